Source: an optimization exercise on an open RTL-to-GDS flow (aim: small area, a short achievable clock period and few clock cycles per item). Production flows keep margins and buffers that such runs may drop. In this exercise RTL edits were held to simulation tests only and were not proved equivalent to the original. Order is by start time. A run may have started before the one above it ended, and the first run may already hold edits. Not every run is shown, and edits may drop behaviour that the tests do not exercise. Power is estimated from default activity; no workload was simulated.

File: design.v
module rgpfe_lane #(
    parameter W = 8
) (
    input  wire [7:0]   mode,
    input  wire [W-1:0] c,
    input  wire [W-1:0] a1,
    input  wire [W-1:0] a2,
    input  wire [W-1:0] a3,
    input  wire [W-1:0] a4,
    input  wire [W-1:0] a5,
    input  wire [W-1:0] a6,
    input  wire [W-1:0] a7,
    input  wire [W-1:0] a8,
    output reg  [W-1:0] y
);
    wire [W-1:0] l0 [0:7];
    wire [W-1:0] l1 [0:7];
    wire [W-1:0] l2 [0:7];
    wire [W-1:0] l3 [0:7];
    wire [W-1:0] l4 [0:7];
    wire [W-1:0] l5 [0:7];
    wire [W-1:0] l6 [0:7];
    assign l0[0] = a1; assign l0[1] = a2; assign l0[2] = a3; assign l0[3] = a4;
    assign l0[4] = a5; assign l0[5] = a6; assign l0[6] = a7; assign l0[7] = a8;
    assign l1[0] = (l0[0] < l0[1]) ? l0[0] : l0[1];
    assign l1[1] = (l0[0] > l0[1]) ? l0[0] : l0[1];
    assign l1[2] = (l0[2] < l0[3]) ? l0[2] : l0[3];
    assign l1[3] = (l0[2] > l0[3]) ? l0[2] : l0[3];
    assign l1[4] = (l0[4] < l0[5]) ? l0[4] : l0[5];
    assign l1[5] = (l0[4] > l0[5]) ? l0[4] : l0[5];
    assign l1[6] = (l0[6] < l0[7]) ? l0[6] : l0[7];
    assign l1[7] = (l0[6] > l0[7]) ? l0[6] : l0[7];
    assign l2[0] = (l1[0] < l1[2]) ? l1[0] : l1[2];
    assign l2[2] = (l1[0] > l1[2]) ? l1[0] : l1[2];
    assign l2[1] = (l1[1] < l1[3]) ? l1[1] : l1[3];
    assign l2[3] = (l1[1] > l1[3]) ? l1[1] : l1[3];
    assign l2[4] = (l1[4] < l1[6]) ? l1[4] : l1[6];
    assign l2[6] = (l1[4] > l1[6]) ? l1[4] : l1[6];
    assign l2[5] = (l1[5] < l1[7]) ? l1[5] : l1[7];
    assign l2[7] = (l1[5] > l1[7]) ? l1[5] : l1[7];
    assign l3[0] = l2[0];
    assign l3[1] = (l2[1] < l2[2]) ? l2[1] : l2[2];
    assign l3[2] = (l2[1] > l2[2]) ? l2[1] : l2[2];
    assign l3[3] = l2[3];
    assign l3[4] = l2[4];
    assign l3[5] = (l2[5] < l2[6]) ? l2[5] : l2[6];
    assign l3[6] = (l2[5] > l2[6]) ? l2[5] : l2[6];
    assign l3[7] = l2[7];
    assign l4[0] = (l3[0] < l3[4]) ? l3[0] : l3[4];
    assign l4[4] = (l3[0] > l3[4]) ? l3[0] : l3[4];
    assign l4[1] = (l3[1] < l3[5]) ? l3[1] : l3[5];
    assign l4[5] = (l3[1] > l3[5]) ? l3[1] : l3[5];
    assign l4[2] = (l3[2] < l3[6]) ? l3[2] : l3[6];
    assign l4[6] = (l3[2] > l3[6]) ? l3[2] : l3[6];
    assign l4[3] = (l3[3] < l3[7]) ? l3[3] : l3[7];
    assign l4[7] = (l3[3] > l3[7]) ? l3[3] : l3[7];
    assign l5[0] = l4[0];
    assign l5[1] = l4[1];
    assign l5[2] = (l4[2] < l4[4]) ? l4[2] : l4[4];
    assign l5[4] = (l4[2] > l4[4]) ? l4[2] : l4[4];
    assign l5[3] = (l4[3] < l4[5]) ? l4[3] : l4[5];
    assign l5[5] = (l4[3] > l4[5]) ? l4[3] : l4[5];
    assign l5[6] = l4[6];
    assign l5[7] = l4[7];
    assign l6[0] = l5[0];
    assign l6[1] = (l5[1] < l5[2]) ? l5[1] : l5[2];
    assign l6[2] = (l5[1] > l5[2]) ? l5[1] : l5[2];
    assign l6[3] = (l5[3] < l5[4]) ? l5[3] : l5[4];
    assign l6[4] = (l5[3] > l5[4]) ? l5[3] : l5[4];
    assign l6[5] = (l5[5] < l5[6]) ? l5[5] : l5[6];
    assign l6[6] = (l5[5] > l5[6]) ? l5[5] : l5[6];
    assign l6[7] = l5[7];
    wire [W-1:0] c_max1 = (c > l6[0]) ? c : l6[0];
    wire [W-1:0] c_max2 = (c > l6[1]) ? c : l6[1];
    wire [W-1:0] c_max3 = (c > l6[2]) ? c : l6[2];
    wire [W-1:0] c_max4 = (c > l6[3]) ? c : l6[3];
    wire [W-1:0] clamp1 = (c_max1 < l6[7]) ? c_max1 : l6[7];
    wire [W-1:0] clamp2 = (c_max2 < l6[6]) ? c_max2 : l6[6];
    wire [W-1:0] clamp3 = (c_max3 < l6[5]) ? c_max3 : l6[5];
    wire [W-1:0] clamp4 = (c_max4 < l6[4]) ? c_max4 : l6[4];
    wire [W+3:0] sum8 = a1 + a2 + a3 + a4 + a5 + a6 + a7 + a8;
    wire [W+3:0] sum9 = sum8 + c;
    wire [W+3:0] mean8_full = (sum8 + 4) >> 3;
    wire [W+3:0] mean9_full = (sum9 + 4) / 9;
    wire [W-1:0] mean8 = mean8_full[W-1:0];
    wire [W-1:0] mean9 = mean9_full[W-1:0];
    wire [W:0]   med_sum = l6[3] + l6[4] + 1;
    wire [W-1:0] median8 = med_sum[W:1];
    always @(*) begin
        case (mode)
            8'h01:   y = clamp1;
            8'h02:   y = clamp2;
            8'h03:   y = clamp3;
            8'h04:   y = clamp4;
            8'h13:   y = mean8;
            8'h14:   y = mean9;
            8'h40:   y = median8;
            default: y = c;    
        endcase
    end
endmodule
module rgpfe_kernel (
    input  wire        clk,
    input  wire        rst,
    input  wire        in_valid,
    output wire        in_ready,
    input  wire [7:0]  in_mode,
    input  wire        in_fmt,      
    input  wire [63:0] in_c,
    input  wire [63:0] in_a1,
    input  wire [63:0] in_a2,
    input  wire [63:0] in_a3,
    input  wire [63:0] in_a4,
    input  wire [63:0] in_a5,
    input  wire [63:0] in_a6,
    input  wire [63:0] in_a7,
    input  wire [63:0] in_a8,
    output wire        out_valid,
    input  wire        out_ready,
    output wire [63:0] out_data
);
    reg        s1_valid;
    reg [7:0]  s1_mode;
    reg        s1_fmt;
    reg [63:0] s1_c, s1_a1, s1_a2, s1_a3, s1_a4, s1_a5, s1_a6, s1_a7, s1_a8;
    reg        s2_valid;
    reg [63:0] s2_data;
    wire s2_ready = !s2_valid || out_ready;
    wire s1_ready = !s1_valid || s2_ready;
    assign in_ready  = s1_ready;
    assign out_valid = s2_valid;
    assign out_data  = s2_data;
    always @(posedge clk) begin
        if (rst)
            s1_valid <= 1'b0;
        else if (s1_ready)
            s1_valid <= in_valid;
    end
    always @(posedge clk) begin
        if (s1_ready && in_valid) begin
            s1_mode <= in_mode;
            s1_fmt  <= in_fmt;
            s1_c    <= in_c;
            s1_a1   <= in_a1;
            s1_a2   <= in_a2;
            s1_a3   <= in_a3;
            s1_a4   <= in_a4;
            s1_a5   <= in_a5;
            s1_a6   <= in_a6;
            s1_a7   <= in_a7;
            s1_a8   <= in_a8;
        end
    end
    wire [63:0] res_u8;
    genvar i;
    generate
        for (i = 0; i < 8; i = i + 1) begin : g_u8
            rgpfe_lane #(.W(8)) u_lane (
                .mode (s1_mode),
                .c    (s1_c [8*i +: 8]),
                .a1   (s1_a1[8*i +: 8]),
                .a2   (s1_a2[8*i +: 8]),
                .a3   (s1_a3[8*i +: 8]),
                .a4   (s1_a4[8*i +: 8]),
                .a5   (s1_a5[8*i +: 8]),
                .a6   (s1_a6[8*i +: 8]),
                .a7   (s1_a7[8*i +: 8]),
                .a8   (s1_a8[8*i +: 8]),
                .y    (res_u8[8*i +: 8])
            );
        end
    endgenerate
    wire [63:0] res_u16;
    generate
        for (i = 0; i < 4; i = i + 1) begin : g_u16
            rgpfe_lane #(.W(16)) u_lane (
                .mode (s1_mode),
                .c    (s1_c [16*i +: 16]),
                .a1   (s1_a1[16*i +: 16]),
                .a2   (s1_a2[16*i +: 16]),
                .a3   (s1_a3[16*i +: 16]),
                .a4   (s1_a4[16*i +: 16]),
                .a5   (s1_a5[16*i +: 16]),
                .a6   (s1_a6[16*i +: 16]),
                .a7   (s1_a7[16*i +: 16]),
                .a8   (s1_a8[16*i +: 16]),
                .y    (res_u16[16*i +: 16])
            );
        end
    endgenerate
    wire [63:0] result = s1_fmt ? res_u16 : res_u8;
    always @(posedge clk) begin
        if (rst)
            s2_valid <= 1'b0;
        else if (s2_ready)
            s2_valid <= s1_valid;
    end
    always @(posedge clk) begin
        if (s2_ready && s1_valid)
            s2_data <= result;
    end
endmodule
File: run.sh
#!/bin/bash
# synth_recipe.tcl (not shown) runs the flow's synth.tcl, then flattens the netlist and writes it again
# the make line also repeats each setting of config.mk as NAME=value (left out here)
make -C /OpenROAD-flow-scripts/flow DESIGN_CONFIG=/design/flow/config.mk WORK_HOME=/design/flow/orfs CLKGATE_MAP_FILE= SYNTH_SCRIPT=/design/flow/synth_recipe.tcl finish
File: config.mk
export PLATFORM = sky130hd
export DESIGN_NAME = rgpfe_kernel
export DESIGN_NICKNAME = rgpfe_kernel
export VERILOG_FILES = /design/flow/design.v
export SDC_FILE = /design/flow/constraint.sdc
export NUM_CORES = 4
export LEC_CHECK = 0
export CAP_MARGIN = 20
export CORE_MARGIN = 2
export CORE_UTILIZATION = 30
export PLACE_DENSITY = 0.45
export SLEW_MARGIN = 20
File: constraint.sdc
create_clock -name core_clock -period 20.0 [get_ports {clk}]
set_input_delay 4.0000 -clock core_clock [delete_from_list [all_inputs] [get_ports {clk}]]
set_output_delay 4.0000 -clock core_clock [all_outputs]
set_load 0.01 [all_outputs]
==> results of run 1 <==
through the flow:
| step | TNS (ps) | setup slack, ps | instance area (um^2) | std cells | hold slack, ps |
|---|---|---|---|---|---|
| floorplan | 0 | 19.9 | 212000 | 26600 | 478 |
| global placement | -1960 | -343 | 247000 | 38200 | 527 |
| detailed placement | -745 | -203 | 247000 | 38200 | 538 |
| CTS | -106 | -106 | 251000 | 38400 | 552 |
| global route | -1290 | -106 | 254000 | 38500 | 599 |
| finish | 0 | 792 | 254000 | 38500 | 548 |
flip-flops by register name, summed over array words and instances, names as in the netlist, 64 cells and up:
register	cells
s2_data	64
s1_a5	64
s1_a2	64
s1_a3	64
s1_a8	64
s1_a4	64
s1_a1	64
s1_a6	64
s1_a7	64
s1_c	64
worst paths after layout:
path,end
setup / recovery,s2_data[39]
hold / removal,s2_valid
setup reg to reg,s2_data[39]
hold reg to reg,s2_valid
cells by family after synthesis:
group | count (synthesis) | synth area share
AO/OA/AOI/OAI | 6757 | 0.198
XOR/XNOR | 696 | 0.0293
adder cells (fa/ha/maj) | 4173 | 0.262
buffers and inverters | 4299 | 0.0770
flip-flops | 651 | 0.0920
multiplexers | 4352 | 0.208
AND/OR/NAND/NOR | 5641 | 0.134
per-layer routing:
layer | global-route usage | wire length (um) | up-vias
li1 | - | - | 101000
met1 | 0.362 | 456000 | 101000
met2 | 0.422 | 435000 | 5930
met3 | 0.0261 | 51900 | 999
met4 | 0.0771 | 35400 | 4
met5 | 0 | 28 | -
area by class of cell:
class,instances,share of cell area
Antenna cell,21,0.000207
Clock buffer,110,0.00982
Clock inverter,64,0.00255
Inverter,3384,0.0500
Multi-Input combinational cell,21600,0.706
Sequential cell,651,0.0768
Tap cell,9300,0.0458
Timing Repair Buffer,3351,0.109
critical path, delay by kind of cell (launching register included):
family,cells,cell delay (ps)
AO/OA/AOI/OAI,51,8330
adder cells (fa/ha/maj),8,2080
buffers and inverters,20,3010
flip-flops,1,400
multiplexers,6,1430
AND/OR/NAND/NOR,29,3550
synthesized netlist by cell type (572+ instances only):
| cell | instances |
|---|---|
| sky130_fd_sc_hd__mux2i_1 | 4017 |
| sky130_fd_sc_hd__clkbuf_1 | 642 |
| sky130_fd_sc_hd__nand2b_1 | 641 |
| sky130_fd_sc_hd__a21o_1 | 785 |
| sky130_fd_sc_hd__ha_1 | 3665 |
| sky130_fd_sc_hd__nand4_1 | 610 |
| sky130_fd_sc_hd__a21oi_1 | 2378 |
| sky130_fd_sc_hd__nor2b_1 | 572 |
| sky130_fd_sc_hd__inv_1 | 3377 |
| sky130_fd_sc_hd__o21ai_0 | 1559 |
| sky130_fd_sc_hd__edfxtp_1 | 649 |
| sky130_fd_sc_hd__nand2_1 | 1011 |
| sky130_fd_sc_hd__nor2_1 | 1785 |
timing repair:
item	4_1_cts	5_1_grt
endpoints found under the setup margin	18	64
hold endpoints to repair	0	0
cloned	0	8
gates resized for setup	15	634
pin swaps	0	99
setup buffers	0	103
==> flow_summary.ini, run 1 <==
[yosys]
synthDistinctLibCells = 180
synth_area_um2 = 212000
yosysTopAreaCell = sky130_fd_sc_hd__ha_1
postSynthAreaPerCell_um2 = 7.99
synthesis.instances = 26600
synth_warnings = 3
synth_top_area_share = 0.216
ys_dominant_reg_cell = sky130_fd_sc_hd__edfxtp_1
synth_enable_flop_cells = 649
synth.ff_latch_count = 651
ys_seq_area_frac = 0.0920
yosys-top-cells-area = sky130_fd_sc_hd__ha_1, sky130_fd_sc_hd__mux2i_1, sky130_fd_sc_hd__edfxtp_1
asyncSetResetFlopFracSynth = 0

[drt]
detail_route.first_pass.iterations = 6
routed_wire_length_per_instance_um = 25.4
first_iter_violations = 17300
avgViaCountPerCell = 5.43
drtAntennaViolNets = 0
drt_wl_total_mm = 977
via_count = 209000
route.detailed.drc = 0

[critical_path]
r2r-start = s1_a2[33]
timing_worst_setup_path_type = flip-flop to flip-flop
critical_path.slowest_cell = sky130_fd_sc_hd__edfxtp_1
critical_path_start_type = flip-flop
regToRegSetupSlack_ps = 790
timing.reg2reg.worst_path_depth = 114
critPathMaxStageDelay_ps = 400
cp_max_fo = 24
critPathCaptureType = flip-flop
critical_path_required_ps = 20630
timing.critical_path.from = s1_a2[33]
worst_ep_arrival_time_ps = 19840

[floorplanning]
num_rows = 308
design.die.area_um2 = 714000
die_w_um = 845
design.portCount = 655
initial_core_util = 0.301
core_area_um2 = 704000
dieHeight_um = 845

[clocking]
clkLatencyLatePin_ps = 1000
clock_transition_at_the_registers_of_the_reported_paths_ps = 60
cts_inserted_buffers = 97
clock-sinks = 651
ctsHoldBuffers = 0
tritoncts = done
clock_tree.buffer_depth = 4
cts_root_buf = sky130_fd_sc_hd__clkbuf_16
cts_htree_levels = 3

[job]
max_cap_viol_count = 0

[timing]
unrepaired_setup_endpoints_after_global_routing = yes
worst-slew-pin-transition_ps = 1260
max-slew-margin-rel = 0.160
post-route-min-period_ps = 19210
fin_crit_sh = 0.960
count_of_final_hold_check_violations = 0
report.final.setup_viol = 0
final.setup_skew_ps = 110
drv_slew = 0
maxClockFrequency_mhz = 52.1

[layout]
most_common_cell_after_layout_fill_and_taps_aside = sky130_fd_sc_hd__mux2i_1
utilization = 0.361
fill_cells = 73500
fraction_of_final_layout_cells_sized_beyond_drive_strength_1 = 0.139
fin_nets = 33800
total_area_of_multi_input_combinational_cells_um2 = 179000
layout_common_cells = sky130_fd_sc_hd__mux2i_1, sky130_fd_sc_hd__ha_1, sky130_fd_sc_hd__inv_1
syn_to_final_growth_pct = 19.8
final-seq-area_um2 = 19500

[grt]
number_of_global_route_vias_before_repair = 201000
global_route_wire_length_before_repair_mm = 1390
grt_max_degree = 94
overflow = 0
grt_antenna_before_repair = 35
grt_use_total = 0.260

[run_status]
result_of_the_run = complete, no violations

[placement]
port-buffer-count = 654
place.detailed.hpwl_mm = 835
routabilityCongestion = 0.979

[hold_path]
worst_hold_path_type = flip-flop to flip-flop
hold_start = s1_valid
hold-path-cell-count = 2
Testbench counts, summed over its fixed seeds: cycles 16,016, items 16,000.
Power of run 1 is not shown: default switching activity piles up to over one toggle a cycle in this logic, so the estimate is an artifact.
--- run 2: outline of the changes from run 1 ---
design.v: 202 -> 2224 lines; modules unchanged: 0
  rgpfe_lane: edited, 101 -> 44 lines
  rgpfe_kernel: edited, 101 -> 2180 lines, shown in part
==> module rgpfe_lane as of run 2 <==
module rgpfe_lane (
    input  wire [27:0] g,
    input  wire [1:0]  km1,       
    input  wire [63:0] a,         
    output wire [7:0]  lo,        
    output wire [7:0]  hi         
);
    wire [7:0] sel_lo, sel_hi;
    genvar p, q;
    generate
        for (p = 0; p < 8; p = p + 1) begin : g_r
            wire [6:0] b;
            for (q = 0; q < 8; q = q + 1) begin : g_b
                if (q < p) begin : g_before
                    assign b[q] = ~g[q*(15-q)/2 + (p-q-1)];
                end else if (q > p) begin : g_after
                    assign b[q-1] = g[p*(15-p)/2 + (q-p-1)];
                end
            end
            wire s1 = b[0] ^ b[1] ^ b[2];
            wire c1 = (b[0] & b[1]) | (b[0] & b[2]) | (b[1] & b[2]);
            wire s2 = b[3] ^ b[4] ^ b[5];
            wire c2 = (b[3] & b[4]) | (b[3] & b[5]) | (b[4] & b[5]);
            wire r0 = s1 ^ s2 ^ b[6];
            wire c3 = (s1 & s2) | (s1 & b[6]) | (s2 & b[6]);
            wire r1 = c1 ^ c2 ^ c3;
            wire r2 = (c1 & c2) | (c1 & c3) | (c2 & c3);
            assign sel_lo[p] = ~r2 & (r1 == km1[1]) & (r0 == km1[0]);
            assign sel_hi[p] =  r2 & (r1 != km1[1]) & (r0 != km1[0]);
        end
    endgenerate
    reg [7:0] lo_r, hi_r;
    integer i;
    always @(*) begin
        lo_r = 8'd0;
        hi_r = 8'd0;
        for (i = 0; i < 8; i = i + 1) begin
            lo_r = lo_r | ({8{sel_lo[i]}} & a[8*i +: 8]);
            hi_r = hi_r | ({8{sel_hi[i]}} & a[8*i +: 8]);
        end
    end
    assign lo = lo_r;
    assign hi = hi_r;
endmodule
==> module rgpfe_kernel, changes in run 2, first 51 of 2233 lines <==
@@ -19,83 +19,2162 @@
     output wire [63:0] out_data
 );
-    reg        s1_valid;
-    reg [7:0]  s1_mode;
-    reg        s1_fmt;
-    reg [63:0] s1_c, s1_a1, s1_a2, s1_a3, s1_a4, s1_a5, s1_a6, s1_a7, s1_a8;
-    reg        s2_valid;
-    reg [63:0] s2_data;
-    wire s2_ready = !s2_valid || out_ready;
-    wire s1_ready = !s1_valid || s2_ready;
-    assign in_ready  = s1_ready;
-    assign out_valid = s2_valid;
-    assign out_data  = s2_data;
+    function [1:0] cmp8(input [7:0] x, input [7:0] y);
+        integer k;
+        reg gt, ge;
+        begin
+            gt = 1'b0;
+            ge = 1'b1;
+            for (k = 0; k < 8; k = k + 1) begin
+                gt = (x[k] & ~y[k]) | ((x[k] | ~y[k]) & gt);
+                ge = (x[k] & ~y[k]) | ((x[k] | ~y[k]) & ge);
+            end
+            cmp8 = {gt, ge};
+        end
+    endfunction
+    reg        rdy;           
+    reg        v1, v2;        
+    reg        hv;            
+    reg [63:0] hd;            
+    reg [63:0] q0, q1, q2;    
+    reg [1:0]  qrd, qwr, qcnt;
+    wire [63:0] res;          
+    assign in_ready  = rdy;
+    assign out_valid = hv;
+    assign out_data  = hd;
+    wire take    = in_valid && rdy;
+    wire h_load  = !hv || out_ready;
+    wire from_q  = (qcnt != 2'd0);
+    wire to_h    = v2 && h_load && !from_q;
+    wire enq     = v2 && !to_h;
+    wire deq     = h_load && from_q;
+    wire hv_n    = h_load ? (from_q || v2) : 1'b1;
+    wire [1:0] qcnt_n = qcnt + {1'b0, enq} - {1'b0, deq};
+    wire [2:0] cnt_n  = {2'b00, take} + {2'b00, v1} + {2'b00, hv_n} + {1'b0, qcnt_n};
+    wire [63:0] qhead = (qrd == 2'd0) ? q0 : (qrd == 2'd1) ? q1 : q2;
     always @(posedge clk) begin
-        if (rst)
-            s1_valid <= 1'b0;
-        else if (s1_ready)
==> flow_summary.ini, run 2 <==
[run_status]
result_of_the_run = complete, no violations

[yosys]
asyncSetResetFlopFracSynth = 0
ys_dominant_reg_cell = sky130_fd_sc_hd__dfxtp_1
synth.top_cells.by_count = sky130_fd_sc_hd__inv_1, sky130_fd_sc_hd__ha_1, sky130_fd_sc_hd__a21oi_1
yosysTopAreaCell = sky130_fd_sc_hd__dfxtp_1
synth_enable_flop_cells = 256
ys_seq_area_frac = 0.226
postSynthAreaPerCell_um2 = 8.82
synth_area_um2 = 117000
synth.ff_latch_count = 1199
synthDistinctLibCells = 94
synth_top_area_share = 0.161
synth_warnings = 2
yosys-top-cells-area = sky130_fd_sc_hd__dfxtp_1, sky130_fd_sc_hd__fa_1, sky130_fd_sc_hd__ha_1
synthMostInstantiatedCell = sky130_fd_sc_hd__inv_1
synthesis.instances = 13300

[critical_path]
critical_path.slowest_cell = sky130_fd_sc_hd__fa_1
critPathCaptureType = flip-flop
critical_path_start_type = flip-flop
timing_worst_setup_path_type = flip-flop to flip-flop
critPathMaxStageDelay_ps = 610
critical_path_required_ps = 20730
worst_ep_arrival_time_ps = 8830
cp_max_fo = 8

[floorplanning]
core_area_um2 = 389000
initial_core_util = 0.301
num_rows = 229
die_w_um = 629
design.die.area_um2 = 396000
dieHeight_um = 629
design.portCount = 655

[drt]
wl_met3_mm = 32.4
routed_wire_length_per_instance_um = 26.1
drt_wl_total_mm = 497
route.detailed.drc = 0
highest-signal-layer = met5
drtAntennaViolNets = 0
avgViaCountPerCell = 5.40
wirelength_met1_mm = 226
detail_route.first_pass.iterations = 11
first_iter_violations = 10500
detailed_routed_wire_length_on_met2_mm = 219
via_count = 103000

[placement]
place.detailed.hpwl_mm = 393
routabilityCongestion = 0.943
dp.cells = 18700
port-buffer-count = 654

[clocking]
cts_resized = 0
tritoncts = done
clock-sinks = 1199
clkLatencyLatePin_ps = 910
clock_transition_at_the_registers_of_the_reported_paths_ps = 60
ctsHoldBuffers = 0
cts_root_buf = sky130_fd_sc_hd__clkbuf_16
cts_inserted_buffers = 163
cts_htree_levels = 4
clock_tree.buffer_depth = 4
postCtsSetupBuffers = 0

[timing]
count_of_final_hold_check_violations = 0
unrepaired_setup_endpoints_after_global_routing = no
final.setup_skew_ps = 60.4
worst-slew-pin-transition_ps = 1200
post-route-min-period_ps = 8100
max-slew-margin-rel = 0.197
timing.setup.tns_ps = 0
drv_slew = 0
report.final.setup_viol = 0
fin_crit_sh = 0.405
maxClockFrequency_mhz = 123

[layout]
filler_free_cell_count_of_the_finished_design = 19000
most_common_cell_after_layout_fill_and_taps_aside = sky130_fd_sc_hd__inv_1
fraction_of_final_layout_cells_sized_beyond_drive_strength_1 = 0.0627
syn_to_final_growth_pct = 15.5
utilization = 0.348
fin_nets = 16200
layout_common_cells = sky130_fd_sc_hd__inv_1, sky130_fd_sc_hd__ha_1, sky130_fd_sc_hd__a21oi_1
fill_cells = 40300

[grt]
number_of_global_route_vias_before_repair = 102000
grt_use_total = 0.243
global_route_wire_length_before_repair_mm = 719
grt_antenna_before_repair = 30
overflow = 0
grt_max_degree = 132

[job]
max_cap_viol_count = 0

[hold_path]
worst_hold_path_type = flip-flop to flip-flop
-- run 2: path summary, 6_finish.rpt --
path              startpoint       to  slack, ps  cells after the start
hold reg to reg      r_c[56]  w_b[56]        490                      2
setup reg to reg    r_a4[51]  w_b[63]      11900                     31
hold / removal       r_c[56]  w_b[56]        490                      2
setup / recovery    r_a4[51]  w_b[63]      11900                     31
-- run 2: area by class of cell --
class	count	area (um^2)	area share
Clock inverter	83	990	0.00730
Clock buffer	211	4560	0.0336
Sequential cell	1199	26600	0.196
Antenna cell	25	62.6	0.000462
Timing Repair Buffer	913	8510	0.0628
Tap cell	5197	6500	0.0480
Inverter	1777	6680	0.0493
Multi-Input combinational cell	9613	81600	0.602
-- run 2: cell families after synthesis --
logic type	count (synthesis)	synth area share
fa+ha+maj	2726	0.332
other cells	1	0.0000320
flops	1199	0.226
simple gates	2291	0.0899
mux	176	0.0157
buf+inv	2496	0.0806
compound gates	3994	0.224
xor+xnor	423	0.0316
-- run 2: per-layer routing --
layer / vias up / global-route usage
met5: - / 0
met4: 8 / 0.0851
met3: 785 / 0.0343
met2: 4105 / 0.381
met1: 50100 / 0.339
li1: 47700 / -
-- run 2: worst max-delay path: cells and delay by family, from the launching register on --
family	cells	cell delay, ps
flops	1	530
buf+inv	5	590
simple gates	4	720
compound gates	13	2280
fa+ha+maj	8	3670
xor+xnor	1	140
-- run 2: through the flow --
stage,hold WS (ps),setup WS [ps],area [um^2]
after floorplan,380,8910,117000
after global placement,449,11930,130000
after detailed placement,469,11950,130000
after CTS,490,11910,135000
after global routing,512,11310,136000
final,486,11900,136000
Testbench counts for the RTL of run 2, summed over its fixed seeds: cycles 16,024, items 16,000.
Power of run 2 is not shown: the default activity estimate is doubtful for this run.
## Run 3: large edit since run 2, in outline
design.v: 2224 -> 2081 lines; modules unchanged: 1
  rgpfe_kernel: edited, 2180 -> 2037 lines, shown in part
==> module rgpfe_kernel, changes in run 3, first 51 of 4049 lines <==
@@ -21,21 +21,29 @@
     function [1:0] cmp8(input [7:0] x, input [7:0] y);
         integer k;
-        reg gt, ge;
+        reg [7:0] g0, e0;
+        reg [3:0] g1, e1;
+        reg [1:0] g2, e2;
         begin
-            gt = 1'b0;
-            ge = 1'b1;
-            for (k = 0; k < 8; k = k + 1) begin
-                gt = (x[k] & ~y[k]) | ((x[k] | ~y[k]) & gt);
-                ge = (x[k] & ~y[k]) | ((x[k] | ~y[k]) & ge);
+            g0 = x & ~y;
+            e0 = x | ~y;
+            for (k = 0; k < 4; k = k + 1) begin
+                g1[k] = g0[2*k+1] | (e0[2*k+1] & g0[2*k]);
+                e1[k] = g0[2*k+1] | (e0[2*k+1] & e0[2*k]);
             end
-            cmp8 = {gt, ge};
+            for (k = 0; k < 2; k = k + 1) begin
+                g2[k] = g1[2*k+1] | (e1[2*k+1] & g1[2*k]);
+                e2[k] = g1[2*k+1] | (e1[2*k+1] & e1[2*k]);
+            end
+            cmp8 = {g2[1] | (e2[1] & g2[0]), g2[1] | (e2[1] & e2[0])};
         end
     endfunction
     reg        rdy;           
-    reg        v1, v2;        
+    reg [2:0]  occ;           
+    reg        v1, v2, v3;    
     reg        hv;            
     reg [63:0] hd;            
-    reg [63:0] q0, q1, q2;    
-    reg [1:0]  qrd, qwr, qcnt;
+    reg [63:0] q0, q1, q2, q3;    
+    reg [1:0]  qrd, qwr;
+    reg [2:0]  qcnt;
     wire [63:0] res;          
     assign in_ready  = rdy;
@@ -43,30 +51,37 @@
     assign out_data  = hd;
     wire take    = in_valid && rdy;
+    wire pop     = hv && out_ready;
     wire h_load  = !hv || out_ready;
-    wire from_q  = (qcnt != 2'd0);
-    wire to_h    = v2 && h_load && !from_q;
-    wire enq     = v2 && !to_h;
+    wire from_q  = (qcnt != 3'd0);
+    wire to_h    = v3 && h_load && !from_q;
+    wire enq     = v3 && !to_h;
==> flow_summary.ini, run 3 <==
[yosys]
synth_top_area_share = 0.174
synth_mux_area_frac = 0.0147
synth_area_um2 = 126000
synth_simple_gate_area_frac = 0.0901
synth-compound-area-share = 0.220
ys_dominant_reg_cell = sky130_fd_sc_hd__dfxtp_1
synthAdderAreaFrac = 0.316
yosysTopAreaCell = sky130_fd_sc_hd__dfxtp_1
synth.ff_latch_count = 1415
main_combinational_cell_family_by_area_after_synthesis = adder cells
synth_enable_flop_cells = 320
postSynthAreaPerCell_um2 = 8.88
synth_warnings = 2
ys_seq_area_frac = 0.251
synthMostInstantiatedCell = sky130_fd_sc_hd__inv_1
xor_xnor_cell_area_share_of_the_yosys_netlist = 0.0308
synthesis.instances = 14200
synth.top_cells.by_count = sky130_fd_sc_hd__inv_1, sky130_fd_sc_hd__ha_1, sky130_fd_sc_hd__dfxtp_1
synthDistinctLibCells = 87
asyncSetResetFlopFracSynth = 0
yosys-top-cells-area = sky130_fd_sc_hd__dfxtp_1, sky130_fd_sc_hd__fa_1, sky130_fd_sc_hd__ha_1

[floorplanning]
design.portCount = 655
dieHeight_um = 652
initial_core_util = 0.301
design.die.area_um2 = 424000
num_rows = 237
core_area_um2 = 417000
die_w_um = 652

[layout]
syn_to_final_growth_pct = 14.9
fin_nets = 17000
layout_common_cells = sky130_fd_sc_hd__inv_1, sky130_fd_sc_hd__ha_1, sky130_fd_sc_hd__dfxtp_1
final-seq-area_um2 = 31600
total_area_of_multi_input_combinational_cells_um2 = 84800
fill_cells = 43000
design_area_um2 = 145000
fraction_of_final_layout_cells_sized_beyond_drive_strength_1 = 0.0516
most_common_cell_after_layout_fill_and_taps_aside = sky130_fd_sc_hd__inv_1

[critical_path]
worst_r2r_endpoint = lo_b[58]
worst_ep_arrival_time_ps = 7570
timing.reg2reg.worst_path_depth = 17
critical_path_depth = 17
crit_buf_inv = 1
critPathCaptureType = flip-flop
critPathMaxStageDelay_ps = 900
critical_path_required_ps = 20820
r2r-start = r_a6[48]
timing_worst_setup_path_type = flip-flop to flip-flop
critical_path_start_type = flip-flop
path_cells = inv_1 > ha_1 > maj3_2 > maj3_2 > maj3_1 > maj3_1 > maj3_2 > maj3_2 > maj3_2 > a31oi_1 > fa_1 > fa_1 > fa_1 > xnor2_1 > nor3_1 > a22oi_1 > nand4_1
path_delay_family = adder cells
cp_max_fo = 11
path_common_cell = sky130_fd_sc_hd__maj3_2
regToRegSetupSlack_ps = 13250
critical_path.slowest_cell = sky130_fd_sc_hd__nor3_1

[drt]
drt_wl_total_mm = 531
avgViaCountPerCell = 5.44
first_iter_violations = 11900
via_count = 110000
route.detailed.drc = 0
routed_wire_length_per_instance_um = 26.4
detail_route.first_pass.iterations = 7
drtAntennaViolNets = 0

[timing]
report.final.setup_viol = 0
final.setup_skew_ps = 72.6
drv_slew = 0
maxClockFrequency_mhz = 148
setup_ws_final_ps = 13250
fin_crit_sh = 0.338
max-slew-margin-rel = 0.158
count_of_final_hold_check_violations = 0
timing.setup.tns_ps = 0
worst-slew-pin-transition_ps = 1260
post-route-min-period_ps = 6750
unrepaired_setup_endpoints_after_global_routing = no

[job]
max_cap_viol_count = 0

[pwr]
share_seq_of_total_power = 0.168
power_spent_charging_and_discharging_nets_uw = 13300
power.share.clock = 0.133
power.leakage_uw = 0.0600
ir_drop_uv = 232
switching_power_share_of_the_total = 0.495
intPower_uw = 13600
comb_power_share = 0.700
power_dens_cells_nw_per_um2 = 186

[hold_path]
worst_hold_path_type = flip-flop to flip-flop
hold-path-cell-count = 0
hold_start = uu_b[2]
holdPathEnd = uu_c[2]

[grt]
met3_usage_in_global_routing = 0.0354
overflow = 0
grt_antenna_before_repair = 56
number_of_global_route_vias_before_repair = 107000
grt.busiest_layer = met2
grt_max_degree = 146
global_route.usage.met1 = 0.346
gr-usage-met2 = 0.367
grt_use_total = 0.242
global_route_wire_length_before_repair_mm = 764

[clocking]
cts_root_buf = sky130_fd_sc_hd__clkbuf_16
postCtsSetupBuffers = 0
cts_inserted_buffers = 182
clkLatencyLatePin_ps = 940
cts_resized = 0
clock_transition_at_the_registers_of_the_reported_paths_ps = 50
cts_htree_levels = 4
clock_tree.buffer_depth = 4
ctsHoldBuffers = 0
tritoncts = done
clock-sinks = 1415

[placement]
place.detailed.hpwl_mm = 417
dpl-instance-area_um2 = 138000
port-buffer-count = 654
routabilityCongestion = 0.946
pre_cts_slack_ps = 12990

[run_status]
result_of_the_run = complete, no violations
## run 3: metal layers
metal	wire (um)	vias up
li1	-	50400
met1	245000	53600
met2	228000	4809
met3	37100	813
met4	21300	8
met5	47	-
## run 3: layout make-up
cell class	count	area share
Inverter	1781	0.0463
Timing Repair Buffer	848	0.0554
Antenna cell	86	0.00149
Tap cell	5497	0.0476
Clock inverter	108	0.0100
Multi-Input combinational cell	10200	0.587
Sequential cell	1415	0.218
Clock buffer	224	0.0343
## run 3: how the worst max path moves through the flow
stage,endpoint,from
after floorplan,qcnt[2],out_ready
after global placement,qcnt[2],out_ready
after detailed placement,qcnt[2],out_ready
after CTS,lo_b[58],r_a6[48]
after global routing,lo_b[58],r_a6[48]
final,lo_b[58],r_a6[48]
## run 3: per-stage QoR
stage / hold slack [ps] / std cells / utilization / power, uW
2_1_floorplan: 310 / 14200 / - / 17800
3_3_place_gp: 311 / 19700 / 0.330 / 23200
3_5_place_dp: 316 / 19700 / 0.330 / 23300
4_1_cts: 337 / 20000 / 0.346 / 27000
5_1_grt: 354 / 20100 / 0.346 / 29500
6_report: 336 / 20100 / 0.346 / 26900
## run 3: kinds of logic after synthesis
group	after synthesis
compound gates	4229
fa+ha+maj	2807
buf+inv	2580
simple gates	2504
flops	1415
xor+xnor	443
mux	179
other cells	1
## run 3: power groups by stage
| stage | Clock [uW] | Sequential [uW] | Combinational [uW] |
|---|---|---|---|
| floorplan | 0 | 4090 | 13700 |
| global placement | 0 | 4580 | 18700 |
| detailed placement | 0 | 4580 | 18700 |
| CTS | 3680 | 4510 | 18800 |
| global route | 3780 | 4580 | 21200 |
| finish | 3570 | 4510 | 18800 |
Testbench counts for the RTL of run 3, summed over its fixed seeds: cycles 16,032, items 16,000.
==> inputs of run 4 (changes only) <==
--- a/design.v
+++ b/design.v
@@ -169,6 +169,6 @@
             for (p = 0; p < 8; p = p + 1) begin : g_p
                 for (q = p + 1; q < 8; q = q + 1) begin : g_q
-                    assign {pg[j][p*(15-p)/2 + (q-p-1)], pe[j][p*(15-p)/2 + (q-p-1)]} =
-                        cmp8(ab[j][8*p +: 8], ab[j][8*q +: 8]);
+                    assign pg[j][p*(15-p)/2 + (q-p-1)] = ab[j][8*p +: 8] > ab[j][8*q +: 8];
+                    assign pe[j][p*(15-p)/2 + (q-p-1)] = ab[j][8*p +: 8] >= ab[j][8*q +: 8];
                 end
             end
==> flow/run.sh (new file) <==
#!/bin/bash
# Layout flow: the standard ORFS flow (standard.sh), unchanged, with
# ORFS's own timing repair (run after floorplan, CTS and global routing)
# asked to aim for more setup slack than the 20 ns clock needs, so the
# critical paths are sized for a shorter achieved period.
# The design, SDC, clock period and all other settings are the standard flow's.
set -euo pipefail
bash standard.sh SETUP_SLACK_MARGIN=15 TNS_END_PERCENT=5 finish > flow_standard.log 2>&1
==> standard.sh (new file) <==
#!/bin/bash
# synth_recipe.tcl (not shown) runs the flow's synth.tcl, then flattens the netlist and writes it again
# the make line also repeats each setting of config.mk as NAME=value (left out here)
make -C /OpenROAD-flow-scripts/flow DESIGN_CONFIG=/design/flow/config.mk WORK_HOME=/design/flow/orfs CLKGATE_MAP_FILE= SYNTH_SCRIPT=/design/flow/synth_recipe.tcl "${@:-finish}"
--- a/config.mk
+++ b/config.mk
@@ -8,5 +8,5 @@
 export CAP_MARGIN = 20
 export CORE_MARGIN = 2
-export CORE_UTILIZATION = 30
-export PLACE_DENSITY = 0.45
+export CORE_UTILIZATION = 45
+export PLACE_DENSITY = 0.6
 export SLEW_MARGIN = 20
removed: run.sh
==> flow_summary.ini, run 4 <==
[timing]
worst-slew-pin-transition_ps = 1080
maxClockFrequency_mhz = 176
fin_crit_sh = 0.285
unrepaired_setup_endpoints_after_global_routing = yes
final.setup_skew_ps = 79.3
count_of_final_hold_check_violations = 0
post-route-min-period_ps = 5690
max-slew-margin-rel = 0.277
timing.setup.tns_ps = 0
report.final.setup_viol = 0
drv_slew = 0

[floorplanning]
design.portCount = 655
initial_core_util = 0.452
core_area_um2 = 296000
dieHeight_um = 549
num_rows = 200
die_w_um = 549
design.die.area_um2 = 302000

[yosys]
synth_simple_gate_area_frac = 0.103
xor_xnor_cell_area_share_of_the_yosys_netlist = 0.0295
synth_mux_area_frac = 0.0174
synth.top_cells.by_count = sky130_fd_sc_hd__ha_1, sky130_fd_sc_hd__inv_1, sky130_fd_sc_hd__dfxtp_1
synth_warnings = 2
synthesis.instances = 14000
yosys-top-cells-area = sky130_fd_sc_hd__ha_1, sky130_fd_sc_hd__dfxtp_1, sky130_fd_sc_hd__fa_1
asyncSetResetFlopFracSynth = 0
synth_area_um2 = 134000
synthDistinctLibCells = 108
main_combinational_cell_family_by_area_after_synthesis = adder cells
synth.ff_latch_count = 1415
synth_top_area_share = 0.239
yosysTopAreaCell = sky130_fd_sc_hd__ha_1
postSynthAreaPerCell_um2 = 9.59
ys_dominant_reg_cell = sky130_fd_sc_hd__dfxtp_1
synthAdderAreaFrac = 0.376
ys_seq_area_frac = 0.236
synth-compound-area-share = 0.182
synthMostInstantiatedCell = sky130_fd_sc_hd__ha_1
synth_enable_flop_cells = 320

[clocking]
tritoncts = done
clock_transition_at_the_registers_of_the_reported_paths_ps = 60
clock_tree.buffer_depth = 4
cts_root_buf = sky130_fd_sc_hd__clkbuf_16
clock-sinks = 1415
clkLatencyLatePin_ps = 900
cts_htree_levels = 4
ctsHoldBuffers = 0
cts_inserted_buffers = 171

[job]
max_cap_viol_count = 0

[drt]
detail_route.first_pass.iterations = 7
avgViaCountPerCell = 5.83
via_count = 109000
first_iter_violations = 9198
routed_wire_length_per_instance_um = 24.3
route.detailed.drc = 0
drt_wl_total_mm = 456
drtAntennaViolNets = 0

[critical_path]
cp_max_fo = 1
critPathCaptureType = output pin
critPathMaxStageDelay_ps = 460
worst_ep_arrival_time_ps = 1690
path_cells = clkdlybuf4s15_1
critical_path_start_type = flip-flop
critical_path_required_ps = 16000
timing_worst_setup_path_type = flip-flop to output pin
path_delay_family = buffers and inverters
crit_buf_inv = 1
critical_path.slowest_cell = sky130_fd_sc_hd__clkdlybuf4s15_1

[grt]
grt_use_total = 0.294
gr-usage-met2 = 0.457
overflow = 0
global_route.usage.met1 = 0.408
met3_usage_in_global_routing = 0.0445
number_of_global_route_vias_before_repair = 107000
grt.busiest_layer = met2
global_route_wire_length_before_repair_mm = 673
grt_max_degree = 142
grt_antenna_before_repair = 27

[placement]
routabilityCongestion = 0.974
place.detailed.hpwl_mm = 360
port-buffer-count = 654

[layout]
layout_common_cells = sky130_fd_sc_hd__ha_1, sky130_fd_sc_hd__inv_1, sky130_fd_sc_hd__dfxtp_1
final-seq-area_um2 = 31800
fraction_of_final_layout_cells_sized_beyond_drive_strength_1 = 0.0745
total_area_of_multi_input_combinational_cells_um2 = 96800
syn_to_final_growth_pct = 15.1
fill_cells = 27400
fin_nets = 18700
utilization = 0.520
most_common_cell_after_layout_fill_and_taps_aside = sky130_fd_sc_hd__ha_1

[hold_path]
worst_hold_path_type = flip-flop to flip-flop

[run_status]
result_of_the_run = complete, no violations
==> run 4: cell count changes after synthesis, sizes merged, moves of 245 or more <==
cell    previous run  this run
nor2             859       558
maj3             792        77
nand2            763       466
a21oi           1055       810
o21a             117       502
ha              1137      2557
clkbuf           739       207
==> run 4: cells by family after synthesis <==
group           Yosys count
compound gates         3690
xor+xnor                451
fa+ha+maj              3512
buf+inv                1986
flops                  1415
mux                     226
other cells               1
simple gates           2682
==> run 4: routing by layer <==
metal  wire length [um]  vias to the layer above
met3              35700                      984
met5                106                        -
li1                   -                    51400
met4              20900                       18
met1             201000                    52600
met2             198000                     4435
==> run 4: final cells by class <==
cell class,instances,share of cell area
multi-input combinational,10600,0.629
sequential,1415,0.207
timing repair buffer,813,0.0522
inverter,1727,0.0426
tap,3939,0.0320
clock buffer,220,0.0306
clock inverter,90,0.00731
antenna,7,0.000114
==> run 4: path summary, 6_finish.rpt <==
| check | from | to | slack (ps) | cells after the start |
|---|---|---|---|---|
| max reg2reg | fmt_c[0] | hd[39] | 14490 | 14 |
| max | hd[14] | out_data[14] | 14310 | 1 |
| min reg2reg | mean9_b[0] | mean9_c[0] | 330 | 0 |
| min | mean9_b[0] | mean9_c[0] | 330 | 0 |
==> run 4: per-stage QoR <==
step,instance area (um^2),cells,hold slack (ps),setup WS [ps]
2_1_floorplan,134000,14000,310,13830
3_3_place_gp,145000,18400,314,13560
3_5_place_dp,145000,18400,316,13580
4_1_cts,151000,18700,331,14270
5_1_grt,154000,18800,332,14260
6_report,154000,18800,327,14310
==> run 4: repair_timing <==
item | 4_1_cts | 5_1_grt
gates cloned | 0 | 0
setup buffers | 0 | 84
pin swaps | 0 | 88
setup endpoints to repair | 318 | 472
gates resized for setup | 173 | 536
Testbench counts for the RTL of run 4, summed over its fixed seeds: cycles 16,032, items 16,000.
Power of run 4 is not shown: the default activity estimate is doubtful for this run.
## Run 5: large edit since run 4, in outline
design.v: 2081 -> 1972 lines; modules unchanged: 1
  rgpfe_kernel: edited, 2037 -> 1928 lines, shown in part
==> module rgpfe_kernel, changes in run 5, first 50 of 1627 lines <==
@@ -21,19 +21,22 @@
     function [1:0] cmp8(input [7:0] x, input [7:0] y);
         integer k;
-        reg [7:0] g0, e0;
-        reg [3:0] g1, e1;
-        reg [1:0] g2, e2;
+        reg [7:0] g0, p0;
+        reg [3:0] g1, p1;
+        reg [1:0] g2, p2;
+        reg       g3, p3;
         begin
             g0 = x & ~y;
-            e0 = x | ~y;
+            p0 = ~(x ^ y);
             for (k = 0; k < 4; k = k + 1) begin
-                g1[k] = g0[2*k+1] | (e0[2*k+1] & g0[2*k]);
-                e1[k] = g0[2*k+1] | (e0[2*k+1] & e0[2*k]);
+                g1[k] = g0[2*k+1] | (p0[2*k+1] & g0[2*k]);
+                p1[k] = p0[2*k+1] & p0[2*k];
             end
             for (k = 0; k < 2; k = k + 1) begin
-                g2[k] = g1[2*k+1] | (e1[2*k+1] & g1[2*k]);
-                e2[k] = g1[2*k+1] | (e1[2*k+1] & e1[2*k]);
+                g2[k] = g1[2*k+1] | (p1[2*k+1] & g1[2*k]);
+                p2[k] = p1[2*k+1] & p1[2*k];
             end
-            cmp8 = {g2[1] | (e2[1] & g2[0]), g2[1] | (e2[1] & e2[0])};
+            g3 = g2[1] | (p2[1] & g2[0]);
+            p3 = p2[1] & p2[0];
+            cmp8 = {g3, g3 | p3};
         end
     endfunction
@@ -43,4 +46,5 @@
     reg        hv;            
     reg [63:0] hd;            
+    reg [63:0] hd_hn;         
     reg [63:0] q0, q1, q2, q3;    
     reg [1:0]  qrd, qwr;
@@ -50,12 +54,24 @@
     assign out_valid = hv;
     assign out_data  = hd;
-    wire take    = in_valid && rdy;
-    wire pop     = hv && out_ready;
-    wire h_load  = !hv || out_ready;
-    wire from_q  = (qcnt != 3'd0);
-    wire to_h    = v3 && h_load && !from_q;
-    wire enq     = v3 && !to_h;
-    wire deq     = h_load && from_q;
-    wire hv_n    = h_load ? (from_q || v3) : 1'b1;
+    wire from_q = (qcnt != 3'd0);
==> flow/run.sh (replaced) <==
#!/bin/bash
# Layout flow: the standard ORFS flow (standard.sh), unchanged, with
#  - ORFS's own timing repair (run after floorplan, CTS and global routing)
#    asked to aim for more setup slack than the 20 ns clock needs, so the
#    critical paths are sized for a shorter achieved period, and allowed
#    to resize cells across footprints;
#  - every input and output port buffered (as the standard flow does) with
#    a plain buf_2 instead of the delay buffer buffer_ports picks.
# The design, SDC, clock period and all other settings are the standard flow's.
set -euo pipefail
bash standard.sh SETUP_SLACK_MARGIN=15 TNS_END_PERCENT=5 MATCH_CELL_FOOTPRINT=0 \
    "BUFFER_PORTS_ARGS=-buffer_cell sky130_fd_sc_hd__buf_2" finish > flow_standard.log 2>&1
==> flow_summary.ini, run 5 <==
[run_status]
result_of_the_run = complete, no violations

[yosys]
ys_dominant_reg_cell = sky130_fd_sc_hd__dfxtp_1
yosysTopAreaCell = sky130_fd_sc_hd__ha_1
postSynthAreaPerCell_um2 = 9.86
synth_warnings = 2
synth_area_um2 = 136000
synth_enable_flop_cells = 256
synth_simple_gate_area_frac = 0.0723
xor_xnor_cell_area_share_of_the_yosys_netlist = 0.0314
synthMostInstantiatedCell = sky130_fd_sc_hd__ha_1
synth.top_cells.by_count = sky130_fd_sc_hd__ha_1, sky130_fd_sc_hd__inv_1, sky130_fd_sc_hd__dfxtp_1
synth.ff_latch_count = 1547
synth_top_area_share = 0.239
synthAdderAreaFrac = 0.365
ys_seq_area_frac = 0.247
asyncSetResetFlopFracSynth = 0
synthesis.instances = 13800
synthDistinctLibCells = 91
main_combinational_cell_family_by_area_after_synthesis = adder cells
synth_mux_area_frac = 0.0194
yosys-top-cells-area = sky130_fd_sc_hd__ha_1, sky130_fd_sc_hd__dfxtp_1, sky130_fd_sc_hd__fa_1
synth-compound-area-share = 0.205

[clocking]
cts_root_buf = sky130_fd_sc_hd__clkbuf_16
tritoncts = done
clock_tree.buffer_depth = 4
cts_htree_levels = 4
clock-sinks = 1547
clock_transition_at_the_registers_of_the_reported_paths_ps = 60
cts_inserted_buffers = 183
clkLatencyLatePin_ps = 910

[grt]
grt_max_degree = 113
global_route_wire_length_before_repair_mm = 650
grt_antenna_before_repair = 16
number_of_global_route_vias_before_repair = 107000
grt_use_total = 0.276
overflow = 0

[drt]
avgViaCountPerCell = 5.75
via_count = 107000
route.detailed.drc = 0
detail_route.first_pass.iterations = 7
routed_wire_length_per_instance_um = 23.3
first_iter_violations = 8302
drtAntennaViolNets = 0
drt_wl_total_mm = 432

[job]
max_cap_viol_count = 0

[critical_path]
worst_r2r_endpoint = hi_b[8]
critical_path_depth = 1
path_cells = buf_6
critical_path.slowest_cell = sky130_fd_sc_hd__dfxtp_4
r2r-start = r_a5[2]
timing.reg2reg.worst_path_depth = 17
regToRegSetupSlack_ps = 14670
critPathMaxStageDelay_ps = 410
timing_worst_setup_path_type = flip-flop to output pin
path_delay_family = flip-flops
cp-endpoint = out_data[44]
critPathCaptureType = output pin
worst_ep_arrival_time_ps = 1440
timing.critical_path.from = hd[44]
cp_max_fo = 1
crit_buf_inv = 1
critical_path_start_type = flip-flop
critical_path_required_ps = 16000

[placement]
dp.cells = 18200
place.detailed.hpwl_mm = 347
dpl-instance-area_um2 = 144000
routabilityCongestion = 0.962
port-buffer-count = 654
pre_cts_slack_ps = 13550

[timing]
max-slew-margin-rel = 0.222
report.final.setup_viol = 0
maxClockFrequency_mhz = 184
final.setup_skew_ps = 55.5
worst-slew-pin-transition_ps = 1170
count_of_final_hold_check_violations = 0
timing.setup.tns_ps = 0
drv_slew = 0
setup_ws_final_ps = 14560
unrepaired_setup_endpoints_after_global_routing = yes
fin_crit_sh = 0.272
post-route-min-period_ps = 5440

[layout]
largest_register_ff_count = 68
fraction_of_final_layout_cells_sized_beyond_drive_strength_1 = 0.110
regMostFlops = w7_c
layout_common_cells = sky130_fd_sc_hd__ha_1, sky130_fd_sc_hd__inv_1, sky130_fd_sc_hd__dfxtp_1
filler_free_cell_count_of_the_finished_design = 18600
syn_to_final_growth_pct = 11.8
fin_nets = 18500
design_area_um2 = 152000
most_common_cell_after_layout_fill_and_taps_aside = sky130_fd_sc_hd__ha_1

[floorplanning]
die_w_um = 554
dieHeight_um = 554
design.portCount = 655
design.die.area_um2 = 306000
num_rows = 201
initial_core_util = 0.453
core_area_um2 = 300000

[pwr]
comb_power_share = 0.660
power.share.clock = 0.142
ir_drop_uv = 117
share_seq_of_total_power = 0.197
power_spent_charging_and_discharging_nets_uw = 11900
power_dens_cells_nw_per_um2 = 166
power.leakage_uw = 0.0756
switching_power_share_of_the_total = 0.469
intPower_uw = 13400

[hold_path]
worst_hold_path_type = flip-flop to flip-flop
==> run 5: changes by cell type after synthesis, moves of 67 or more <==
cell	delta
sky130_fd_sc_hd__nand3_1	-186
sky130_fd_sc_hd__dfxtp_1	+196
sky130_fd_sc_hd__a31o_2	+108
sky130_fd_sc_hd__nor2b_1	-216
sky130_fd_sc_hd__o21a_1	-146
sky130_fd_sc_hd__a21o_1	+605
sky130_fd_sc_hd__o21ai_0	-113
sky130_fd_sc_hd__inv_1	+114
sky130_fd_sc_hd__nor2_1	-117
sky130_fd_sc_hd__nand2_1	-88
sky130_fd_sc_hd__nand2b_1	-166
sky130_fd_sc_hd__mux2i_1	-67
sky130_fd_sc_hd__a21oi_1	-106
==> run 5: routing by layer <==
metal | vias to the layer above | wire length [um] | GRT usage
li1 | 51000 | - | -
met1 | 51100 | 198000 | 0.392
met2 | 3804 | 186000 | 0.424
met3 | 789 | 31200 | 0.0405
met4 | 6 | 16500 | 0.0960
met5 | - | 40 | 0
==> run 5: worst min-delay path by stage <==
stage	start	end	slack [ps]	depth (start not counted)
after floorplan	mean9_b[0]	mean9_c[0]	310	0
after global placement	mean9_b[0]	mean9_c[0]	310	0
after detailed placement	mean9_b[0]	mean9_c[0]	330	0
after CTS	mean9_b[0]	mean9_c[0]	350	0
after global routing	mean9_b[0]	mean9_c[0]	350	0
final	mean9_b[0]	mean9_c[0]	350	0
==> run 5: logic make-up (layout without fill, tap and decap cells) <==
| logic type | after synthesis | in the layout |
|---|---|---|
| adders and majority gates | 3454 | 3454 |
| other | 0 | 5 |
| DFF | 1547 | 1547 |
| AOI/OAI and AO/OA | 4078 | 4078 |
| and+or+nand+nor | 1906 | 1908 |
| buffers and inverters | 2135 | 2947 |
| muxes | 182 | 182 |
| xor gates and xnor gates | 487 | 487 |
==> run 5: layout make-up <==
type | count | area, um^2
tap | 3958 | 4950
fill | 28000 | 148000
multi-input combinational | 10100 | 95400
sequential | 1547 | 33700
clock buffer | 228 | 5120
timing repair buffer | 772 | 4420
antenna | 5 | 12.5
inverter | 1838 | 6900
clock inverter | 109 | 1370
==> run 5: worst reg2reg max path, delay by kind of cell (launching register included) <==
family | cells | cell delay [ps]
AND/OR/NAND/NOR | 3 | 910
AO/OA/AOI/OAI | 8 | 1440
XOR/XNOR | 1 | 330
adder cells (fa/ha/maj) | 4 | 1780
buffers and inverters | 1 | 190
flip-flops | 1 | 570
==> run 5: power by group through the flow <==
stage	clock [uW]	combinational, uW	sequential, uW
after floorplan	0	12500	4550
after global placement	0	16000	5030
after detailed placement	0	16200	5030
after CTS	3690	16400	4980
after global routing	3800	18900	5060
final	3600	16700	4990
==> run 5: metrics by stage <==
step,power (uW),util,hold slack [ps]
after floorplan,17000,-,310
after global routing,27800,0.506,349
after global placement,21100,0.478,311
after CTS,25100,0.502,348
final,25300,0.506,352
after detailed placement,21200,0.478,326
==> run 5: timing repair <==
action / in CTS / in global routing
pin swaps: 7 / 53
endpoints found under the setup margin: 234 / 307
gates cloned: 0 / 2
setup buffers: 9 / 36
resized for setup: 140 / 213
hold buffers: 0 / 0
Testbench counts for the RTL of run 5, summed over its fixed seeds: cycles 16,032, items 16,000.
==> inputs of run 6 (changes only) <==
--- a/config.mk
+++ b/config.mk
@@ -9,4 +9,6 @@
 export CORE_MARGIN = 2
 export CORE_UTILIZATION = 45
+export CTS_CLUSTER_DIAMETER = 100
+export CTS_CLUSTER_SIZE = 28
 export PLACE_DENSITY = 0.6
 export SLEW_MARGIN = 20
==> flow_summary.ini, run 6 <==
[pwr]
intPower_uw = 12400
share_seq_of_total_power = 0.206
switching_power_share_of_the_total = 0.487
power.leakage_uw = 0.0742
ir_drop_uv = 128
comb_power_share = 0.694
power_dens_cells_nw_per_um2 = 162
power_spent_charging_and_discharging_nets_uw = 11800
power.share.clock = 0.100

[timing]
max-slew-margin-rel = 0.240
drv_slew = 0
unrepaired_setup_endpoints_after_global_routing = yes
worst-slew-pin-transition_ps = 1130
maxClockFrequency_mhz = 183
fin_crit_sh = 0.273
final.setup_skew_ps = 60.7
timing.setup.tns_ps = 0
count_of_final_hold_check_violations = 0
report.final.setup_viol = 0
post-route-min-period_ps = 5450

[yosys]
synth.top_cells.by_count = sky130_fd_sc_hd__ha_1, sky130_fd_sc_hd__inv_1, sky130_fd_sc_hd__dfxtp_1
synth_top_area_share = 0.239
postSynthAreaPerCell_um2 = 9.86
ys_seq_area_frac = 0.247
synth_enable_flop_cells = 256
synthesis.instances = 13800
synth_area_um2 = 136000
synth.ff_latch_count = 1547
asyncSetResetFlopFracSynth = 0
yosysTopAreaCell = sky130_fd_sc_hd__ha_1
ys_dominant_reg_cell = sky130_fd_sc_hd__dfxtp_1
synth_warnings = 2
yosys-top-cells-area = sky130_fd_sc_hd__ha_1, sky130_fd_sc_hd__dfxtp_1, sky130_fd_sc_hd__fa_1
synthDistinctLibCells = 91
synthMostInstantiatedCell = sky130_fd_sc_hd__ha_1

[grt]
number_of_global_route_vias_before_repair = 105000
grt_use_total = 0.274
global_route.usage.met1 = 0.393
met3_usage_in_global_routing = 0.0373
gr-usage-met2 = 0.423
grt_antenna_before_repair = 17
grt.busiest_layer = met2
overflow = 0
global_route_wire_length_before_repair_mm = 646
grt_max_degree = 113

[layout]
layout_common_cells = sky130_fd_sc_hd__ha_1, sky130_fd_sc_hd__inv_1, sky130_fd_sc_hd__dfxtp_1
fraction_of_final_layout_cells_sized_beyond_drive_strength_1 = 0.106
regMostFlops = w7_c
syn_to_final_growth_pct = 10.0
fill_cells = 28200
most_common_cell_after_layout_fill_and_taps_aside = sky130_fd_sc_hd__ha_1
total_area_of_multi_input_combinational_cells_um2 = 95600
filler_free_cell_count_of_the_finished_design = 18400
fin_nets = 18400
design_area_um2 = 150000
largest_register_ff_count = 68
final-seq-area_um2 = 33800

[placement]
place.detailed.hpwl_mm = 347
routabilityCongestion = 0.962
port-buffer-count = 654
dp.cells = 18200
dpl-instance-area_um2 = 144000

[drt]
via_count = 106000
detail_route.first_pass.iterations = 9
drt_wl_total_mm = 430
avgViaCountPerCell = 5.77
routed_wire_length_per_instance_um = 23.4
drtAntennaViolNets = 0
route.detailed.drc = 0
first_iter_violations = 8711

[critical_path]
regToRegSetupSlack_ps = 14650
cp_max_fo = 1
path_cells = buf_2
timing_worst_setup_path_type = flip-flop to output pin
timing.reg2reg.worst_path_depth = 17
critical_path_required_ps = 16000
worst_ep_arrival_time_ps = 1450
path_delay_family = flip-flops
critical_path.slowest_cell = sky130_fd_sc_hd__dfxtp_1
worst_r2r_endpoint = hi_b[8]
r2r-start = r_a6[1]
critPathCaptureType = output pin
critical_path_start_type = flip-flop
critPathMaxStageDelay_ps = 400
crit_buf_inv = 1

[clocking]
cts_inserted_buffers = 100
clock_transition_at_the_registers_of_the_reported_paths_ps = 110
clkLatencyLatePin_ps = 890
clock-sinks = 1547
tritoncts = done
cts_root_buf = sky130_fd_sc_hd__clkbuf_16
clock_tree.buffer_depth = 4
cts_htree_levels = 3

[floorplanning]
design.die.area_um2 = 306000
initial_core_util = 0.453
design.portCount = 655
core_area_um2 = 300000
die_w_um = 554
dieHeight_um = 554
num_rows = 201

[hold_path]
worst_hold_path_type = flip-flop to flip-flop
holdPathEnd = mean9_c[0]
hold_start = mean9_b[0]
hold-path-cell-count = 0

[run_status]
result_of_the_run = complete, no violations

[job]
max_cap_viol_count = 0
[run 6: cell count changes in the layout (fill, tap and decap cells not counted), sizes merged]
cell	change
clkbuf	-116
buf	+11
clkinv	-22
clkinvlp	-5
bufinv	-18
inv	-3
diode	+1
[run 6: per-layer routing]
metal | vias to the layer above | wire, um
li1 | 50700 | -
met1 | 51100 | 199000
met5 | - | 21
met4 | 4 | 15000
met3 | 679 | 30800
met2 | 3793 | 186000
[run 6: cell type report]
type                            count  share of cell area
Antenna cell                        6            0.000100
Clock buffer                      113              0.0173
Clock inverter                     61             0.00756
Inverter                         1838              0.0462
Multi-Input combinational cell  10100               0.640
Sequential cell                  1547               0.226
Tap cell                         3958              0.0331
Timing Repair Buffer              782              0.0303
[run 6: worst register-to-register path, stage by stage, from the launching register on]
cell                      delay, ps
sky130_fd_sc_hd__dfxtp_2        410
sky130_fd_sc_hd__inv_1          150
sky130_fd_sc_hd__ha_1           300
sky130_fd_sc_hd__a31o_2         240
sky130_fd_sc_hd__a21o_1         190
sky130_fd_sc_hd__a21o_1         200
sky130_fd_sc_hd__a21o_1         180
sky130_fd_sc_hd__a21o_1         170
sky130_fd_sc_hd__a21o_1         180
sky130_fd_sc_hd__a21o_1         210
sky130_fd_sc_hd__a31o_2         270
sky130_fd_sc_hd__fa_1           540
sky130_fd_sc_hd__fa_1           450
sky130_fd_sc_hd__fa_1           510
sky130_fd_sc_hd__xnor2_1        330
sky130_fd_sc_hd__and3_1         470
sky130_fd_sc_hd__a22oi_1        160
sky130_fd_sc_hd__nand4_1        280
[run 6: cells by family (layout without fill, tap and decap cells)]
family | count (synthesis) | after routing | synth area share
AO/OA/AOI/OAI | 4078 | 4078 | 0.205
adder cells (fa/ha/maj) | 3454 | 3454 | 0.365
buffers and inverters | 2135 | 2794 | 0.0592
AND/OR/NAND/NOR | 1906 | 1908 | 0.0723
flip-flops | 1547 | 1547 | 0.247
XOR/XNOR | 487 | 487 | 0.0314
multiplexers | 182 | 182 | 0.0194
other | 0 | 6 | 0
[run 6: worst max path at each step]
stage	startpoint	slack (ps)	depth (start not counted)	end
finish	hd[22]	14550	1	out_data[22]
global route	r_a7[33]	14490	18	hi_b[44]
CTS	hd[36]	14480	1	out_data[36]
detailed placement	out_ready	13550	7	hd[63]
global placement	out_ready	13600	7	hd[63]
floorplan	out_ready	14400	9	qwr[1]
[run 6: repair_timing]
item / CTS / global route
hold buffers: 0 / 0
setup buffers: 10 / 45
resized for setup: 130 / 298
pin swaps: 8 / 69
setup endpoints to repair: 239 / 308
hold endpoints to repair: 0 / 0
gates cloned: 0 / 2
[run 6: power by group through the flow]
stage,Sequential [uW],Combinational (uW),Clock (uW)
after detailed placement,5030,16200,0
after floorplan,4550,12500,0
after global placement,5030,16000,0
after CTS,4970,16400,2480
final,4980,16800,2410
after global routing,5050,19000,2590
[run 6: per-stage QoR]
stage / power, uW / hold slack, ps / setup slack (ps) / utilization
6_report: 24200 / 343 / 14550 / 0.498
5_1_grt: 26600 / 344 / 14490 / 0.498
4_1_cts: 23900 / 342 / 14480 / 0.493
3_5_place_dp: 21200 / 326 / 13550 / 0.478
3_3_place_gp: 21100 / 311 / 13600 / 0.478
2_1_floorplan: 17000 / 310 / 14400 / -
--- run 7: outline of the changes from run 6 ---
design.v: 1972 -> 2098 lines; modules unchanged: 1
  rgpfe_kernel: edited, 1928 -> 2054 lines, shown in part
==> module rgpfe_kernel as of run 7, first 57 of 2054 lines <==
module rgpfe_kernel (
    input  wire        clk,
    input  wire        rst,
    input  wire        in_valid,
    output wire        in_ready,
    input  wire [7:0]  in_mode,
    input  wire        in_fmt,      
    input  wire [63:0] in_c,
    input  wire [63:0] in_a1,
    input  wire [63:0] in_a2,
    input  wire [63:0] in_a3,
    input  wire [63:0] in_a4,
    input  wire [63:0] in_a5,
    input  wire [63:0] in_a6,
    input  wire [63:0] in_a7,
    input  wire [63:0] in_a8,
    output wire        out_valid,
    input  wire        out_ready,
    output wire [63:0] out_data
);
    function [1:0] cmp8(input [7:0] x, input [7:0] y);
        integer k;
        reg [7:0] g0, p0;
        reg [3:0] g1, p1;
        reg [1:0] g2, p2;
        reg       g3, p3;
        begin
            g0 = x & ~y;
            p0 = ~(x ^ y);
            for (k = 0; k < 4; k = k + 1) begin
                g1[k] = g0[2*k+1] | (p0[2*k+1] & g0[2*k]);
                p1[k] = p0[2*k+1] & p0[2*k];
            end
            for (k = 0; k < 2; k = k + 1) begin
                g2[k] = g1[2*k+1] | (p1[2*k+1] & g1[2*k]);
                p2[k] = p1[2*k+1] & p1[2*k];
            end
            g3 = g2[1] | (p2[1] & g2[0]);
            p3 = p2[1] & p2[0];
            cmp8 = {g3, g3 | p3};
        end
    endfunction
    reg        rdy;           
    reg [2:0]  occ;           
    reg        v1, v2, v3;    
    reg        hv;            
    reg [63:0] hd;            
    reg [63:0] hd_hn;         
    reg [63:0] q0, q1, q2, q3;    
    reg [1:0]  qrd, qwr;
    reg [2:0]  qcnt;
    wire [63:0] res;          
    assign in_ready  = rdy;
    assign out_valid = hv;
    assign out_data  = hd;
    wire from_q = (qcnt != 3'd0);
    wire hl0    = !hv;                           
==> flow_summary.ini, run 7 <==
[floorplanning]
design.die.area_um2 = 296000
die_w_um = 544
num_rows = 198
initial_core_util = 0.452
design.portCount = 655
core_area_um2 = 291000
dieHeight_um = 544

[clocking]
cts_root_buf = sky130_fd_sc_hd__clkbuf_16
clkLatencyLatePin_ps = 900
tritoncts = done
clock-sinks = 1479
ctsHoldBuffers = 0
clock_transition_at_the_registers_of_the_reported_paths_ps = 110
cts_htree_levels = 3
clock_tree.buffer_depth = 4
cts_inserted_buffers = 93

[critical_path]
critical_path_depth = 1
timing.reg2reg.worst_path_depth = 19
worst_ep_arrival_time_ps = 1450
cp_max_fo = 1
critical_path.slowest_cell = sky130_fd_sc_hd__dfxtp_1
path_delay_family = flip-flops
timing_worst_setup_path_type = flip-flop to output pin
critPathCaptureType = output pin
path_cells = buf_2
critical_path_required_ps = 16000
crit_buf_inv = 1
critical_path_start_type = flip-flop
critPathMaxStageDelay_ps = 410

[grt]
number_of_global_route_vias_before_repair = 101000
global_route_wire_length_before_repair_mm = 651
grt_antenna_before_repair = 28
grt_use_total = 0.292
grt_max_degree = 114
overflow = 0

[yosys]
ys_seq_area_frac = 0.245
synth_warnings = 2
synth_area_um2 = 131000
synth_top_area_share = 0.245
synth_enable_flop_cells = 256
ys_dominant_reg_cell = sky130_fd_sc_hd__dfxtp_1
postSynthAreaPerCell_um2 = 9.99
synthMostInstantiatedCell = sky130_fd_sc_hd__ha_1
synth.top_cells.by_count = sky130_fd_sc_hd__ha_1, sky130_fd_sc_hd__inv_1, sky130_fd_sc_hd__dfxtp_1
synthDistinctLibCells = 97
synth.ff_latch_count = 1479
asyncSetResetFlopFracSynth = 0
yosys-top-cells-area = sky130_fd_sc_hd__ha_1, sky130_fd_sc_hd__dfxtp_1, sky130_fd_sc_hd__fa_1
yosysTopAreaCell = sky130_fd_sc_hd__ha_1
synthesis.instances = 13100

[timing]
fin_crit_sh = 0.272
report.final.setup_viol = 0
worst-slew-pin-transition_ps = 1150
maxClockFrequency_mhz = 184
timing.setup.tns_ps = 0
drv_slew = 0
max-slew-margin-rel = 0.208
count_of_final_hold_check_violations = 0
final.setup_skew_ps = 83.1
unrepaired_setup_endpoints_after_global_routing = yes
setup_ws_final_ps = 14550
post-route-min-period_ps = 5450

[placement]
port-buffer-count = 654
place.detailed.hpwl_mm = 356
pre_cts_slack_ps = 12620
routabilityCongestion = 0.963

[hold_path]
worst_hold_path_type = flip-flop to flip-flop
hold-path-cell-count = 0

[drt]
route.detailed.drc = 0
drt_wl_total_mm = 442
drtAntennaViolNets = 0
via_count = 103000
avgViaCountPerCell = 5.80
first_iter_violations = 9252
detail_route.first_pass.iterations = 9
routed_wire_length_per_instance_um = 24.9

[job]
max_cap_viol_count = 0

[layout]
fin_nets = 17800
fill_cells = 26900
syn_to_final_growth_pct = 10.4
fraction_of_final_layout_cells_sized_beyond_drive_strength_1 = 0.115
layout_common_cells = sky130_fd_sc_hd__ha_1, sky130_fd_sc_hd__inv_1, sky130_fd_sc_hd__dfxtp_1
most_common_cell_after_layout_fill_and_taps_aside = sky130_fd_sc_hd__ha_1

[run_status]
result_of_the_run = complete, no violations
run 7: cell types whose count changed after synthesis, sizes merged, moves of 23 or more:
cell / before / now
or3: 42 / 17
xor2: 116 / 81
mux2: 12 / 38
mux2i: 106 / 83
ha: 2595 / 2571
a21oi: 708 / 607
a21o: 958 / 919
inv: 1835 / 1758
dfxtp: 1291 / 1223
a21boi: 37 / 12
o21ai: 593 / 565
nand2: 377 / 327
xnor2: 371 / 338
run 7: timing repair:
action / CTS / global route
resized for setup: 108 / 399
setup buffers: 5 / 55
endpoints found under the setup margin: 420 / 506
pin swaps: 3 / 85
gates cloned: 3 / 0
run 7: stage by stage:
stage                     hold WS (ps)  utilization  instance area (um^2)  cells
final                              331        0.499                145000  17700
after global placement             314        0.478                139000  17500
after detailed placement           312        0.479                139000  17500
after floorplan                    310            -                131000  13100
after global routing               337        0.499                145000  17700
after CTS                          333        0.492                143000  17700
run 7: cells by family (layout without fill, tap and decap cells):
| logic type | count (synthesis) | in the layout | share of synthesized area |
|---|---|---|---|
| mux | 185 | 185 | 0.0206 |
| buf+inv | 2041 | 2705 | 0.0587 |
| other cells | 1 | 17 | 0.0000286 |
| simple gates | 1728 | 1730 | 0.0678 |
| compound gates | 3842 | 3842 | 0.201 |
| fa+ha+maj | 3450 | 3450 | 0.379 |
| flops | 1479 | 1479 | 0.245 |
| xor+xnor | 419 | 419 | 0.0279 |
run 7: layout make-up:
cell class	instances	area (um^2)	share of cell area
Multi-Input combinational cell	9630	93000	0.642
Clock inverter	53	933	0.00644
Timing Repair inverter	1	7.51	0.0000518
Timing Repair Buffer	785	4570	0.0316
Inverter	1759	6620	0.0457
Clock buffer	107	2430	0.0168
Sequential cell	1479	32400	0.224
Antenna cell	13	32.5	0.000224
Tap cell	3900	4880	0.0337
run 7: path summary, 6_finish.rpt:
kind | start | endpoint | slack (ps)
worst max-delay path | hd[38] | out_data[38] | 14550
worst min register to register | mean9_b[0] | mean9_c[0] | 330
worst max register to register | r_a4[1] | hi_b[10] | 14670
worst min-delay path | mean9_b[0] | mean9_c[0] | 330
run 7: routing by layer:
| layer | track usage | up-vias | part of all wire |
|---|---|---|---|
| met1 | 0.419 | 49400 | 0.45 |
| met5 | 0 | - | 0.00026 |
| met3 | 0.0471 | 785 | 0.080 |
| li1 | - | 48400 | - |
| met4 | 0.100 | 18 | 0.040 |
| met2 | 0.442 | 4131 | 0.42 |
Testbench counts for the RTL of run 7, summed over its fixed seeds: cycles 16,032, items 16,000.
Power of run 7 is not shown: the default activity estimate is doubtful for this run.
==> inputs of run 8 (changes only) <==
--- a/config.mk
+++ b/config.mk
@@ -8,7 +8,7 @@
 export CAP_MARGIN = 20
 export CORE_MARGIN = 2
-export CORE_UTILIZATION = 45
+export CORE_UTILIZATION = 50
 export CTS_CLUSTER_DIAMETER = 100
 export CTS_CLUSTER_SIZE = 28
-export PLACE_DENSITY = 0.6
+export PLACE_DENSITY = 0.65
 export SLEW_MARGIN = 20
==> flow_summary.ini, run 8 <==
[run_status]
result_of_the_run = complete, no violations

[yosys]
postSynthAreaPerCell_um2 = 9.99
synth_enable_flop_cells = 256
synthesis.instances = 13100
synth_warnings = 2
ys_dominant_reg_cell = sky130_fd_sc_hd__dfxtp_1
synthMostInstantiatedCell = sky130_fd_sc_hd__ha_1
synthDistinctLibCells = 97
yosysTopAreaCell = sky130_fd_sc_hd__ha_1
synth.ff_latch_count = 1479
synth_area_um2 = 131000
synth.top_cells.by_count = sky130_fd_sc_hd__ha_1, sky130_fd_sc_hd__inv_1, sky130_fd_sc_hd__dfxtp_1
asyncSetResetFlopFracSynth = 0
synth_top_area_share = 0.245
yosys-top-cells-area = sky130_fd_sc_hd__ha_1, sky130_fd_sc_hd__dfxtp_1, sky130_fd_sc_hd__fa_1
ys_seq_area_frac = 0.245

[floorplanning]
num_rows = 188
die_w_um = 516
initial_core_util = 0.502
dieHeight_um = 516
design.die.area_um2 = 267000
core_area_um2 = 262000
design.portCount = 655

[timing]
max-slew-margin-rel = 0.112
drv_slew = 0
worst-slew-pin-transition_ps = 1330
unrepaired_setup_endpoints_after_global_routing = yes
setup_ws_final_ps = 14480
fin_crit_sh = 0.276
final.setup_skew_ps = 45.4
hold-worst-slack_ps = 338
maxClockFrequency_mhz = 181
count_of_final_hold_check_violations = 0
report.final.setup_viol = 0
post-route-min-period_ps = 5520
timing.setup.tns_ps = 0

[grt]
grt_max_degree = 111
overflow = 0
number_of_global_route_vias_before_repair = 100000
grt_antenna_before_repair = 37
global_route_wire_length_before_repair_mm = 623
grt_use_total = 0.306

[drt]
avgViaCountPerCell = 5.93
routed_wire_length_per_instance_um = 24.0
drt_wl_total_mm = 416
detail_route.first_pass.iterations = 13
route.detailed.drc = 0
first_iter_violations = 10400
drtAntennaViolNets = 0
via_count = 103000

[layout]
total_area_of_multi_input_combinational_cells_um2 = 93100
syn_to_final_growth_pct = 10.2
final-seq-area_um2 = 32400
most_common_cell_after_layout_fill_and_taps_aside = sky130_fd_sc_hd__ha_1
fill_cells = 23300
fraction_of_final_layout_cells_sized_beyond_drive_strength_1 = 0.115
layout_common_cells = sky130_fd_sc_hd__ha_1, sky130_fd_sc_hd__inv_1, sky130_fd_sc_hd__dfxtp_1
fin_nets = 17800
filler_free_cell_count_of_the_finished_design = 17300

[clocking]
clock_tree.buffer_depth = 4
ctsHoldBuffers = 0
clkLatencyLatePin_ps = 880
clock_transition_at_the_registers_of_the_reported_paths_ps = 100
clock-sinks = 1479
cts_root_buf = sky130_fd_sc_hd__clkbuf_16
tritoncts = done
cts_htree_levels = 3
cts_inserted_buffers = 92

[placement]
port-buffer-count = 654
place.detailed.hpwl_mm = 332
dp.cells = 17100
routabilityCongestion = 0.999
pre_cts_slack_ps = 13150

[critical_path]
regToRegSetupSlack_ps = 14480
cp_max_fo = 8
critPathCaptureType = flip-flop
path_delay_family = adder cells
critical_path.slowest_cell = sky130_fd_sc_hd__o21ai_0
path_cells = inv_1 > ha_1 > nand4_1 > o21ai_0 > a22oi_1 > fa_1 > inv_1 > fa_1 > fa_1 > xnor2_1 > and3_1 > a22oi_1 > nand4_1
critical_path_start_type = flip-flop
crit_buf_inv = 2
critPathMaxStageDelay_ps = 910
timing_worst_setup_path_type = flip-flop to flip-flop
path_common_cell = sky130_fd_sc_hd__fa_1
worst_ep_arrival_time_ps = 6340
critical_path_required_ps = 20820

[hold_path]
worst_hold_path_type = flip-flop to flip-flop

[job]
max_cap_viol_count = 0
==> run 8: cell counts after synthesis <==
No cell type changed its count.
==> run 8: timing repair <==
item	4_1_cts	5_1_grt
gates cloned	2	0
endpoints found under the setup margin	411	456
pin swaps	4	124
resized for setup	187	358
setup buffers	4	74
==> run 8: layer usage <==
layer	global-route usage	part of all wire
met1	0.444	0.45
met2	0.463	0.42
met3	0.0520	0.086
met4	0.0909	0.036
met5	0	0.00026
==> run 8: area by class of cell <==
class | instances | share of cell area
Antenna cell | 9 | 0.000156
Clock buffer | 107 | 0.0164
Clock inverter | 54 | 0.00679
Inverter | 1759 | 0.0457
Multi-Input combinational cell | 9629 | 0.643
Sequential cell | 1479 | 0.224
Tap cell | 3515 | 0.0304
Timing Repair Buffer | 797 | 0.0334
==> run 8: logic make-up (layout without fill, tap and decap cells) <==
family                   count (synthesis)  count (layout)  synth area share
multiplexers                           185             185            0.0206
flip-flops                            1479            1479             0.245
adder cells (fa/ha/maj)               3450            3450             0.379
other                                    1              13         0.0000286
buffers and inverters                 2041            2717            0.0587
XOR/XNOR                               419             419            0.0279
AO/OA/AOI/OAI                         3842            3842             0.201
AND/OR/NAND/NOR                       1728            1729            0.0678
==> run 8: worst paths after layout <==
| check | from | endpoint | cells after the start |
|---|---|---|---|
| setup reg to reg | r_a5[61] | hi_b[48] | 13 |
| setup / recovery | r_a5[61] | hi_b[48] | 13 |
| hold / removal | mean9_b[0] | mean9_c[0] | 0 |
| hold reg to reg | mean9_b[0] | mean9_c[0] | 0 |
==> run 8: per-stage QoR <==
stage,instance area [um^2],utilization
after floorplan,131000,-
after global placement,138000,0.529
after global routing,145000,0.553
after detailed placement,138000,0.529
after CTS,143000,0.545
final,145000,0.553
==> run 8: worst reg2reg max path: cells and delay by family, from the launching register on <==
family | cells | cell delay [ps]
buf+inv | 2 | 340
simple gates | 3 | 900
xor+xnor | 1 | 290
compound gates | 3 | 1350
fa+ha+maj | 4 | 1850
flops | 1 | 750
Power of run 8 is not shown: the default activity estimate is doubtful for this run.
==> inputs of run 9 (changes only) <==
--- a/config.mk
+++ b/config.mk
@@ -6,9 +6,9 @@
 export NUM_CORES = 4
 export LEC_CHECK = 0
-export CAP_MARGIN = 20
+export CAP_MARGIN = 10
 export CORE_MARGIN = 2
-export CORE_UTILIZATION = 50
+export CORE_UTILIZATION = 45
 export CTS_CLUSTER_DIAMETER = 100
 export CTS_CLUSTER_SIZE = 28
-export PLACE_DENSITY = 0.65
-export SLEW_MARGIN = 20
+export PLACE_DENSITY = 0.6
+export SLEW_MARGIN = 10
==> flow_summary.ini, run 9 <==
[hold_path]
holdPathEnd = mean9_c[0]
worst_hold_path_type = flip-flop to flip-flop
hold_start = mean9_b[0]
hold-path-cell-count = 0

[drt]
avgViaCountPerCell = 5.77
routed_wire_length_per_instance_um = 24.9
route.detailed.drc = 0
via_count = 103000
drt_wl_total_mm = 442
drtAntennaViolNets = 0
detail_route.first_pass.iterations = 7
first_iter_violations = 9623

[clocking]
cts_root_buf = sky130_fd_sc_hd__clkbuf_16
cts_htree_levels = 3
clock_tree.buffer_depth = 4
cts_inserted_buffers = 93
clock-sinks = 1479
ctsHoldBuffers = 0
tritoncts = done
clock_transition_at_the_registers_of_the_reported_paths_ps = 110
clkLatencyLatePin_ps = 900

[yosys]
synth_area_um2 = 131000
yosysTopAreaCell = sky130_fd_sc_hd__ha_1
synth_enable_flop_cells = 256
synth_warnings = 2
synthesis.instances = 13100
yosys-top-cells-area = sky130_fd_sc_hd__ha_1, sky130_fd_sc_hd__dfxtp_1, sky130_fd_sc_hd__fa_1
asyncSetResetFlopFracSynth = 0
postSynthAreaPerCell_um2 = 9.99
synthMostInstantiatedCell = sky130_fd_sc_hd__ha_1
synth_top_area_share = 0.245
ys_dominant_reg_cell = sky130_fd_sc_hd__dfxtp_1
synth.top_cells.by_count = sky130_fd_sc_hd__ha_1, sky130_fd_sc_hd__inv_1, sky130_fd_sc_hd__dfxtp_1
synth.ff_latch_count = 1479
synthDistinctLibCells = 97
ys_seq_area_frac = 0.245

[timing]
report.final.setup_viol = 0
final.setup_skew_ps = 92.0
drv_slew = 0
worst-slew-pin-transition_ps = 1250
post-route-min-period_ps = 5460
unrepaired_setup_endpoints_after_global_routing = yes
timing.setup.tns_ps = 0
count_of_final_hold_check_violations = 0
maxClockFrequency_mhz = 183
max-slew-margin-rel = 0.163
fin_crit_sh = 0.273

[placement]
routabilityCongestion = 0.963
place.detailed.hpwl_mm = 356
port-buffer-count = 654

[floorplanning]
dieHeight_um = 544
num_rows = 198
die_w_um = 544
design.die.area_um2 = 296000
design.portCount = 655
initial_core_util = 0.452
core_area_um2 = 291000

[layout]
final-seq-area_um2 = 32500
most_common_cell_after_layout_fill_and_taps_aside = sky130_fd_sc_hd__ha_1
syn_to_final_growth_pct = 10.8
fraction_of_final_layout_cells_sized_beyond_drive_strength_1 = 0.121
fin_nets = 17800
fill_cells = 26900
total_area_of_multi_input_combinational_cells_um2 = 93200
layout_common_cells = sky130_fd_sc_hd__ha_1, sky130_fd_sc_hd__inv_1, sky130_fd_sc_hd__dfxtp_1

[grt]
grt_max_degree = 114
grt_antenna_before_repair = 28
number_of_global_route_vias_before_repair = 101000
grt_use_total = 0.292
global_route_wire_length_before_repair_mm = 653
overflow = 0

[critical_path]
critical_path_required_ps = 16000
critical_path_start_type = flip-flop
crit_buf_inv = 1
critPathCaptureType = output pin
worst_ep_arrival_time_ps = 1460
path_delay_family = flip-flops
worst_r2r_endpoint = hi_b[5]
timing_worst_setup_path_type = flip-flop to output pin
critical_path.slowest_cell = sky130_fd_sc_hd__dfxtp_4
r2r-start = r_a6[1]
critPathMaxStageDelay_ps = 430
cp_max_fo = 1
regToRegSetupSlack_ps = 14700
timing.reg2reg.worst_path_depth = 19
path_cells = buf_6

[run_status]
result_of_the_run = complete, no violations

[job]
max_cap_viol_count = 0
[run 9: cell counts after synthesis]
No cell type changed its count.
[run 9: logic make-up (layout without fill, tap and decap cells)]
| family | after synthesis | after routing | share of synthesized area |
|---|---|---|---|
| mux | 185 | 185 | 0.0206 |
| buf+inv | 2041 | 2736 | 0.0587 |
| fa+ha+maj | 3450 | 3450 | 0.379 |
| other cells | 1 | 28 | 0.0000286 |
| simple gates | 1728 | 1730 | 0.0678 |
| flops | 1479 | 1479 | 0.245 |
| compound gates | 3842 | 3842 | 0.201 |
| xor+xnor | 419 | 419 | 0.0279 |
[run 9: timing repair]
| item | in CTS | in global routing |
|---|---|---|
| cloned | 3 | 0 |
| gates resized for setup | 124 | 467 |
| pin swaps | 4 | 129 |
| setup buffers | 7 | 86 |
| setup endpoints to repair | 430 | 516 |
[run 9: area by class of cell]
class	instances	share of cell area
clock inverters	52	0.00697
repair buffers	816	0.0330
diodes	24	0.000413
flip-flops and latches	1479	0.223
well taps	3900	0.0335
multi-input cells	9630	0.641
clock buffers	108	0.0166
repair inverters	1	0.0000516
inverters	1759	0.0455
[run 9: worst max-delay path by stage]
stage / startpoint / endpoint / cells after the start
4_1_cts: hd[25] / out_data[25] / 1
5_1_grt: hd[25] / out_data[25] / 1
6_report: hd[25] / out_data[25] / 1
3_3_place_gp: out_ready / hd[15] / 7
3_5_place_dp: out_ready / hd[15] / 7
2_1_floorplan: out_ready / hd_hn[18] / 5
[run 9: metal layers]
layer,track usage,wire length (um),share of wire,vias up
li1,-,-,-,48500
met1,0.419,201000,0.46,49300
met2,0.441,187000,0.42,4012
met3,0.0499,35200,0.080,749
met4,0.103,18000,0.041,14
met5,0,125,0.00028,-
[run 9: per-stage QoR]
| stage | utilization | std cells | hold WS [ps] | setup WS (ps) | cell area (um^2) |
|---|---|---|---|---|---|
| floorplan | - | 13100 | 310 | 14280 | 131000 |
| global placement | 0.478 | 17500 | 314 | 12670 | 139000 |
| detailed placement | 0.478 | 17500 | 312 | 12640 | 139000 |
| CTS | 0.492 | 17700 | 332 | 14490 | 143000 |
| global route | 0.501 | 17800 | 337 | 14500 | 145000 |
| finish | 0.501 | 17800 | 332 | 14540 | 145000 |
Power of run 9 is not shown: the default activity estimate is doubtful for this run.

[re-timing with driven ports]
Ports are ideal in the flow. The routed layouts listed here were re-timed in OpenROAD. Step 1 (the two cells are an assumption about what drives the block):
set clk [get_ports {clk}]
set_driving_cell -lib_cell sky130_fd_sc_hd__clkbuf_16 $clk
set_driving_cell -lib_cell sky130_fd_sc_hd__buf_2 [delete_from_list [all_inputs] $clk]
Step 2, shift: input delay + t, output delay - t, t = (earliest + latest rising clock arrival at the registers) / 2. This alone moves slack from input paths to output paths. Slacks: ideal / step 1 / step 2; pairs: ideal / step 1.
| run | t, ns | slack for setup (ns) | worst data-port slew with drivers (ns) |
|---|---|---|---|
| run 1 | 1.075 | 0.792 / 0.792 / 0.792 | 0.29 |
| run 2 | 0.982 | 11.896 / 11.896 / 11.896 | 0.26 |
| run 3 | 1.030 | 13.248 / 13.248 / 13.060 | 0.37 |
| run 4 | 0.951 | 14.308 / 14.213 / 13.627 | 0.13 |
| run 5 | 0.979 | 14.564 / 14.466 / 14.147 | 0.10 |
| run 6 | 0.962 | 14.547 / 14.446 / 14.194 | 0.09 |
| run 7 | 0.963 | 14.552 / 14.446 / 13.989 | 0.17 |
| run 8 | 0.966 | 14.485 / 14.466 / 14.086 | 0.16 |
| run 9 | 0.961 | 14.540 / 14.434 / 13.983 | 0.17 |
After both steps every run listed still meets setup and hold. The setup slack of run 4, which loses most, moves by -0.095 ns with the drivers and by -0.681 ns with both steps.
